This is an optimization exercise on Yosys and OpenROAD, whose aim is small area, not a production implementation.
Where RTL was checked, it was by simulation tests only, not by an equivalence proof against the original.
The runs stand in the order in which they began. Some may have run side by side, so a run need not build on the results above it, and the first need not be the original design.
The series may have gaps, and a smaller design here may also do less where the tests do not look.
No functional check of the RTL was part of runs 2 to 6.
Power and IR drop assume default switching activity. No driver is modelled on the clock port, so clocking that relies on it looks cheaper here than on a real chip.

==> design/flow/design.v <==
module col216_core (
    input  wire        clk,
    input  wire        rst,           
    input  wire [15:0] prog_len,      
    output wire [15:0] imem_addr,
    input  wire [31:0] imem_rdata,
    output wire [17:0] dmem_addr,     
    output wire        dmem_we,
    output wire [31:0] dmem_wdata,
    input  wire [31:0] dmem_rdata,
    output wire        wb_valid,      
    output wire [4:0]  wb_rd,
    output wire [31:0] wb_data,
    output wire        halted,
    output wire        fault,
    output wire [2:0]  fault_code,
    output wire [15:0] fault_pc
);
    reg [3:0]  ph;                    
    reg        clr;                   
    reg [15:0] pc;
    reg        halt_r;
    reg        fault_r;
    reg [2:0]  fcode;
    reg        c;                     
    reg        z;                     
    reg [31:0] A;                     
    reg [31:0] R;                     
    reg [27:0] acc;                   
    reg [6:0]  mc;                    
    wire rev2  = ph[3];
    wire first = (ph[2:0] == 3'd0);
    wire last  = (ph == 4'd15);
    wire go    = ~fault_r & ~halt_r;
    wire [31:0] instr = imem_rdata;
    wire [5:0]  op    = instr[31:26];
    wire [4:0]  rs    = instr[25:21];
    wire [4:0]  rt    = instr[20:16];
    wire [4:0]  rd    = instr[15:11];
    wire is_add  = (op == 6'd1);
    wire is_sub  = (op == 6'd2);
    wire is_mul  = (op == 6'd3);
    wire is_slt  = (op == 6'd4);
    wire is_addi = (op == 6'd5);
    wire is_lw   = (op == 6'd6);
    wire is_sw   = (op == 6'd7);
    wire is_beq  = (op == 6'd8);
    wire is_bne  = (op == 6'd9);
    wire is_j    = (op == 6'd10);
    wire is_r    = is_add | is_sub | is_mul | is_slt;
    wire is_mem  = is_lw | is_sw;
    wire is_br   = is_beq | is_bne;
    wire writes  = is_r | is_addi | is_lw;
    wire [4:0] dest = is_r ? rd : rt;
    wire op_ok      = (op != 6'd0) & (op <= 6'd10);
    wire bad_syntax = ~op_ok | (is_r & (instr[10:0] != 11'd0));
    wire bad_reg    = (is_r & (rd == 5'd0)) | ((is_addi | is_lw) & (rt == 5'd0));
    wire tgt_big    = (instr[15:0] > prog_len);
    wire bad_label  = (is_br & (instr[15] | tgt_big))
                    | (is_j  & ((instr[25:16] != 10'd0) | tgt_big));
    wire dec_fault  = bad_syntax | bad_reg | bad_label;
    wire [2:0] dec_code = bad_syntax ? 3'd4 : bad_reg ? 3'd1 : 3'd2;
    wire at_end     = (pc == prog_len);
    wire [4:0] rsel = (rev2 ^ is_mem) ? rs : rt;
    wire       wen  = go & rev2 & writes;
    wire [3:0] tap [0:31];
    assign tap[0] = 4'd0;
    wire [3:0] wd;                    
    wire       fix;                   
    genvar g;
    generate
        for (g = 1; g < 32; g = g + 1) begin : rf
            reg  [31:0] ring;
            wire        we = clr | (wen & (dest == g));
            always @(posedge clk)
                ring <= {we ? (wd & {4{~clr}}) : ring[3:0], ring[31:8],
                         ring[7:5], ring[4] | (we & fix)};
            assign tap[g] = ring[3:0];
        end
    endgenerate
    wire [3:0] X = clr ? 4'd0 : tap[rsel];    
    wire [15:0] imm  = instr[15:0];
    wire [3:0]  immd = ph[2] ? {4{imm[15]}} : imm[{ph[1:0], 2'b00} +: 4];
    wire        inv  = rev2 & (is_sub | is_slt | is_br);
    wire [3:0]  Y    = ((rev2 & ~is_addi) ? R[3:0] : immd) ^ {4{inv}};
    wire        cin  = first ? inv : c;
    wire [4:0]  sum  = {1'b0, X} + {1'b0, Y} + {4'd0, cin};
    wire [3:0]  s    = sum[3:0];
    wire        co   = sum[4];
    wire        lt   = X[3] ^ Y[3] ^ co;             
    wire        zc   = (first | z) & (s == 4'd0);    
    assign fix = last & is_slt & lt;
    wire [3:0]  d   = X & {4{rev2}};
    wire [31:0] p0  = A & {32{d[0]}};
    wire [31:0] p1  = {A[30:0] & {31{d[1]}}, 1'b0};
    wire [31:0] p2  = {A[29:0] & {30{d[2]}}, 2'b0};
    wire [31:0] p3  = {A[28:0] & {29{d[3]}}, 3'b0};
    wire [31:0] q0  = {4'd0, acc};
    wire [31:0] s1  = p0 ^ p1 ^ p2;
    wire [31:0] c1  = {((p0 & p1) | (p0 & p2) | (p1 & p2)), 1'b0};
    wire [31:0] s2  = s1 ^ c1 ^ p3;
    wire [31:0] c2  = {((s1 & c1) | (s1 & p3) | (c1 & p3)), 1'b0};
    wire [31:0] s3  = s2 ^ c2 ^ q0;
    wire [31:0] c3  = {((s2 & c2) | (s2 & q0) | (c2 & q0)), 1'b0};
    wire [31:0] msum;
    wire [7:0]  mco;
    genvar k;
    generate
        for (k = 0; k < 8; k = k + 1) begin : nib
            wire cin_k = (k == 0) ? mc[0] : (k < 7 ? mc[k] : 1'b0);
            assign {mco[k], msum[4*k +: 4]} =
                {1'b0, s3[4*k +: 4]} + {1'b0, c3[4*k +: 4]} + {4'd0, cin_k};
        end
    endgenerate
    wire [3:0] mdig = dmem_rdata[{ph[2:0], 2'b00} +: 4];
    wire [3:0] res  = is_lw  ? mdig :
                      is_mul ? msum[3:0] :
                      is_slt ? 4'd0 : s;
    assign wd = res;
    wire [3:0] din  = (~rev2 | is_sw) ? X : res;
    wire [31:0] outv = {din, R[31:5], R[4] | (is_slt & lt)};
    wire ea_bad = (A[1:0] != 2'd0) | (A[31:20] != 12'd0) | (A[19:2] < {2'b00, prog_len});
    wire taken = (is_beq & zc) | (is_bne & ~zc);
    always @(posedge clk) begin
        R   <= {din, R[31:4]};
        if (~rev2)
            A <= {is_mem ? s : X, A[31:4]};
        acc <= msum[31:4];
        mc  <= mco[6:0];
        c   <= co;
        z   <= zc;
        if (rst) begin
            ph      <= 4'd0;
            clr     <= 1'b1;
            pc      <= 16'd0;
            halt_r  <= 1'b0;
            fault_r <= 1'b0;
        end else begin
            ph <= ph + 4'd1;
            if (ph == 4'd7)
                clr <= 1'b0;
            if (go) begin
                if (ph == 4'd0) begin
                    if (at_end)
                        halt_r <= 1'b1;
                    else if (dec_fault) begin
                        fault_r <= 1'b1;
                        fcode   <= dec_code;
                    end
                end
                if (ph == 4'd8 && is_mem && ea_bad) begin
                    fault_r <= 1'b1;
                    fcode   <= 3'd3;
                end
                if (last)
                    pc <= (is_j | (is_br & taken)) ? instr[15:0] : pc + 16'd1;
            end
        end
    end
    assign imem_addr  = pc;
    assign dmem_addr  = A[19:2];
    assign dmem_we    = go & last & is_sw;
    assign dmem_wdata = outv;
    assign wb_valid   = go & last & writes;
    assign wb_rd      = dest;
    assign wb_data    = outv;
    assign halted     = halt_r;
    assign fault      = fault_r;
    assign fault_code = fcode;
    assign fault_pc   = pc;
endmodule
==> design/flow/run.sh <==
#!/bin/bash
# synth_recipe.tcl (not shown) runs the flow's synth.tcl, then flattens the netlist and writes it again
# the make line also repeats each setting of config.mk as NAME=value (left out here)
make -C /OpenROAD-flow-scripts/flow DESIGN_CONFIG=/design/flow/config.mk WORK_HOME=/design/flow/orfs CLKGATE_MAP_FILE= SYNTH_SCRIPT=/design/flow/synth_recipe.tcl finish
==> design/flow/config.mk <==
export PLATFORM = sky130hd
export DESIGN_NAME = col216_core
export DESIGN_NICKNAME = col216_core
export VERILOG_FILES = /design/flow/design.v
export SDC_FILE = /design/flow/constraint.sdc
export NUM_CORES = 4
export LEC_CHECK = 0
export CAP_MARGIN = 20
export CORE_MARGIN = 2
export CORE_UTILIZATION = 40
export SLEW_MARGIN = 20
==> design/flow/constraint.sdc <==
create_clock -name core_clock -period 11.0 [get_ports {clk}]
set_input_delay 2.2000 -clock core_clock [delete_from_list [all_inputs] [get_ports {clk}]]
set_output_delay 2.2000 -clock core_clock [all_outputs]
set_load 0.01 [all_outputs]
==> reports/results.ini, run 1 <==
[status]
status=no timing/DRC/antenna violations

[pwr]
peakVddDrop_v=0.000139
power_density_mw_per_mm2=192
p_leak_nw=17.3
p_total_mw=8.08

[worst_setup_path]
crit_family=buffers and inverters
crit_arrival_ns=8.58
endpoint_kind=output pin
slowest_delay_ns=0.59
critPathMostFrequentCell=ha_1
crit_buf_inv=7
cp_max_fo=29
critical-path-slowest-cell=or4_4
startpoint_type=primary input
path_class=in2out
critPathRequiredTime_ns=8.80

[die]
die_w_microns=299
die_height_microns=299
die-area_sq_mm=0.0895
start_util_pct=40.2
core-area_sq_mm=0.0866
ios=208
rows=108

[finish]
multi_input_area_sq_mm=0.0106
area_growth_pct=21.1
drive_above_1_share_pct=11.9
post-route-cell-area_sq_mm=0.0422
final_common_cell=dfxtp_1
nets=3352
antenna_cells=0
layout_common_cells=1083 x dfxtp_1, 224 x nor2_1, 203 x clkdlybuf4s50_1
instances_no_fill=4344
seq_area_sq_mm=0.0228
fill_cells=7658
utilization_pct=48.7

[synthesis]
synthSimpleGateAreaFrac_pct=8.62
seq_area_frac_synth_pct=65.3
ys_ff_latch=1119
synthMuxAreaShare_pct=5.17
synth_nets=3082
ys.flop_type=dfxtp_1
synth_comb_area_leader=simple AND/OR/NAND/NOR gates
synth-edff-count=35
syn_area_per_cell_sq_um=12.3
syn_area_sq_mm=0.0349
ys_types=80
yosys.area_share.adder_pct=8.14
synthArstFlopShare_pct=0
synth_xor_xnor_area_share_pct=1.22
synth_compound_area_share_pct=6.82
ys.warnings.count=1
syn_inst=2832

[sta]
skew_ns=0.0410
drv_slew=0
finalCriticalPeriod_ns=10.78
setup_viol=0
max-slew-margin-rel_pct=28.1
worst_pin_slew_ns=1.05
fin_ws_ns=0.222
whs_ns=0.289
setup_tns_ns=0
finalHoldViolCount=0
max_freq_mhz=92.8
fin_crit_sh_pct=98.0

[clocking]
cts_inserted_buffers=103
cts_tree=done
clkSinkCount=1119
postCtsHoldBufs=0
htreeDepth=3
clockRootBuffer=clkbuf_16
cts_buffer_depth=3
clk_pin_slew_ns=0.07
insertion_delay_ns=0.68

[route]
viasPerCell=4.80
drt_first_pass_iters=8
antenna_left=0
wl_per_cell_microns=22.0
first_iter_violations=1258
route.detailed.drc=0
via_count=20800
wirelength_microns=95800

[place]
dpl_worst_slack_ns=-0.160
gp_congestion=0.941
placed_area_sq_mm=0.0385
dp_cells=4152
port_buffers=207
place_hpwl_microns=71300

[global_routing]
antenna_found_initial=0
grt-ovfl-total=0
grt_pass1_vias=21300
grtUsageTotal_pct=21.3
grt_first_pass_wirelength_microns=141000
grt_start_max_net_pins=78

[job]
drv_cap=0

[worst_hold_path]
hold_path_class=reg2reg

==> cells in the mapped netlist (4+ instances only) <==
library cell / instances / area, sq um
o2111a_1: 5 / 56.3
nor3_1: 21 / 105
o221ai_1: 4 / 35.0
a21oi_1: 92 / 460
buf_1: 7 / 26.3
clkbuf_1: 79 / 297
nor2_1: 227 / 852
nor2b_1: 23 / 144
o31ai_1: 5 / 37.5
a22oi_1: 10 / 75.1
mux2i_1: 143 / 1430
mux2_2: 9 / 101
a21boi_0: 9 / 67.6
buf_2: 7 / 35.0
o21ai_0: 79 / 395
fa_1: 98 / 1960
nand2_1: 169 / 634
ha_1: 70 / 876
nand4_1: 20 / 125
dfxtp_1: 1084 / 21700
inv_1: 147 / 552
and2_1: 37 / 231
a221oi_1: 8 / 70.1
buf_4: 94 / 706
a31oi_1: 17 / 106
a22o_1: 7 / 61.3
nand2b_1: 17 / 106
and3_1: 18 / 113
o22ai_1: 9 / 56.3
nor4_1: 15 / 93.8
a222oi_1: 8 / 80.1
o21bai_1: 31 / 233
or2_2: 9 / 56.3
nor3b_1: 16 / 120
mux4_2: 12 / 270
xor2_1: 6 / 52.6
nand3_1: 38 / 190
xnor2_1: 40 / 350
a21o_1: 39 / 293
or3_1: 6 / 37.5
edfxtp_1: 35 / 1050
a211oi_1: 6 / 45.0
==> power breakdown <==
group | switching (mW) | internal, mW | total (mW)
logic | 0.199 | 0.126 | 0.324
registers | 0.0197 | 4.08 | 4.10
clock network | 1.53 | 2.13 | 3.66
==> metal layers <==
metal  track usage (%)  vias to the layer above  share of wire (%)
met1              28.1                    10300                 44
met2              36.5                      538                 49
met5                 0                        -                  0
li1                  -                     9879                  -
met4              6.81                        0                2.7
met3              2.68                      149                4.3
==> cell type report <==
| class | count | area share, % |
|---|---|---|
| Clock buffer | 145 | 7.06 |
| Clock inverter | 47 | 1.52 |
| Inverter | 148 | 1.32 |
| Multi-Input combinational cell | 1375 | 25.0 |
| Sequential cell | 1119 | 53.9 |
| Tap cell | 1155 | 3.42 |
| Timing Repair Buffer | 355 | 7.76 |
==> repair_timing <==
action	4_1_cts	5_1_grt
hold endpoints to repair	0	0
setup buffers	0	0
pin swaps	2	2
endpoints found under the setup margin	2	6
resized for setup	7	6
==> sequential cells by signal, indices dropped and copies added (netlist names), 3 cells and up <==
| signal | count |
|---|---|
| A | 32 |
| R | 32 |
| acc | 28 |
| fcode | 3 |
| mc | 7 |
| pc | 16 |
| ph | 4 |
| rf.ring | 992 |
==> cells by family after synthesis <==
| family | after synthesis |
|---|---|
| flops | 1119 |
| simple gates | 636 |
| compound gates | 360 |
| buf+inv | 338 |
| fa+ha+maj | 168 |
| mux | 164 |
| xor+xnor | 47 |
==> path summary, 6_finish.rpt <==
| path | from | endpoint | slack (ns) | cells past startpoint |
|---|---|---|---|---|
| min reg2reg | rf[26].ring[5] | rf[26].ring[1] | 0.29 | 0 |
| min | rf[26].ring[5] | rf[26].ring[1] | 0.29 | 0 |
| max reg2reg | ph[3] | rf[11].ring[31] | 4.01 | 28 |
| max | imem_rdata[28] | wb_data[30] | 0.22 | 25 |
==> run 2: changes to the inputs <==
--- a/design/flow/design.v
+++ b/design/flow/design.v
@@ -30,2 +30,7 @@
     reg [6:0]  mc;                    
+    reg        wbv_r;                 
+    reg        st_r;                  
+    reg [4:0]  wb_rd_r;
+    reg [1:0]  mc0;                   
+    reg        mprev;                 
     wire rev2  = ph[3];
@@ -93,19 +98,25 @@
     wire [3:0]  d   = X & {4{rev2}};
-    wire [31:0] p0  = A & {32{d[0]}};
-    wire [31:0] p1  = {A[30:0] & {31{d[1]}}, 1'b0};
-    wire [31:0] p2  = {A[29:0] & {30{d[2]}}, 2'b0};
-    wire [31:0] p3  = {A[28:0] & {29{d[3]}}, 3'b0};
+    wire        b0n = d[1];
+    wire        b0s1 = d[0] ^ mprev;
+    wire        b0s2 = (d[1] & ~d[0] & ~mprev) | (~d[1] & d[0] & mprev);
+    wire        b1n = d[3];
+    wire        b1s1 = d[2] ^ d[1];
+    wire        b1s2 = (d[3] & ~d[2] & ~d[1]) | (~d[3] & d[2] & d[1]);
+    wire [31:0] A2  = {A[30:0], 1'b0};
+    wire [31:0] r0  = ((A & {32{b0s1}}) | (A2 & {32{b0s2}})) ^ {32{b0n}};
+    wire [31:0] r1x = ((A & {32{b1s1}}) | (A2 & {32{b1s2}})) ^ {32{b1n}};
+    wire [31:0] r1  = {r1x[29:0], 2'b00};
     wire [31:0] q0  = {4'd0, acc};
-    wire [31:0] s1  = p0 ^ p1 ^ p2;
-    wire [31:0] c1  = {((p0 & p1) | (p0 & p2) | (p1 & p2)), 1'b0};
-    wire [31:0] s2  = s1 ^ c1 ^ p3;
-    wire [31:0] c2  = {((s1 & c1) | (s1 & p3) | (c1 & p3)), 1'b0};
-    wire [31:0] s3  = s2 ^ c2 ^ q0;
-    wire [31:0] c3  = {((s2 & c2) | (s2 & q0) | (c2 & q0)), 1'b0};
+    wire [31:0] s3  = r0 ^ r1 ^ q0;
+    wire [31:0] c3  = {((r0 & r1) | (r0 & q0) | (r1 & q0)), 1'b0};
     wire [31:0] msum;
     wire [7:0]  mco;
+    wire [5:0]  n0 = {2'b00, s3[3:0]} + {2'b00, c3[3:0]} + {4'd0, mc0}
+                   + {3'd0, b1n, 1'b0, b0n};
+    assign msum[3:0] = n0[3:0];
+    assign mco[0] = 1'b0;
     genvar k;
     generate
-        for (k = 0; k < 8; k = k + 1) begin : nib
-            wire cin_k = (k == 0) ? mc[0] : (k < 7 ? mc[k] : 1'b0);
+        for (k = 1; k < 8; k = k + 1) begin : nib
+            wire cin_k = (k < 7) ? mc[k] : 1'b0;
             assign {mco[k], msum[4*k +: 4]} =
@@ -120,3 +131,2 @@
     wire [3:0] din  = (~rev2 | is_sw) ? X : res;
-    wire [31:0] outv = {din, R[31:5], R[4] | (is_slt & lt)};
     wire ea_bad = (A[1:0] != 2'd0) | (A[31:20] != 12'd0) | (A[19:2] < {2'b00, prog_len});
@@ -124,3 +134,4 @@
     always @(posedge clk) begin
-        R   <= {din, R[31:4]};
+        R   <= {din, R[31:5], R[4] | fix};
+        wb_rd_r <= dest;
         if (~rev2)
@@ -128,3 +139,5 @@
         acc <= msum[31:4];
-        mc  <= mco[6:0];
+        mc0 <= n0[5:4];
+        mc  <= {mco[6:1], 1'b0};
+        mprev <= d[3] & ~last;
         c   <= co;
@@ -137,3 +150,7 @@
             fault_r <= 1'b0;
+            wbv_r   <= 1'b0;
+            st_r    <= 1'b0;
         end else begin
+            wbv_r <= go & last & writes;
+            st_r  <= go & last & is_sw;
             ph <= ph + 4'd1;
@@ -161,7 +178,7 @@
     assign dmem_addr  = A[19:2];
-    assign dmem_we    = go & last & is_sw;
-    assign dmem_wdata = outv;
-    assign wb_valid   = go & last & writes;
-    assign wb_rd      = dest;
-    assign wb_data    = outv;
+    assign dmem_we    = st_r;
+    assign dmem_wdata = R;
+    assign wb_valid   = wbv_r;
+    assign wb_rd      = wb_rd_r;
+    assign wb_data    = R;
     assign halted     = halt_r;
--- a/design/flow/config.mk
+++ b/design/flow/config.mk
@@ -7,2 +7,3 @@
 export LEC_CHECK = 0
+export ABC_AREA = 1
 export CAP_MARGIN = 20
==> reports/results.ini, run 2 <==
[synthesis]
ys_types=51  ; was 80
syn_area_per_cell_sq_um=11.4  ; was 12.3 sq um
yosysMostFrequentCell=dfxtp_1  ; unchanged
ys_top_cells_by_count=1093 x dfxtp_1, 463 x nand2_1, 202 x o21ai_0, 190 x nand3_1, 167 x inv_1  ; was 1084 x dfxtp_1, 227 x nor2_1, 169 x nand2_1, 147 x inv_1, 143 x mux2i_1
ys_top_cells_by_area=dfxtp_1 66%, nand2_1 5.3%, edfxtp_1 3.2%  ; was dfxtp_1 62%, fa_1 5.6%, mux2i_1 4.1%
netlist.area_leader.share_pct=66.3  ; was 62.3%
synthArstFlopShare_pct=0  ; unchanged
synth_top_cell_by_area=dfxtp_1  ; unchanged
syn_area_sq_mm=0.0330  ; was 0.0349 sq mm
synth_nets=3080  ; was 3082
ys_ff_latch=1128  ; was 1119
seq_area_frac_synth_pct=69.5  ; was 65.3%
ys.warnings.count=1  ; unchanged
synth-edff-count=35  ; unchanged
syn_inst=2886  ; was 2832
ys.flop_type=dfxtp_1  ; unchanged

[die]
rows=105  ; was 108
die_height_microns=291  ; was 299 microns
die_w_microns=291  ; was 299 microns
core-area_sq_mm=0.0818  ; was 0.0866 sq mm
die-area_sq_mm=0.0848  ; was 0.0895 sq mm
start_util_pct=40.3  ; was 40.2%
ios=208  ; unchanged

[global_routing]
antenna_found_initial=2  ; was 0
grt_pass1_vias=18900  ; was 21300
grt-ovfl-total=0  ; unchanged
grt_start_max_net_pins=39  ; was 78
grtUsageTotal_pct=18.1  ; was 21.3%
grt_first_pass_wirelength_microns=116000  ; was 141000 microns

[sta]
setup_tns_ns=0  ; unchanged
whs_ns=0.307  ; was 0.289 ns
rsz0062_at_grt=false
fin_crit_sh_pct=78.0  ; was 98.0%
skew_ns=0.0275  ; was 0.0410 ns
max-slew-margin-rel_pct=33.5  ; was 28.1%
finalCriticalPeriod_ns=8.58  ; was 10.78 ns
drv_slew=0  ; unchanged
max_freq_mhz=117  ; was 92.8 MHz
finalHoldViolCount=0  ; unchanged
fin_ws_ns=2.42  ; was 0.222 ns
setup_viol=0  ; unchanged
worst_pin_slew_ns=0.997  ; was 1.05 ns

[route]
first_iter_violations=1282  ; was 1258
drt_first_pass_iters=6  ; was 8
wirelength_microns=77300  ; was 95800 microns
wl_per_cell_microns=18.3  ; was 22.0 microns
viasPerCell=4.65  ; was 4.80
route.detailed.drc=0  ; unchanged
via_count=19600  ; was 20800
antenna_left=0  ; unchanged

[worst_setup_path]
path_class=in2reg  ; was in2out
slowest_delay_ns=0.68  ; was 0.59 ns
critPathRequiredTime_ns=11.48  ; was 8.80 ns
crit_arrival_ns=9.06  ; was 8.58 ns
critical-path-slowest-cell=inv_2  ; was or4_4
cp_max_fo=31  ; was 29
critPathMostFrequentCell=nand2_1  ; was ha_1
startpoint_type=primary input  ; unchanged
endpoint_kind=flip-flop  ; was output pin

[pwr]
power_density_mw_per_mm2=205  ; was 192 mW/mm^2
peakVddDrop_v=0.000142  ; was 0.000139 V
p_total_mw=8.04  ; was 8.08 mW
p_leak_nw=16.6  ; was 17.3 nW

[clocking]
clockRootBuffer=clkbuf_16  ; unchanged
postCtsSetupRepairBufs=0  ; unchanged
clkSinkCount=1128  ; was 1119
htreeDepth=3  ; unchanged
cts_tree=done  ; unchanged
postCtsHoldBufs=0  ; unchanged
cts_inserted_buffers=102  ; was 103
cts_buffer_depth=3  ; unchanged
insertion_delay_ns=0.66  ; was 0.68 ns
clk_pin_slew_ns=0.06  ; was 0.07 ns
ctsResizeCount=0  ; was 7

[finish]
largest-register=rf.ring  ; unchanged
layout_common_cells=1093 x dfxtp_1, 463 x nand2_1, 207 x clkdlybuf4s50_1  ; was 1083 x dfxtp_1, 224 x nor2_1, 203 x clkdlybuf4s50_1
utilization_pct=47.9  ; was 48.7%
drive_above_1_share_pct=7.44  ; was 11.9%
top_regs=rf.ring: 992 flops, A: 32 flops, R: 32 flops  ; unchanged
largest_reg_flops=992  ; unchanged
area_growth_pct=18.9  ; was 21.1%
nets=3272  ; was 3352
final_common_cell=dfxtp_1  ; unchanged

[place]
gp_congestion=0.951  ; was 0.941
port_buffers=207  ; unchanged
place_hpwl_microns=55000  ; was 71300 microns
dpl_worst_slack_ns=1.73  ; was -0.160 ns

[job]
drv_cap=0  ; unchanged

[status]
status=no timing/DRC/antenna violations  ; unchanged

[worst_hold_path]
hold_path_class=reg2reg  ; unchanged

## run 2: worst paths after layout
check,slack [ns],cells after the start,startpoint,endpoint
worst max-delay path,2.42,32,imem_rdata[29],rf[21].ring[31]
worst max register to register,3.71,30,ph[3],rf[21].ring[31]
worst min register to register,0.31,0,rf[22].ring[13],rf[22].ring[9]
worst min-delay path,0.31,0,rf[22].ring[13],rf[22].ring[9]
## run 2: layout make-up
type / instances / area, sq um
fillers: 7348 / 42600
flip-flops and latches: 1128 / 22900
multi-input cells: 1449 / 8570
clock buffers: 133 / 2880
repair buffers: 220 / 2170
well taps: 1070 / 1340
inverters: 177 / 672
clock inverters: 50 / 666
diodes: 2 / 5.00
## run 2: logic make-up after synthesis
group           Yosys count  share of synthesized area [%]
simple gates            840                           11.4
xor+xnor                103                           2.73
buf+inv                 309                           4.56
compound gates          394                           6.54
flops                  1128                           69.5
fa+ha+maj               112                           5.27
## run 2: worst max-delay path: cells and delay by family
family / cells / cell delay, ns
buffers and inverters: 6 / 1.89
AND/OR/NAND/NOR: 18 / 3.05
adder cells (fa/ha/maj): 3 / 1.03
XOR/XNOR: 2 / 0.38
AO/OA/AOI/OAI: 3 / 0.42
## run 2: layer usage
layer	global-route usage [%]	vias up	wire (microns)
met5	0	-	0
met4	5.23	0	1830
met3	3.18	126	3940
met2	29.2	556	34900
met1	24.9	9248	36700
li1	-	9715	-
## run 2: where the power goes
part / internal (mW) / total (mW) / switching [mW]
Clock: 2.15 / 3.65 / 1.51
Sequential: 4.13 / 4.16 / 0.0253
Combinational: 0.0829 / 0.221 / 0.138
## run 2: through the flow
stage	instance area, sq um	instances
6_report	39200	4229
3_3_place_gp	35700	4044
5_1_grt	39200	4227
2_1_floorplan	33000	2886
3_5_place_dp	35700	4044
4_1_cts	39200	4227
==> run 3: changes to the inputs <==
--- a/design/flow/config.mk
+++ b/design/flow/config.mk
@@ -10,3 +10,4 @@
 export CORE_MARGIN = 2
-export CORE_UTILIZATION = 40
+export CORE_UTILIZATION = 60
+export CTS_BUF_LIST = sky130_fd_sc_hd__clkbuf_8
 export SLEW_MARGIN = 20
==> reports/results.ini, run 3 <==
[clocking]
ctsResizeCount=0  ; unchanged
cts_tree=done  ; unchanged
cts_inserted_buffers=156  ; was 102
cts_buffer_depth=3  ; unchanged
htreeDepth=4  ; was 3
clockRootBuffer=clkbuf_8  ; was clkbuf_16
clk_pin_slew_ns=0.06  ; about the same
clkSinkCount=1128  ; unchanged
postCtsHoldBufs=0  ; unchanged
postCtsSetupRepairBufs=0  ; unchanged
insertion_delay_ns=0.82  ; was 0.66 ns

[synthesis]
netlist.area_leader.share_pct=66.3  ; unchanged
yosysMostFrequentCell=dfxtp_1  ; unchanged
syn_area_sq_mm=0.0330  ; unchanged
ys_top_cells_by_count=1093 x dfxtp_1, 463 x nand2_1, 202 x o21ai_0, 190 x nand3_1, 167 x inv_1  ; unchanged
ys_top_cells_by_area=dfxtp_1 66%, nand2_1 5.3%, edfxtp_1 3.2%  ; unchanged
synth-edff-count=35  ; unchanged
syn_inst=2886  ; unchanged
ys.flop_type=dfxtp_1  ; unchanged
ys_types=51  ; unchanged
synth_top_cell_by_area=dfxtp_1  ; unchanged
synth_nets=3080  ; unchanged
seq_area_frac_synth_pct=69.5  ; unchanged
syn_area_per_cell_sq_um=11.4  ; unchanged
ys_ff_latch=1128  ; unchanged
synthArstFlopShare_pct=0  ; unchanged
ys.warnings.count=1  ; unchanged

[worst_setup_path]
slowest_delay_ns=0.82  ; was 0.68 ns
r2r_end=rf[15].ring[31]  ; was rf[21].ring[31]
r2r_cells=28  ; was 30
crit_arrival_ns=9.98  ; was 9.06 ns
rr_startpoint=ph[3]  ; unchanged
crit_family=simple AND/OR/NAND/NOR gates  ; unchanged
crit_buf_inv=5  ; was 6
r2r_slack_ns=2.97  ; was 3.71 ns
startpoint_type=primary input  ; unchanged
critPathMostFrequentCell=nand2_1  ; unchanged
critical-path-slowest-cell=clkinv_1  ; was inv_2
critPathRequiredTime_ns=11.66  ; was 11.48 ns
cp_max_fo=31  ; unchanged
endpoint_kind=flip-flop  ; unchanged
path_class=in2reg  ; unchanged

[sta]
worst_pin_slew_ns=1.06  ; was 0.997 ns
max_freq_mhz=107  ; was 117 MHz
rsz0062_at_grt=false  ; unchanged
max-slew-margin-rel_pct=29.1  ; was 33.5%
setup_viol=0  ; unchanged
setup_tns_ns=0  ; unchanged
finalCriticalPeriod_ns=9.31  ; was 8.58 ns
drv_slew=0  ; unchanged
skew_ns=0.0509  ; was 0.0275 ns
fin_crit_sh_pct=84.7  ; was 78.0%
finalHoldViolCount=0  ; unchanged

[finish]
post-route-cell-area_sq_mm=0.0385  ; was 0.0392 sq mm
fill_cells=3589  ; was 7348
largest_reg_flops=992  ; unchanged
largest-register=rf.ring  ; unchanged
layout_common_cells=1093 x dfxtp_1, 463 x nand2_1, 212 x inv_1  ; was 1093 x dfxtp_1, 463 x nand2_1, 207 x clkdlybuf4s50_1
utilization_pct=71.1  ; was 47.9%
seq_area_sq_mm=0.0229  ; unchanged
drive_above_1_share_pct=8.79  ; was 7.44%
top_regs=rf.ring: 992 flops, A: 32 flops, R: 32 flops  ; unchanged
multi_input_area_sq_mm=0.00857  ; unchanged
final_common_cell=dfxtp_1  ; unchanged
nets=3324  ; was 3272
area_growth_pct=16.5  ; was 18.9%

[route]
viasPerCell=5.28  ; was 4.65
first_iter_violations=1525  ; was 1282
wl_per_cell_microns=21.2  ; was 18.3 microns
via_count=20800  ; was 19600
drt_first_pass_iters=5  ; was 6
antenna_left=0  ; unchanged
wirelength_microns=83500  ; was 77300 microns
route.detailed.drc=0  ; unchanged

[global_routing]
grt_start_max_net_pins=40  ; was 39
grtUsageTotal_pct=29.6  ; was 18.1%
grt_pass1_vias=21000  ; was 18900
antenna_found_initial=4  ; was 2
grt-ovfl-total=0  ; unchanged
grt_first_pass_wirelength_microns=125000  ; was 116000 microns

[die]
ios=208  ; unchanged
die_w_microns=239  ; was 291 microns
core-area_sq_mm=0.0541  ; was 0.0818 sq mm
start_util_pct=61.0  ; was 40.3%
die-area_sq_mm=0.0569  ; was 0.0848 sq mm
die_height_microns=239  ; was 291 microns
rows=85  ; was 105

[pwr]
p_leak_nw=16.7  ; was 16.6 nW
peakVddDrop_v=0.000190  ; was 0.000142 V
p_total_mw=7.66  ; was 8.04 mW
power_density_mw_per_mm2=199  ; was 205 mW/mm^2

[place]
gp_congestion=0.918  ; was 0.951
place_hpwl_microns=57100  ; was 55000 microns
port_buffers=207  ; unchanged
placed_area_sq_mm=0.0352  ; was 0.0357 sq mm

[worst_hold_path]
whs_path_depth=0  ; unchanged
whs_endpoint=rf[14].ring[6]  ; was rf[22].ring[9]
min_from=rf[14].ring[10]  ; was rf[22].ring[13]
hold_path_class=reg2reg  ; unchanged

[status]
status=no timing/DRC/antenna violations  ; unchanged

[job]
drv_cap=0  ; unchanged

[run 3: kinds of logic (layout without fill, tap and decap cells)]
kind of cell,Yosys count,after routing,share of synthesized area (%)
DFF,1128,1128,69.5
and+or+nand+nor,840,840,11.4
AOI/OAI and AO/OA,394,394,6.54
buffers and inverters,309,665,4.56
adders and majority gates,112,112,5.27
xor gates and xnor gates,103,103,2.73
other,0,4,0
[run 3: cell type report]
cell class	count	share of cell area, %
sequential	1128	59.6
multi-input combinational	1449	22.3
clock buffer	191	6.83
timing repair buffer	218	5.60
tap	696	2.26
inverter	177	1.75
clock inverter	79	1.64
antenna	4	0.0260
[run 3: worst max-delay path by stage]
stage / from / to / cells after the start
final: imem_rdata[28] / rf[15].ring[31] / 30
after global routing: imem_rdata[28] / rf[15].ring[31] / 30
after floorplan: imem_rdata[31] / rf[13].ring[31] / 33
after CTS: imem_rdata[28] / rf[15].ring[31] / 30
after detailed placement: imem_rdata[28] / rf[15].ring[31] / 30
after global placement: imem_rdata[29] / rf[9].ring[31] / 30
[run 3: layer usage]
metal / share of wire, % / vias to the layer above / GRT usage (%)
li1: - / 9836 / -
met1: 42 / 10000 / 37.1
met2: 49 / 775 / 49.6
met3: 5.8 / 160 / 5.95
met4: 3.6 / 2 / 13.5
met5: 0.013 / - / 0
[run 3: where the power goes]
| part | switching, mW | internal, mW |
|---|---|---|
| registers | 0.0271 | 4.14 |
| clock network | 1.56 | 1.72 |
| logic | 0.141 | 0.0825 |
[run 3: per-stage QoR]
step	hold WS, ns	setup WS (ns)	cells
6_report	0.301	1.69	3942
5_1_grt	0.302	1.16	3940
4_1_cts	0.294	2.22	3938
3_5_place_dp	0.312	1.38	3668
3_3_place_gp	0.309	1.60	3668
2_1_floorplan	0.310	3.99	2886
==> run 4: changes to the inputs <==
--- a/design/flow/config.mk
+++ b/design/flow/config.mk
@@ -11,3 +11,3 @@
 export CORE_UTILIZATION = 60
-export CTS_BUF_LIST = sky130_fd_sc_hd__clkbuf_8
+export CTS_BUF_LIST = sky130_fd_sc_hd__clkbuf_4
 export SLEW_MARGIN = 20
==> reports/results.ini, run 4 <==
[sta]
worst_pin_slew_ns=0.984  ; was 1.06 ns
max-slew-margin-rel_pct=34.4  ; was 29.1%
finalHoldViolCount=0  ; unchanged
setup_tns_ns=0  ; unchanged
max_freq_mhz=119  ; was 107 MHz
skew_ns=0.139  ; was 0.0509 ns
setup_viol=0  ; unchanged
drv_slew=0  ; unchanged
fin_crit_sh_pct=76.4  ; was 84.7%
finalCriticalPeriod_ns=8.40  ; was 9.31 ns
rsz0062_at_grt=false  ; unchanged

[worst_setup_path]
endpoint_kind=flip-flop  ; unchanged
crit_arrival_ns=9.27  ; was 9.98 ns
critPathMostFrequentCell=nand2_1  ; unchanged
cp_max_fo=28  ; was 31
path_class=in2reg  ; unchanged
slowest_delay_ns=0.60  ; was 0.82 ns
critPathRequiredTime_ns=11.87  ; was 11.66 ns
startpoint_type=primary input  ; unchanged
critical-path-slowest-cell=nor2_2  ; was clkinv_1

[route]
drt_first_pass_iters=6  ; was 5
wirelength_microns=86700  ; was 83500 microns
route.detailed.drc=0  ; unchanged
first_iter_violations=1650  ; was 1525
viasPerCell=5.25  ; was 5.28
antenna_left=0  ; unchanged
via_count=21600  ; was 20800
wl_per_cell_microns=21.1  ; was 21.2 microns

[clocking]
postCtsSetupRepairBufs=0  ; unchanged
postCtsHoldBufs=0  ; unchanged
cts_inserted_buffers=276  ; was 156
insertion_delay_ns=1.12  ; was 0.82 ns
ctsResizeCount=0  ; unchanged
clk_pin_slew_ns=0.07  ; was 0.06 ns
cts_tree=done  ; unchanged
clockRootBuffer=clkbuf_4  ; was clkbuf_8
cts_buffer_depth=4  ; was 3
htreeDepth=5  ; was 4
clkSinkCount=1128  ; unchanged

[job]
drv_cap=0  ; unchanged

[global_routing]
grt_first_pass_wirelength_microns=130000  ; was 125000 microns
grt_pass1_vias=22500  ; was 21000
grt-ovfl-total=0  ; unchanged
grt_start_max_net_pins=40  ; unchanged
antenna_found_initial=5  ; was 4
grtUsageTotal_pct=30.9  ; was 29.6%

[synthesis]
syn_inst=2886  ; unchanged
yosysMostFrequentCell=dfxtp_1  ; unchanged
ys_ff_latch=1128  ; unchanged
ys_top_cells_by_count=1093 x dfxtp_1, 463 x nand2_1, 202 x o21ai_0, 190 x nand3_1, 167 x inv_1  ; unchanged
ys.flop_type=dfxtp_1  ; unchanged
ys.warnings.count=1  ; unchanged
seq_area_frac_synth_pct=69.5  ; unchanged
syn_area_per_cell_sq_um=11.4  ; unchanged
ys_types=51  ; unchanged
synth-edff-count=35  ; unchanged
netlist.area_leader.share_pct=66.3  ; unchanged
syn_area_sq_mm=0.0330  ; unchanged
ys_top_cells_by_area=dfxtp_1 66%, nand2_1 5.3%, edfxtp_1 3.2%  ; unchanged
synth_nets=3080  ; unchanged
synthArstFlopShare_pct=0  ; unchanged
synth_top_cell_by_area=dfxtp_1  ; unchanged

[place]
place_hpwl_microns=57100  ; unchanged
port_buffers=207  ; unchanged
gp_congestion=0.918  ; unchanged

[finish]
final_common_cell=dfxtp_1  ; unchanged
layout_common_cells=1093 x dfxtp_1, 463 x nand2_1, 394 x clkbuf_4  ; was 1093 x dfxtp_1, 463 x nand2_1, 212 x inv_1
largest_reg_flops=992  ; unchanged
drive_above_1_share_pct=13.8  ; was 8.79%
utilization_pct=71.0  ; was 71.1%
largest-register=rf.ring  ; unchanged
top_regs=rf.ring: 992 flops, A: 32 flops, R: 32 flops  ; unchanged
nets=3445  ; was 3324
area_growth_pct=16.5  ; about the same

[die]
die_height_microns=239  ; unchanged
start_util_pct=61.0  ; unchanged
die_w_microns=239  ; unchanged
ios=208  ; unchanged
rows=85  ; unchanged
die-area_sq_mm=0.0569  ; unchanged
core-area_sq_mm=0.0541  ; unchanged

[pwr]
power_density_mw_per_mm2=199  ; about the same
peakVddDrop_v=0.000197  ; was 0.000190 V
p_leak_nw=16.8  ; was 16.7 nW

[worst_hold_path]
hold_path_class=reg2reg  ; unchanged

[status]
status=no timing/DRC/antenna violations  ; unchanged

## run 4: cell types whose count changed in the layout (fill, tap and decap cells not counted), sizes merged
| cell | change |
|---|---|
| buf | +1 |
| inv | -49 |
| clkbuf | +203 |
| bufinv | -2 |
| clkinv | +21 |
| diode | +5 |
| clkinvlp | -5 |
## run 4: kinds of logic (layout without fill, tap and decap cells)
group                    count (synthesis)  in the layout  synth area share (%)
flip-flops                            1128           1128                  69.5
AND/OR/NAND/NOR                        840            840                  11.4
AO/OA/AOI/OAI                          394            394                  6.54
buffers and inverters                  309            834                  4.56
adder cells (fa/ha/maj)                112            112                  5.27
XOR/XNOR                               103            103                  2.73
other                                    0              9                     0
## run 4: per-layer routing
layer  wire, microns  vias up  global-route usage, %  part of all wire [%]
met5              11        -                      0                 0.013
met4            3530        2                   15.8                   4.1
met3            5010      214                   6.45                   5.8
met2           42400      876                   51.9                    49
met1           35700    10300                   37.7                    41
li1                -    10200                      -                     -
## run 4: final timing paths
| kind | from | end | slack, ns | cells past startpoint |
|---|---|---|---|---|
| setup reg to reg | ph[3] | rf[7].ring[31] | 3.64 | 29 |
| hold / removal | rf[25].ring[31] | rf[25].ring[27] | 0.26 | 0 |
| setup / recovery | imem_rdata[29] | rf[7].ring[31] | 2.60 | 30 |
| hold reg to reg | rf[25].ring[31] | rf[25].ring[27] | 0.26 | 0 |
## run 4: area by class of cell
| type | instances | area [sq um] |
|---|---|---|
| clock inverter | 44 | 256 |
| tap | 696 | 871 |
| timing repair buffer | 219 | 2170 |
| clock buffer | 394 | 2960 |
| antenna | 9 | 22.5 |
| fill | 3657 | 15700 |
| multi-input combinational | 1449 | 8570 |
| sequential | 1128 | 22900 |
| inverter | 177 | 672 |
## run 4: worst max-delay path, delay by kind of cell
family          cells  cell delay, ns
fa+ha+maj           3            1.50
buf+inv             5            1.42
compound gates      3            0.40
xor+xnor            2            0.32
simple gates       17            3.36
## run 4: per-stage QoR
stage          cell area (sq um)  hold slack (ns)  worst slack [ns]  instances  power [mW]
2_1_floorplan              33000            0.310              3.99       2886        4.36
3_3_place_gp               35200            0.309              1.60       3668        4.47
3_5_place_dp               35200            0.312              1.38       3668        4.47
4_1_cts                    38400            0.235              2.44       4106        7.72
5_1_grt                    38400            0.242              2.12       4115        7.94
6_report                   38400            0.256              2.60       4116        7.65
## run 4: power breakdown
part	internal [mW]	total (mW)	leakage (nW)	switching, mW
clock network	1.70	3.26	1.95	1.56
registers	4.13	4.16	9.22	0.0277
logic	0.0827	0.224	5.63	0.141
==> run 5: changes to the inputs <==
--- a/design/flow/config.mk
+++ b/design/flow/config.mk
@@ -10,4 +10,5 @@
 export CORE_MARGIN = 2
-export CORE_UTILIZATION = 60
-export CTS_BUF_LIST = sky130_fd_sc_hd__clkbuf_4
+export CORE_UTILIZATION = 40
+export CTS_CLUSTER_DIAMETER = 100
+export CTS_CLUSTER_SIZE = 30
 export SLEW_MARGIN = 20
==> reports/results.ini, run 5 <==
[status]
status=no timing/DRC/antenna violations  ; unchanged

[worst_setup_path]
critPathMostFrequentCell=nand2_1  ; unchanged
critical-path-slowest-cell=inv_2  ; was nor2_2
critPathRequiredTime_ns=11.45  ; was 11.87 ns
startpoint_type=primary input  ; unchanged
rr_startpoint=ph[3]  ; unchanged
r2r_cells=30  ; was 29
crit_arrival_ns=9.10  ; was 9.27 ns
cp_max_fo=31  ; was 28
r2r_end=rf[11].ring[31]  ; was rf[7].ring[31]
slowest_delay_ns=0.69  ; was 0.60 ns
endpoint_kind=flip-flop  ; unchanged
r2r_slack_ns=3.62  ; was 3.64 ns
path_class=in2reg  ; unchanged

[sta]
skew_ns=0.0424  ; was 0.139 ns
finalCriticalPeriod_ns=8.65  ; was 8.40 ns
finalHoldViolCount=0  ; unchanged
max_freq_mhz=116  ; was 119 MHz
max-slew-margin-rel_pct=33.9  ; was 34.4%
drv_slew=0  ; unchanged
whs_ns=0.316  ; was 0.256 ns
setup_tns_ns=0  ; unchanged
rsz0062_at_grt=false  ; unchanged
fin_crit_sh_pct=78.6  ; was 76.4%
worst_pin_slew_ns=0.990  ; was 0.984 ns
setup_viol=0  ; unchanged

[global_routing]
grtUsageTotal_pct=17.5  ; was 30.9%
grt-ovfl-total=0  ; unchanged
antenna_found_initial=1  ; was 5
grt_first_pass_wirelength_microns=113000  ; was 130000 microns
grt_start_max_net_pins=39  ; was 40
grt_pass1_vias=18000  ; was 22500

[worst_hold_path]
hold_path_class=reg2reg  ; unchanged
whs_path_depth=0  ; unchanged
whs_endpoint=rf[31].ring[3]  ; was rf[25].ring[27]
min_from=rf[31].ring[7]  ; was rf[25].ring[31]

[die]
die_height_microns=291  ; was 239 microns
die_w_microns=291  ; was 239 microns
core-area_sq_mm=0.0818  ; was 0.0541 sq mm
rows=105  ; was 85
start_util_pct=40.3  ; was 61.0%
ios=208  ; unchanged
die-area_sq_mm=0.0848  ; was 0.0569 sq mm

[synthesis]
syn_inst=2886  ; unchanged
synthMuxAreaShare_pct=0  ; unchanged
synth-edff-count=35  ; unchanged
ys_top_cells_by_area=dfxtp_1 66%, nand2_1 5.3%, edfxtp_1 3.2%  ; unchanged
synth_comb_area_leader=simple AND/OR/NAND/NOR gates  ; unchanged
seq_area_frac_synth_pct=69.5  ; unchanged
synth_compound_area_share_pct=6.54  ; unchanged
synth_nets=3080  ; unchanged
yosysMostFrequentCell=dfxtp_1  ; unchanged
synth_xor_xnor_area_share_pct=2.73  ; unchanged
netlist.area_leader.share_pct=66.3  ; unchanged
ys_ff_latch=1128  ; unchanged
syn_area_per_cell_sq_um=11.4  ; unchanged
ys.warnings.count=1  ; unchanged
synthArstFlopShare_pct=0  ; unchanged
synthSimpleGateAreaFrac_pct=11.4  ; unchanged
syn_area_sq_mm=0.0330  ; unchanged
ys_top_cells_by_count=1093 x dfxtp_1, 463 x nand2_1, 202 x o21ai_0, 190 x nand3_1, 167 x inv_1  ; unchanged
synth_top_cell_by_area=dfxtp_1  ; unchanged
yosys.area_share.adder_pct=5.27  ; unchanged
ys.flop_type=dfxtp_1  ; unchanged
ys_types=51  ; unchanged

[route]
dr_wl_met3_microns=3330  ; was 5010 microns
first_iter_violations=1265  ; was 1650
met1_length_microns=36800  ; was 35700 microns
wl_per_cell_microns=18.4  ; was 21.1 microns
route.detailed.drc=0  ; unchanged
dr_wl_met2_microns=33800  ; was 42400 microns
viasPerCell=4.64  ; was 5.25
drt_first_pass_iters=7  ; was 6
antenna_left=0  ; unchanged
wirelength_microns=75500  ; was 86700 microns
via_count=19100  ; was 21600
route.top_layer_used=met5  ; unchanged

[pwr]
p_total_mw=6.40  ; was 7.65 mW
power_density_mw_per_mm2=173  ; was 199 mW/mm^2
p_leak_nw=15.5  ; was 16.8 nW
peakVddDrop_v=0.000149  ; was 0.000197 V

[finish]
utilization_pct=45.2  ; was 71.0%
seq_area_sq_mm=0.0229  ; unchanged
fill_cells=7558  ; was 3657
multi_input_area_sq_mm=0.00857  ; unchanged
final_common_cell=dfxtp_1  ; unchanged
top_regs=rf.ring: 992 flops, A: 32 flops, R: 32 flops  ; unchanged
nets=3216  ; was 3445
drive_above_1_share_pct=4.09  ; was 13.8%
antenna_cells=0  ; was 9
layout_common_cells=1093 x dfxtp_1, 463 x nand2_1, 207 x clkdlybuf4s50_1  ; was 1093 x dfxtp_1, 463 x nand2_1, 394 x clkbuf_4
largest_reg_flops=992  ; unchanged
area_growth_pct=12.1  ; was 16.5%
largest-register=rf.ring  ; unchanged

[clocking]
cts_inserted_buffers=46  ; was 276
htreeDepth=2  ; was 5
ctsResizeCount=0  ; unchanged
cts_tree=done  ; unchanged
clk_pin_slew_ns=0.12  ; was 0.07 ns
clockRootBuffer=clkbuf_16  ; was clkbuf_4
postCtsHoldBufs=0  ; unchanged
insertion_delay_ns=0.64  ; was 1.12 ns
clkSinkCount=1128  ; unchanged
cts_buffer_depth=3  ; was 4
postCtsSetupRepairBufs=0  ; unchanged

[place]
gp_congestion=0.951  ; was 0.918
place_hpwl_microns=55000  ; was 57100 microns
port_buffers=207  ; unchanged

[job]
drv_cap=0  ; unchanged

==> run 5: changes by cell type in the layout (fill, tap and decap cells not counted), moves of 3 or more <==
cell / previous run / this run
clkbuf_4: 394 / 0
clkbuf_16: 0 / 46
clkinv_1: 33 / 2
diode_2: 9 / 0
inv_2: 12 / 7
inv_6: 1 / 5
bufinv_16: 3 / 0
inv_12: 0 / 3
==> run 5: critical path: cells and delay by family <==
family	cells	cell delay [ns]
buffers and inverters	6	1.89
xor gates and xnor gates	2	0.38
AOI/OAI and AO/OA	3	0.44
adders and majority gates	3	1.03
and+or+nand+nor	18	3.09
==> run 5: kinds of logic (layout without fill, tap and decap cells) <==
kind of cell | Yosys count | count (layout)
buffers and inverters | 309 | 457
XOR/XNOR | 103 | 103
adder cells (fa/ha/maj) | 112 | 112
AND/OR/NAND/NOR | 840 | 840
AO/OA/AOI/OAI | 394 | 394
flip-flops | 1128 | 1128
==> run 5: stage by stage <==
| stage | cell area, sq um | setup slack [ns] | instances |
|---|---|---|---|
| final | 37000 | 2.35 | 4104 |
| after global routing | 37000 | 1.77 | 4104 |
| after CTS | 37000 | 2.38 | 4104 |
| after detailed placement | 35700 | 1.73 | 4044 |
| after global placement | 35700 | 1.74 | 4044 |
| after floorplan | 33000 | 3.99 | 2886 |
==> run 5: layer usage <==
layer / track usage [%] / vias up
met2: 28.4 / 465
met4: 4.20 / 2
li1: - / 9510
met5: 0 / -
met3: 2.19 / 83
met1: 24.8 / 8997
==> run 5: area by class of cell <==
class,instances,area share (%)
multi-input combinational,1449,23.1
inverter,177,1.82
clock buffer,48,3.13
sequential,1128,62.0
clock inverter,12,0.477
timing repair buffer,220,5.86
tap,1070,3.62
==> run 5: worst max path at each step <==
stage          slack [ns]      startpoint         endpoint  depth (start not counted)
5_1_grt              1.77  imem_rdata[29]  rf[21].ring[31]                         32
3_3_place_gp         1.74  imem_rdata[29]  rf[11].ring[31]                         32
3_5_place_dp         1.73  imem_rdata[29]  rf[28].ring[31]                         32
6_report             2.35  imem_rdata[29]  rf[11].ring[31]                         32
2_1_floorplan        3.99  imem_rdata[31]  rf[13].ring[31]                         33
4_1_cts              2.38  imem_rdata[29]  rf[21].ring[31]                         32
==> run 5: power by group <==
part | internal [mW] | total, mW | switching [mW]
Sequential | 4.13 | 4.16 | 0.0252
Clock | 0.799 | 2.02 | 1.23
Combinational | 0.0829 | 0.221 | 0.138
==> run 6: changes to the inputs <==
==> design/flow/flow/run.sh (new file) <==
#!/bin/bash
# Standard layout (standard.sh) with two changes: the port buffers are the
# smallest buffer cell, and clock tree synthesis uses larger sink clusters and
# no dummy loads. Each tool's full output stays in orfs/logs; make's own output
# goes to standard.log.
set -o pipefail
export BUFFER_PORTS_ARGS="-buffer_cell sky130_fd_sc_hd__buf_1"
export CTS_ARGS="-sink_clustering_enable -repair_clock_nets -dont_use_dummy_load -sink_clustering_size 30 -sink_clustering_max_diameter 100"
bash standard.sh > standard.log 2>&1
==> design/flow/standard.sh (new file) <==
#!/bin/bash
# synth_recipe.tcl (not shown) runs the flow's synth.tcl, then flattens the netlist and writes it again
# the make line also repeats each setting of config.mk as NAME=value (left out here)
make -C /OpenROAD-flow-scripts/flow DESIGN_CONFIG=/design/flow/config.mk WORK_HOME=/design/flow/orfs CLKGATE_MAP_FILE= SYNTH_SCRIPT=/design/flow/synth_recipe.tcl "${@:-finish}"
--- a/design/flow/config.mk
+++ b/design/flow/config.mk
@@ -10,5 +10,3 @@
 export CORE_MARGIN = 2
-export CORE_UTILIZATION = 40
-export CTS_CLUSTER_DIAMETER = 100
-export CTS_CLUSTER_SIZE = 30
+export CORE_UTILIZATION = 60
 export SLEW_MARGIN = 20
removed: design/flow/run.sh
==> reports/results.ini, run 6 <==
[clocking]
postCtsHoldBufs=0  ; unchanged
htreeDepth=2  ; unchanged
cts_tree=done  ; unchanged
clockRootBuffer=clkbuf_16  ; unchanged
postCtsSetupRepairBufs=0  ; unchanged
insertion_delay_ns=0.64  ; about the same
cts_buffer_depth=3  ; unchanged
cts_inserted_buffers=44  ; was 46
clk_pin_slew_ns=0.11  ; was 0.12 ns
clkSinkCount=1128  ; unchanged
ctsResizeCount=0  ; unchanged

[synthesis]
syn_area_sq_mm=0.0330  ; unchanged
syn_area_per_cell_sq_um=11.4  ; unchanged
synth_nets=3080  ; unchanged
ys_top_cells_by_area=dfxtp_1 66%, nand2_1 5.3%, edfxtp_1 3.2%  ; unchanged
synth_top_cell_by_area=dfxtp_1  ; unchanged
netlist.area_leader.share_pct=66.3  ; unchanged
synthArstFlopShare_pct=0  ; unchanged
yosysMostFrequentCell=dfxtp_1  ; unchanged
ys.warnings.count=1  ; unchanged
ys_types=51  ; unchanged
syn_inst=2886  ; unchanged
ys_top_cells_by_count=1093 x dfxtp_1, 463 x nand2_1, 202 x o21ai_0, 190 x nand3_1, 167 x inv_1  ; unchanged
seq_area_frac_synth_pct=69.5  ; unchanged
ys.flop_type=dfxtp_1  ; unchanged
synth-edff-count=35  ; unchanged
ys_ff_latch=1128  ; unchanged

[worst_hold_path]
hold_path_class=reg2reg  ; unchanged
whs_path_depth=0  ; unchanged
min_from=rf[16].ring[24]  ; was rf[31].ring[7]
whs_endpoint=rf[16].ring[20]  ; was rf[31].ring[3]

[sta]
whs_ns=0.273  ; was 0.316 ns
worst_pin_slew_ns=1.08  ; was 0.990 ns
finalCriticalPeriod_ns=8.69  ; was 8.65 ns
setup_viol=0  ; unchanged
rsz0062_at_grt=false  ; unchanged
fin_ws_ns=2.31  ; was 2.35 ns
max_freq_mhz=115  ; was 116 MHz
finalHoldViolCount=0  ; unchanged
skew_ns=0.0998  ; was 0.0424 ns
max-slew-margin-rel_pct=28.0  ; was 33.9%
setup_tns_ns=0  ; unchanged
drv_slew=0  ; unchanged
fin_crit_sh_pct=79.0  ; was 78.6%

[worst_setup_path]
path_class=in2reg  ; unchanged
crit_arrival_ns=9.17  ; was 9.10 ns
rr_startpoint=ph[3]  ; unchanged
crit_path_start=imem_rdata[27]  ; was imem_rdata[29]
r2r_slack_ns=3.69  ; was 3.62 ns
r2r_cells=28  ; was 30
cp_max_fo=31  ; unchanged
startpoint_type=primary input  ; unchanged
critPathRequiredTime_ns=11.48  ; was 11.45 ns
r2r_end=rf[4].ring[31]  ; was rf[11].ring[31]
endpoint_kind=flip-flop  ; unchanged

[route]
route.detailed.drc=0  ; unchanged
wirelength_microns=77200  ; was 75500 microns
viasPerCell=5.27  ; was 4.64
drt_first_pass_iters=5  ; was 7
via_count=19600  ; was 19100
wl_per_cell_microns=20.8  ; was 18.4 microns
antenna_left=0  ; unchanged
first_iter_violations=1342  ; was 1265

[die]
start_util_pct=61.0  ; was 40.3%
die-area_sq_mm=0.0569  ; was 0.0848 sq mm
rows=85  ; was 105
die_w_microns=239  ; was 291 microns
ios=208  ; unchanged
die_height_microns=239  ; was 291 microns
core-area_sq_mm=0.0541  ; was 0.0818 sq mm

[global_routing]
grt_start_max_net_pins=39  ; unchanged
grtUsageTotal_pct=27.3  ; was 17.5%
grt_first_pass_wirelength_microns=116000  ; was 113000 microns
grtUsageMet1_pct=36.1  ; was 24.8%
use_met2_pct=46.4  ; was 28.4%
grt-ovfl-total=0  ; unchanged
busiest_layer=met2  ; unchanged
grt_pass1_vias=19300  ; was 18000
use_met3_pct=3.52  ; was 2.19%
antenna_found_initial=4  ; was 1

[place]
dp_cells=3670  ; was 4044
place_hpwl_microns=55600  ; was 55000 microns
port_buffers=207  ; unchanged
dpl_worst_slack_ns=1.72  ; was 1.73 ns
placed_area_sq_mm=0.0339  ; was 0.0357 sq mm
gp_congestion=0.975  ; was 0.951

[pwr]
power_density_mw_per_mm2=177  ; was 173 mW/mm^2
p_total_mw=6.20  ; was 6.40 mW
peakVddDrop_v=0.000210  ; was 0.000149 V
p_leak_nw=14.9  ; was 15.5 nW

[finish]
drive_above_1_share_pct=3.61  ; was 4.09%
nets=3214  ; was 3216
layout_common_cells=1093 x dfxtp_1, 463 x nand2_1, 207 x buf_1  ; was 1093 x dfxtp_1, 463 x nand2_1, 207 x clkdlybuf4s50_1
final_common_cell=dfxtp_1  ; unchanged
utilization_pct=64.7  ; was 45.2%
largest-register=rf.ring  ; unchanged
instances_no_fill=3716  ; was 4104
largest_reg_flops=992  ; unchanged
post-route-cell-area_sq_mm=0.0350  ; was 0.0370 sq mm
top_regs=rf.ring: 992 flops, A: 32 flops, R: 32 flops  ; unchanged
area_growth_pct=6.11  ; was 12.1%

[job]
drv_cap=0  ; unchanged

[status]
status=no timing/DRC/antenna violations  ; unchanged

## run 6: power by group
group / internal [mW] / leakage [nW] / total (mW) / switching, mW
combinational: 0.0543 / 5.13 / 0.193 / 0.139
sequential: 4.13 / 9.22 / 4.16 / 0.0260
clock: 0.723 / 0.542 / 1.85 / 1.12
## run 6: worst max-delay path by stage
| stage | endpoint | slack [ns] | cells past startpoint |
|---|---|---|---|
| 6_report | rf[4].ring[31] | 2.31 | 28 |
| 5_1_grt | rf[21].ring[31] | 1.79 | 28 |
| 4_1_cts | rf[6].ring[31] | 2.33 | 28 |
| 3_5_place_dp | rf[21].ring[31] | 1.72 | 28 |
| 3_3_place_gp | rf[2].ring[31] | 1.94 | 30 |
| 2_1_floorplan | rf[13].ring[31] | 3.99 | 33 |
## run 6: logic make-up after synthesis
| logic type | Yosys count | share of synthesized area [%] |
|---|---|---|
| buf+inv | 309 | 4.56 |
| flops | 1128 | 69.5 |
| simple gates | 840 | 11.4 |
| xor+xnor | 103 | 2.73 |
| fa+ha+maj | 112 | 5.27 |
| compound gates | 394 | 6.54 |
## run 6: per-layer routing
metal,up-vias,routed length [microns]
met4,4,2840
met3,124,4270
met1,9355,33300
met5,-,15
met2,623,36700
li1,9495,-
## run 6: final cells by class
class,instances,area (sq um)
sequential,1128,22900
fill,4120,19100
multi-input combinational,1449,8570
clock buffer,44,1100
timing repair buffer,220,875
tap,696,871
inverter,177,672
antenna,2,5.00
## run 6: critical path: stages
cell and delay (ns):
buf_1 0.32, nand4_4 0.27, nand2_4 0.21, nand2_4 0.08, nand2_8 0.19, inv_6 0.14
nor2_4 0.40, nand3_1 0.13, nand2_1 0.09, nor2_1 0.04, nand2_1 0.07, nor2_1 0.05
nand2_1 0.15, o21ai_1 0.15, nor2_2 0.58, nand2_1 0.49, nor2_1 0.23, xor2_1 0.20
fa_1 0.48, fa_1 0.58, inv_1 0.08, fa_1 0.45, xor2_1 0.16, o221ai_1 0.12
nand2_1 0.11, nor2_1 0.06, inv_1 0.78, o21ai_0 0.27
==> run 7: changes to the inputs <==
--- a/design/flow/design.v
+++ b/design/flow/design.v
@@ -28,3 +28,2 @@
     reg [31:0] R;                     
-    reg [27:0] acc;                   
     reg [6:0]  mc;                    
@@ -62,8 +61,10 @@
     wire bad_reg    = (is_r & (rd == 5'd0)) | ((is_addi | is_lw) & (rt == 5'd0));
-    wire tgt_big    = (instr[15:0] > prog_len);
-    wire bad_label  = (is_br & (instr[15] | tgt_big))
-                    | (is_j  & ((instr[25:16] != 10'd0) | tgt_big));
-    wire dec_fault  = bad_syntax | bad_reg | bad_label;
-    wire [2:0] dec_code = bad_syntax ? 3'd4 : bad_reg ? 3'd1 : 3'd2;
-    wire at_end     = (pc == prog_len);
+    wire dec_fault  = bad_syntax | bad_reg;
+    wire [2:0] dec_code = bad_syntax ? 3'd4 : 3'd1;
+    wire [15:0] cx   = rev2 ? A[17:2] : ph[0] ? instr[15:0] : pc;
+    wire        c_gt = (cx > prog_len);
+    wire        c_eq = (cx == prog_len);
+    wire at_end     = c_eq;
+    wire bad_label  = (is_br & (instr[15] | c_gt))
+                    | (is_j  & ((instr[25:16] != 10'd0) | c_gt));
     wire [4:0] rsel = (rev2 ^ is_mem) ? rs : rt;
@@ -108,3 +109,3 @@
     wire [31:0] r1  = {r1x[29:0], 2'b00};
-    wire [31:0] q0  = {4'd0, acc};
+    wire [31:0] q0  = R;              
     wire [31:0] s3  = r0 ^ r1 ^ q0;
@@ -130,7 +131,15 @@
     assign wd = res;
-    wire [3:0] din  = (~rev2 | is_sw) ? X : res;
-    wire ea_bad = (A[1:0] != 2'd0) | (A[31:20] != 12'd0) | (A[19:2] < {2'b00, prog_len});
+    wire [3:0] din  = ~rev2 ? (X & {4{~is_mul}}) : is_sw ? X : res;
+    wire        mrun = rev2 & is_mul;
+    wire [27:0] Rlo;
+    generate
+        for (k = 0; k < 7; k = k + 1) begin : rlo
+            wire take = mrun & ({1'b0, ph[2:0]} <= 4'd6 - k);
+            assign Rlo[4*k +: 4] = take ? msum[4*k+4 +: 4] : R[4*k+4 +: 4];
+        end
+    endgenerate
+    wire ea_bad = (A[1:0] != 2'd0) | (A[31:20] != 12'd0) | ((A[19:18] == 2'd0) & ~c_gt & ~c_eq);
     wire taken = (is_beq & zc) | (is_bne & ~zc);
     always @(posedge clk) begin
-        R   <= {din, R[31:5], R[4] | fix};
+        R   <= {din, Rlo[27:1], Rlo[0] | fix};
         wb_rd_r <= dest;
@@ -138,5 +147,4 @@
             A <= {is_mem ? s : X, A[31:4]};
-        acc <= msum[31:4];
-        mc0 <= n0[5:4];
-        mc  <= {mco[6:1], 1'b0};
+        mc0 <= n0[5:4] & {2{rev2}};
+        mc  <= {mco[6:1], 1'b0} & {7{rev2}};
         mprev <= d[3] & ~last;
@@ -167,2 +175,6 @@
                 end
+                if (ph == 4'd1 && bad_label) begin
+                    fault_r <= 1'b1;
+                    fcode   <= 3'd2;
+                end
                 if (ph == 4'd8 && is_mem && ea_bad) begin
==> reports/results.ini, run 7 <==
[clocking]
postCtsSetupRepairBufs=0  ; unchanged
ctsResizeCount=0  ; unchanged
postCtsHoldBufs=0  ; unchanged
insertion_delay_ns=0.61  ; was 0.64 ns
clkSinkCount=1100  ; was 1128
cts_tree=done  ; unchanged
clockRootBuffer=clkbuf_16  ; unchanged
cts_inserted_buffers=43  ; was 44
cts_buffer_depth=3  ; unchanged
htreeDepth=2  ; unchanged
clk_pin_slew_ns=0.11  ; about the same

[finish]
area_growth_pct=6.11  ; about the same
layout_common_cells=1065 x dfxtp_1, 441 x nand2_1, 219 x o21ai_0  ; was 1093 x dfxtp_1, 463 x nand2_1, 207 x buf_1
nets=3218  ; was 3214
post-route-cell-area_sq_mm=0.0347  ; was 0.0350 sq mm
top_regs=rf.ring: 992 flops, A: 32 flops, R: 32 flops  ; unchanged
seq_area_sq_mm=0.0224  ; was 0.0229 sq mm
multi_input_area_sq_mm=0.00867  ; was 0.00857 sq mm
antenna_cells=0  ; was 2
final_common_cell=dfxtp_1  ; unchanged
fill_cells=4067  ; was 4120
largest-register=rf.ring  ; unchanged
drive_above_1_share_pct=4.91  ; was 3.61%
largest_reg_flops=992  ; unchanged

[worst_setup_path]
crit_arrival_ns=9.21  ; was 9.17 ns
slowest_delay_ns=0.62  ; was 0.78 ns
critPathRequiredTime_ns=11.45  ; was 11.48 ns
r2r_slack_ns=3.56  ; was 3.69 ns
path_class=in2reg  ; unchanged
cp_max_fo=29  ; was 31
endpoint_kind=flip-flop  ; unchanged
critical-path-slowest-cell=inv_1  ; unchanged
startpoint_type=primary input  ; unchanged

[sta]
setup_viol=0  ; unchanged
finalHoldViolCount=0  ; unchanged
skew_ns=0.0458  ; was 0.0998 ns
setup_tns_ns=0  ; unchanged
drv_slew=0  ; unchanged
max_freq_mhz=114  ; was 115 MHz
max-slew-margin-rel_pct=33.5  ; was 28.0%
worst_pin_slew_ns=0.997  ; was 1.08 ns
fin_ws_ns=2.24  ; was 2.31 ns
fin_crit_sh_pct=79.6  ; was 79.0%
rsz0062_at_grt=false  ; unchanged
finalCriticalPeriod_ns=8.76  ; was 8.69 ns

[global_routing]
grt_first_pass_wirelength_microns=121000  ; was 116000 microns
grtUsageTotal_pct=28.5  ; was 27.3%
antenna_found_initial=6  ; was 4
grt-ovfl-total=0  ; unchanged
grt_pass1_vias=19600  ; was 19300
grt_start_max_net_pins=72  ; was 39

[route]
wirelength_microns=80200  ; was 77200 microns
wl_per_cell_microns=21.5  ; was 20.8 microns
route.detailed.drc=0  ; unchanged
via_count=19900  ; was 19600
first_iter_violations=1549  ; was 1342
antenna_left=0  ; unchanged
viasPerCell=5.34  ; was 5.27
drt_first_pass_iters=6  ; was 5

[synthesis]
synth_comb_area_leader=simple AND/OR/NAND/NOR gates  ; unchanged
synth_top_cell_by_area=dfxtp_1  ; unchanged
ys.flop_type=dfxtp_1  ; unchanged
synth_compound_area_share_pct=8.33  ; was 6.54%
synthArstFlopShare_pct=0  ; unchanged
synthMuxAreaShare_pct=0.172  ; was 0%
yosysMostFrequentCell=dfxtp_1  ; unchanged
ys.warnings.count=1  ; unchanged
syn_inst=2904  ; was 2886
synth_xor_xnor_area_share_pct=2.36  ; was 2.73%
yosys.area_share.adder_pct=4.93  ; was 5.27%
ys_types=56  ; was 51
syn_area_per_cell_sq_um=11.3  ; was 11.4 sq um
ys_top_cells_by_area=dfxtp_1 65%, nand2_1 5.1%, o21ai_0 3.3%  ; was dfxtp_1 66%, nand2_1 5.3%, edfxtp_1 3.2%
synthSimpleGateAreaFrac_pct=10.6  ; was 11.4%
syn_area_sq_mm=0.0327  ; was 0.0330 sq mm
synth_nets=3086  ; was 3080
seq_area_frac_synth_pct=68.4  ; was 69.5%
netlist.area_leader.share_pct=65.2  ; was 66.3%
synth-edff-count=35  ; unchanged
ys_top_cells_by_count=1065 x dfxtp_1, 441 x nand2_1, 219 x o21ai_0, 206 x inv_1, 149 x nor2_1  ; was 1093 x dfxtp_1, 463 x nand2_1, 202 x o21ai_0, 190 x nand3_1, 167 x inv_1
ys_ff_latch=1100  ; was 1128

[pwr]
peakVddDrop_v=0.000204  ; was 0.000210 V
power_density_mw_per_mm2=175  ; was 177 mW/mm^2
p_leak_nw=14.4  ; was 14.9 nW

[place]
place_hpwl_microns=57900  ; was 55600 microns
dpl_worst_slack_ns=1.61  ; was 1.72 ns
gp_congestion=0.962  ; was 0.975
placed_area_sq_mm=0.0336  ; was 0.0339 sq mm
port_buffers=207  ; unchanged

[die]
start_util_pct=60.7  ; was 61.0%
die-area_sq_mm=0.0564  ; was 0.0569 sq mm
core-area_sq_mm=0.0539  ; was 0.0541 sq mm
ios=208  ; unchanged
die_w_microns=238  ; was 239 microns
rows=85  ; unchanged
die_height_microns=238  ; was 239 microns

[status]
status=no timing/DRC/antenna violations  ; unchanged

[worst_hold_path]
hold_path_class=reg2reg  ; unchanged

[job]
drv_cap=0  ; unchanged

run 7: cell count changes after synthesis, sizes merged, moves of 8 or more:
cell / delta
nand3: -71
o22ai: +60
nor2: +49
inv: +39
dfxtp: -28
nand2: -23
ha: -15
xor2: -11
a21oi: -9
o211ai: +8
o21ai: +8
run 7: final timing paths:
check,startpoint,to,cells after the start
worst min-delay path,rf[30].ring[13],rf[30].ring[9],0
worst min register to register,rf[30].ring[13],rf[30].ring[9],0
worst max-delay path,imem_rdata[27],rf[22].ring[31],33
worst max register to register,ph[3],rf[22].ring[31],33
run 7: worst max-delay path: cells and delay by family:
kind | cells | cell delay, ns
buf+inv | 8 | 2.13
fa+ha+maj | 3 | 1.51
compound gates | 4 | 0.52
simple gates | 17 | 2.62
xor+xnor | 1 | 0.17
run 7: cells by family (layout without fill, tap and decap cells):
kind of cell,count (synthesis),in the layout
and+or+nand+nor,796,796
buffers and inverters,354,484
adders and majority gates,100,100
xor gates and xnor gates,88,88
AOI/OAI and AO/OA,461,461
DFF,1100,1100
muxes,5,5
run 7: area by class of cell:
cell class | count | share of cell area [%]
flip-flops and latches | 1100 | 64.4
multi-input cells | 1450 | 25.0
clock buffers | 43 | 3.10
repair buffers | 227 | 2.67
well taps | 696 | 2.51
inverters | 214 | 2.32
run 7: power by group:
| part | total (mW) | switching, mW | leakage (nW) | internal [mW] |
|---|---|---|---|---|
| clock network | 1.82 | 1.11 | 0.530 | 0.708 |
| registers | 4.05 | 0.0189 | 9.00 | 4.03 |
| logic | 0.200 | 0.146 | 4.89 | 0.0532 |
| total | 6.07 | 1.27 | 14.4 | 4.79 |
run 7: metal layers:
metal	track usage, %	vias to the layer above	wire length (microns)
met5	0	-	57
met4	9.59	10	2720
met3	4.44	142	3970
met2	48.8	613	38400
met1	37.2	9606	35000
li1	-	9538	-
run 7: per-stage QoR:
| step | cells | hold slack, ns | power, mW | utilization (%) |
|---|---|---|---|---|
| after floorplan | 2904 | 0.310 | 4.26 | - |
| after global placement | 3687 | 0.309 | 4.34 | 62.4 |
| after detailed placement | 3687 | 0.312 | 4.34 | 62.4 |
| after CTS | 3730 | 0.309 | 6.09 | 64.4 |
| after global routing | 3730 | 0.305 | 6.25 | 64.4 |
| final | 3730 | 0.304 | 6.07 | 64.4 |
==> run 8: changes to the inputs <==
==> design/flow/flow/run.sh (replaced) <==
#!/bin/bash
# The standard layout (standard.sh) with three changes:
#  - synthesis maps logic with an area-oriented ABC script (flow/area.abc),
#    through flow/my_synth.tcl, otherwise the same as synth_recipe.tcl;
#  - the port buffers are the smallest buffer cell;
#  - clock tree synthesis uses larger sink clusters and no dummy loads.
# make's output goes to standard.log; each tool's full log is in orfs/logs.
set -o pipefail
W=$(pwd)
sed "s#SYNTH_SCRIPT=[^ ]*#SYNTH_SCRIPT=$W/flow/my_synth.tcl#" standard.sh > my_standard.sh
export MY_ABC_SCRIPT=$W/flow/area.abc
export BUFFER_PORTS_ARGS="-buffer_cell sky130_fd_sc_hd__buf_1"
export CTS_ARGS="-sink_clustering_enable -repair_clock_nets -dont_use_dummy_load -sink_clustering_size 30 -sink_clustering_max_diameter 100"
bash my_standard.sh > standard.log 2>&1
==> design/flow/flow/area.abc (new file) <==
&get -n
&st
&dch -f
&nf -R 1000 -p -F 8 -A 4 -E 50
&put
buffer -c
topo
stime -c
upsize -c
dnsize -c
==> design/flow/flow/my_synth.tcl (new file) <==
# synth_recipe.tcl (the standard synthesis) with one change: ABC maps the
# combinational logic with the script named by MY_ABC_SCRIPT (an area-oriented
# &nf mapping) instead of ORFS's. Registers are mapped before ABC runs, so
# they are the standard synthesis's registers, with the same names and cells.
proc synth {args} { yosys synth -nofsm -noshare {*}$args }
proc abc {args} {
  set i [lsearch -exact $args -script]
  if { $i >= 0 && [info exists ::env(MY_ABC_SCRIPT)] } {
    lset args [expr {$i + 1}] $::env(MY_ABC_SCRIPT)
  }
  yosys abc {*}$args
}
source $::env(SCRIPTS_DIR)/synth.tcl
# left out here: clear keep_hierarchy, flatten, clean up, hide names made inside functions, write 1_2_yosys.v
==> reports/results.ini, run 8 <==
[synthesis]
ys_top_cells_by_count=1065 x dfxtp_1, 245 x nand2_1, 197 x o21ai_0, 137 x nor2_1, 90 x xnor2_1  ; was 1065 x dfxtp_1, 441 x nand2_1, 219 x o21ai_0, 206 x inv_1, 149 x nor2_1
yosysMostFrequentCell=dfxtp_1  ; unchanged
synth-edff-count=35  ; unchanged
ys_ff_latch=1100  ; unchanged
synth_nets=2691  ; was 3086
syn_area_sq_mm=0.0315  ; was 0.0327 sq mm
ys.flop_type=dfxtp_1  ; unchanged
seq_area_frac_synth_pct=70.9  ; was 68.4%
syn_inst=2509  ; was 2904
ys_types=62  ; was 56
netlist.area_leader.share_pct=67.6  ; was 65.2%
synth_top_cell_by_area=dfxtp_1  ; unchanged
ys_top_cells_by_area=dfxtp_1 68%, edfxtp_1 3.3%, o21ai_0 3.1%  ; was dfxtp_1 65%, nand2_1 5.1%, o21ai_0 3.3%
synthArstFlopShare_pct=0  ; unchanged
syn_area_per_cell_sq_um=12.6  ; was 11.3 sq um
ys.warnings.count=1  ; unchanged

[clocking]
htreeDepth=2  ; unchanged
clkSinkCount=1100  ; unchanged
cts_buffer_depth=3  ; unchanged
clk_pin_slew_ns=0.11  ; about the same
cts_tree=done  ; unchanged
postCtsHoldBufs=0  ; unchanged
cts_inserted_buffers=43  ; unchanged
ctsResizeCount=0  ; unchanged
clockRootBuffer=clkbuf_16  ; unchanged
postCtsSetupRepairBufs=0  ; unchanged
insertion_delay_ns=0.61  ; about the same

[finish]
antenna_cells=0  ; unchanged
instances_no_fill=3330  ; was 3730
final_common_cell=dfxtp_1  ; unchanged
fill_cells=4053  ; was 4067
area_growth_pct=6.75  ; was 6.11%
top_regs=rf.ring: 992 flops, A: 32 flops, R: 32 flops  ; unchanged
largest_reg_flops=992  ; unchanged
largest-register=rf.ring  ; unchanged
multi_input_area_sq_mm=0.00819  ; was 0.00867 sq mm
utilization_pct=64.5  ; was 64.4%
nets=2826  ; was 3218
seq_area_sq_mm=0.0224  ; about the same
drive_above_1_share_pct=4.01  ; was 4.91%
layout_common_cells=1064 x dfxtp_1, 245 x nand2_1, 207 x buf_1  ; was 1065 x dfxtp_1, 441 x nand2_1, 219 x o21ai_0

[die]
ios=208  ; unchanged
start_util_pct=60.4  ; was 60.7%
die_height_microns=233  ; was 238 microns
rows=84  ; was 85
die_w_microns=233  ; was 238 microns
core-area_sq_mm=0.0522  ; was 0.0539 sq mm
die-area_sq_mm=0.0544  ; was 0.0564 sq mm

[worst_setup_path]
cp_max_fo=31  ; was 29
r2r_slack_ns=3.21  ; was 3.56 ns
critPathRequiredTime_ns=11.50  ; was 11.45 ns
r2r_cells=27  ; was 33
critPathMostFrequentCell=fa_1
crit_arrival_ns=10.32  ; was 9.21 ns
startpoint_type=primary input  ; unchanged
rr_startpoint=ph[3]  ; unchanged
r2r_end=rf[14].ring[30]  ; was rf[22].ring[31]
crit_path_start=imem_rdata[29]  ; was imem_rdata[27]
path_class=in2reg  ; unchanged
endpoint_kind=flip-flop  ; unchanged
critical-path-slowest-cell=or2_2  ; was inv_1
endpoint=rf[14].ring[30]  ; was rf[22].ring[31]
slowest_delay_ns=0.57  ; was 0.62 ns

[sta]
worst_pin_slew_ns=1.06  ; was 0.997 ns
finalHoldViolCount=0  ; unchanged
skew_ns=0.0614  ; was 0.0458 ns
setup_tns_ns=0  ; unchanged
fin_crit_sh_pct=89.3  ; was 79.6%
finalCriticalPeriod_ns=9.83  ; was 8.76 ns
whs_ns=0.278  ; was 0.304 ns
rsz0062_at_grt=false  ; unchanged
max-slew-margin-rel_pct=29.0  ; was 33.5%
max_freq_mhz=102  ; was 114 MHz
drv_slew=0  ; unchanged
setup_viol=0  ; unchanged

[global_routing]
grt-ovfl-total=0  ; unchanged
grt_pass1_vias=17100  ; was 19600
grtUsageTotal_pct=25.3  ; was 28.5%
grt_first_pass_wirelength_microns=103000  ; was 121000 microns
antenna_found_initial=0  ; was 6
grt_start_max_net_pins=50  ; was 72

[route]
wl_per_cell_microns=20.5  ; was 21.5 microns
via_count=17600  ; was 19900
route.detailed.drc=0  ; unchanged
viasPerCell=5.29  ; was 5.34
drt_first_pass_iters=5  ; was 6
antenna_left=0  ; unchanged
first_iter_violations=1226  ; was 1549
wirelength_microns=68300  ; was 80200 microns

[pwr]
peakVddDrop_v=0.000181  ; was 0.000204 V
p_sw_mw=1.22  ; was 1.27 mW
power_density_mw_per_mm2=179  ; was 175 mW/mm^2
p_comb_share_pct=2.5  ; was 3.3%
power_report.internal_total_mw=4.80  ; was 4.79 mW
p_leak_nw=12.9  ; was 14.4 nW
p_sw_share_pct=20.3  ; was 21.0%
clockPowerShare_pct=29.9  ; about the same
seq_power_share_pct=67.6  ; was 66.8%

[job]
drv_cap=0  ; unchanged

[worst_hold_path]
min_from=rf[30].ring[6]  ; was rf[30].ring[13]
hold_path_class=reg2reg  ; unchanged

[status]
status=no timing/DRC/antenna violations  ; unchanged

[place]
gp_congestion=0.897  ; was 0.962
place_hpwl_microns=49800  ; was 57900 microns
port_buffers=207  ; unchanged
dp_cells=3286  ; was 3687

run 8: area by class of cell:
class                      count  area share, %
tap                          688           2.56
clock buffer                  43           3.20
multi-input combinational   1203           24.3
timing repair buffer         221           2.64
inverter                      75          0.843
sequential                  1100           66.4
run 8: critical path, delay by kind of cell:
family / cells / cell delay, ns
simple gates: 12 / 3.69
mux: 1 / 0.44
buf+inv: 4 / 0.49
fa+ha+maj: 3 / 1.58
xor+xnor: 2 / 0.57
compound gates: 7 / 1.32
run 8: cell families after synthesis:
kind of cell | synth area share, %
flip-flops | 70.9
AND/OR/NAND/NOR | 6.74
AO/OA/AOI/OAI | 8.87
buffers and inverters | 3.28
XOR/XNOR | 2.92
adder cells (fa/ha/maj) | 5.11
multiplexers | 2.16
run 8: worst min path at each step:
stage / cells after the start / slack [ns] / to
global placement: 0 / 0.31 / rf[29].ring[15]
detailed placement: 0 / 0.31 / rf[9].ring[21]
finish: 0 / 0.28 / rf[30].ring[2]
CTS: 0 / 0.28 / rf[30].ring[2]
floorplan: 0 / 0.31 / rf[10].ring[10]
global route: 0 / 0.28 / rf[30].ring[2]
run 8: power groups by stage:
stage / registers [mW] / logic [mW] / clock network [mW]
floorplan: 4.14 / 0.103 / 0
global placement: 4.16 / 0.148 / 0
detailed placement: 4.16 / 0.150 / 0
CTS: 4.07 / 0.151 / 1.84
global route: 4.07 / 0.165 / 1.97
finish: 4.06 / 0.152 / 1.80
run 8: stage by stage:
| step | worst slack (ns) | instance area (sq um) | power (mW) |
|---|---|---|---|
| final | 1.17 | 33700 | 6.02 |
| after global routing | 0.620 | 33700 | 6.21 |
| after CTS | 1.10 | 33600 | 6.06 |
| after detailed placement | 0.544 | 32600 | 4.31 |
| after global placement | 0.886 | 32600 | 4.30 |
| after floorplan | 2.46 | 31500 | 4.24 |
run 8: layer usage:
layer	vias to the layer above	part of all wire, %	track usage [%]
met2	430	48	43.4
met5	-	0	0
li1	8546	-	-
met4	0	4.0	9.77
met3	135	3.8	3.14
met1	8498	44	32.6
==> run 9: changes to the inputs <==
--- a/design/flow/design.v
+++ b/design/flow/design.v
@@ -71,2 +71,13 @@
     wire       wen  = go & rev2 & writes;
+    wire [3:0] whi;
+    wire [7:0] wlo;
+    genvar h;
+    generate
+        for (h = 0; h < 4; h = h + 1) begin : wh
+            assign whi[h] = clr | (wen & (dest[4:3] == h));
+        end
+        for (h = 0; h < 8; h = h + 1) begin : wl
+            assign wlo[h] = clr | (dest[2:0] == h);
+        end
+    endgenerate
     wire [3:0] tap [0:31];
@@ -79,3 +90,3 @@
             reg  [31:0] ring;
-            wire        we = clr | (wen & (dest == g));
+            wire        we = whi[g >> 3] & wlo[g & 7];
             always @(posedge clk)
==> reports/results.ini, run 9 <==
[die]
core-area_sq_mm=0.0515  ; was 0.0522 sq mm
start_util_pct=61.0  ; was 60.4%
die_w_microns=233  ; about the same
rows=83  ; was 84
ios=208  ; unchanged
die-area_sq_mm=0.0542  ; was 0.0544 sq mm
die_height_microns=233  ; about the same

[clocking]
insertion_delay_ns=0.62  ; was 0.61 ns
clockRootBuffer=clkbuf_16  ; unchanged
postCtsHoldBufs=0  ; unchanged
cts_buffer_depth=3  ; unchanged
ctsResizeCount=0  ; unchanged
postCtsSetupRepairBufs=0  ; unchanged
cts_tree=done  ; unchanged
clk_pin_slew_ns=0.10  ; was 0.11 ns
htreeDepth=2  ; unchanged
cts_inserted_buffers=43  ; unchanged
clkSinkCount=1100  ; unchanged

[route]
via_count=17600  ; about the same
antenna_left=0  ; unchanged
route.detailed.drc=0  ; unchanged
wirelength_microns=67700  ; was 68300 microns
first_iter_violations=1375  ; was 1226
wl_per_cell_microns=20.6  ; was 20.5 microns
drt_first_pass_iters=10  ; was 5
viasPerCell=5.37  ; was 5.29

[worst_setup_path]
crit_arrival_ns=10.07  ; was 10.32 ns
startpoint_type=primary input  ; unchanged
cp_max_fo=31  ; unchanged
critPathRequiredTime_ns=11.43  ; was 11.50 ns
crit_path_start=imem_rdata[29]  ; unchanged
path_class=in2reg  ; unchanged
rr_startpoint=ph[3]  ; unchanged
endpoint_kind=flip-flop  ; unchanged

[worst_hold_path]
min_from=rf[31].ring[22]  ; was rf[30].ring[6]
hold_path_class=reg2reg  ; unchanged

[sta]
finalCriticalPeriod_ns=9.64  ; was 9.83 ns
whs_ns=0.285  ; was 0.278 ns
skew_ns=0.0674  ; was 0.0614 ns
fin_crit_sh_pct=87.7  ; was 89.3%
max_freq_mhz=104  ; was 102 MHz
setup_tns_ns=0  ; unchanged
fin_ws_ns=1.36  ; was 1.17 ns
max-slew-margin-rel_pct=22.8  ; was 29.0%
worst_pin_slew_ns=1.16  ; was 1.06 ns
rsz0062_at_grt=false  ; unchanged
setup_viol=0  ; unchanged
finalHoldViolCount=0  ; unchanged
drv_slew=0  ; unchanged

[pwr]
p_leak_nw=13.7  ; was 12.9 nW
peakVddDrop_v=0.000188  ; was 0.000181 V
power_density_mw_per_mm2=182  ; was 179 mW/mm^2
p_total_mw=6.10  ; was 6.02 mW

[global_routing]
grt_first_pass_wirelength_microns=99700  ; was 103000 microns
grt_start_max_net_pins=52  ; was 50
grt-ovfl-total=0  ; unchanged
grtUsageTotal_pct=24.6  ; was 25.3%
grt_pass1_vias=16600  ; was 17100
antenna_found_initial=3  ; was 0

[place]
place_hpwl_microns=48000  ; was 49800 microns
port_buffers=207  ; unchanged
dpl_worst_slack_ns=0.880  ; was 0.544 ns
dp_cells=3243  ; was 3286
gp_congestion=0.953  ; was 0.897
placed_area_sq_mm=0.0325  ; was 0.0326 sq mm

[synthesis]
syn_inst=2468  ; was 2509
seq_area_frac_synth_pct=71.2  ; was 70.9%
yosysMostFrequentCell=dfxtp_1  ; unchanged
ys_types=63  ; was 62
synth-edff-count=35  ; unchanged
synthArstFlopShare_pct=0  ; unchanged
syn_area_per_cell_sq_um=12.7  ; was 12.6 sq um
syn_area_sq_mm=0.0314  ; was 0.0315 sq mm
netlist.area_leader.share_pct=67.9  ; was 67.6%
ys_ff_latch=1100  ; unchanged
synth_top_cell_by_area=dfxtp_1  ; unchanged
ys_top_cells_by_count=1065 x dfxtp_1, 233 x nor2_1, 214 x a21oi_1, 95 x nand2_1, 91 x xnor2_1  ; was 1065 x dfxtp_1, 245 x nand2_1, 197 x o21ai_0, 137 x nor2_1, 90 x xnor2_1
synth_nets=2650  ; was 2691
ys.warnings.count=1  ; unchanged
ys_top_cells_by_area=dfxtp_1 68%, a21oi_1 3.4%, edfxtp_1 3.3%  ; was dfxtp_1 68%, edfxtp_1 3.3%, o21ai_0 3.1%
ys.flop_type=dfxtp_1  ; unchanged

[finish]
fill_cells=4026  ; was 4053
post-route-cell-area_sq_mm=0.0336  ; was 0.0337 sq mm
drive_above_1_share_pct=4.18  ; was 4.01%
layout_common_cells=1064 x dfxtp_1, 233 x nor2_1, 214 x a21oi_1  ; was 1064 x dfxtp_1, 245 x nand2_1, 207 x buf_1
top_regs=rf.ring: 992 flops, A: 32 flops, R: 32 flops  ; unchanged
largest-register=rf.ring  ; unchanged
largest_reg_flops=992  ; unchanged
final_common_cell=dfxtp_1  ; unchanged
utilization_pct=65.1  ; was 64.5%
instances_no_fill=3288  ; was 3330
nets=2790  ; was 2826
area_growth_pct=6.86  ; was 6.75%

[status]
status=no timing/DRC/antenna violations  ; unchanged

[job]
drv_cap=0  ; unchanged

==> run 9: cell types whose count changed after synthesis, sizes merged, moves of 4 or more <==
| cell | delta |
|---|---|
| mux2i | +4 |
| mux2 | -5 |
| o21bai | -30 |
| nor2 | +98 |
| a21oi | +134 |
| nand2 | -150 |
| o21ai | -130 |
| a21o | +30 |
==> run 9: path summary, 6_finish.rpt <==
path | slack [ns] | to | cells past startpoint
hold / removal | 0.29 | rf[31].ring[18] | 0
setup / recovery | 1.36 | rf[14].ring[30] | 28
hold reg to reg | 0.29 | rf[31].ring[18] | 0
setup reg to reg | 3.63 | rf[14].ring[30] | 26
==> run 9: cell type report <==
type | count | area (sq um) | area share, %
Sequential cell | 1100 | 22400 | 66.7
Multi-Input combinational cell | 1160 | 8040 | 24.0
Clock buffer | 43 | 1080 | 3.21
Timing Repair Buffer | 226 | 920 | 2.74
Tap cell | 680 | 851 | 2.54
Inverter | 77 | 289 | 0.861
Antenna cell | 2 | 5.00 | 0.0149
==> run 9: power by group <==
group          switching (mW)  internal [mW]
Combinational           0.104         0.0616
Sequential             0.0486           4.09
Clock                    1.09          0.707
Total                    1.24           4.86
==> run 9: cell families after synthesis <==
kind of cell | after synthesis | synth area share [%]
DFF | 1100 | 71.2
adders and majority gates | 100 | 5.13
and+or+nand+nor | 442 | 6.25
buffers and inverters | 208 | 3.28
muxes | 50 | 2.12
AOI/OAI and AO/OA | 465 | 9.05
xor gates and xnor gates | 103 | 2.93
==> run 9: worst max-delay path: stages <==
cell	delay, ns
buf_1	0.14
nor4b_4	0.58
nand2_2	0.29
xnor2_4	0.35
mux2i_1	0.70
nand2b_1	0.23
nor2_1	0.29
a22o_1	0.21
a221oi_1	0.06
nand4_1	0.17
nor3_1	0.11
nor2_4	0.16
inv_2	0.10
nor2_8	0.48
inv_2	0.07
or3_1	0.38
o21ai_2	0.06
buf_4	0.34
a22oi_1	0.14
xnor2_1	0.18
fa_1	0.54
inv_1	0.05
fa_1	0.51
fa_1	0.58
o22ai_1	0.09
a21oi_1	0.19
or2_2	0.68
a21oi_1	0.15
==> run 9: layer usage <==
layer / track usage [%] / vias up / share of wire [%]
met2: 37.3 / 608 / 43
met1: 35.8 / 8477 / 47
li1: - / 8435 / -
met5: 0 / - / 0.012
met4: 9.12 / 2 / 3.7
met3: 4.13 / 119 / 6.3
==> run 10: changes to the inputs <==
--- a/design/flow/flow/run.sh
+++ b/design/flow/flow/run.sh
@@ -12,3 +12,3 @@
 export BUFFER_PORTS_ARGS="-buffer_cell sky130_fd_sc_hd__buf_1"
-export CTS_ARGS="-sink_clustering_enable -repair_clock_nets -dont_use_dummy_load -sink_clustering_size 30 -sink_clustering_max_diameter 100"
+export CTS_ARGS="-sink_clustering_enable -repair_clock_nets -dont_use_dummy_load -buf_list sky130_fd_sc_hd__clkbuf_8 -sink_clustering_size 20 -sink_clustering_max_diameter 50"
 bash my_standard.sh > standard.log 2>&1
--- a/design/flow/config.mk
+++ b/design/flow/config.mk
@@ -10,3 +10,3 @@
 export CORE_MARGIN = 2
-export CORE_UTILIZATION = 60
+export CORE_UTILIZATION = 70
 export SLEW_MARGIN = 20
==> reports/results.ini, run 10 <==
[die]
core-area_sq_mm=0.0442  ; was 0.0515 sq mm
die_height_microns=216  ; was 233 microns
rows=77  ; was 83
die-area_sq_mm=0.0466  ; was 0.0542 sq mm
ios=208  ; unchanged
die_w_microns=216  ; was 233 microns
start_util_pct=71.0  ; was 61.0%

[clocking]
postCtsHoldBufs=0  ; unchanged
cts_inserted_buffers=71  ; was 43
cts_buffer_depth=3  ; unchanged
clk_pin_slew_ns=0.11  ; was 0.10 ns
clkSinkCount=1100  ; unchanged
clockRootBuffer=clkbuf_8  ; was clkbuf_16
postCtsSetupRepairBufs=0  ; unchanged
insertion_delay_ns=0.71  ; was 0.62 ns
cts_tree=done  ; unchanged
htreeDepth=3  ; was 2
ctsResizeCount=0  ; unchanged

[synthesis]
syn_inst=2468  ; unchanged
syn_area_per_cell_sq_um=12.7  ; unchanged
synth_top_cell_by_area=dfxtp_1  ; unchanged
synth_nets=2650  ; unchanged
synthArstFlopShare_pct=0  ; unchanged
synth-edff-count=35  ; unchanged
syn_area_sq_mm=0.0314  ; unchanged
yosysMostFrequentCell=dfxtp_1  ; unchanged
ys_top_cells_by_area=dfxtp_1 68%, a21oi_1 3.4%, edfxtp_1 3.3%  ; unchanged
ys.flop_type=dfxtp_1  ; unchanged
ys_ff_latch=1100  ; unchanged
seq_area_frac_synth_pct=71.2  ; unchanged
ys_types=63  ; unchanged
ys.warnings.count=1  ; unchanged
netlist.area_leader.share_pct=67.9  ; unchanged
ys_top_cells_by_count=1065 x dfxtp_1, 233 x nor2_1, 214 x a21oi_1, 95 x nand2_1, 91 x xnor2_1  ; unchanged

[global_routing]
antenna_found_initial=3  ; unchanged
grt_first_pass_wirelength_microns=106000  ; was 99700 microns
grt-ovfl-total=0  ; unchanged
grt_pass1_vias=17800  ; was 16600
grt_start_max_net_pins=52  ; unchanged
grtUsageTotal_pct=30.1  ; was 24.6%

[finish]
final_common_cell=dfxtp_1  ; unchanged
seq_area_sq_mm=0.0224  ; unchanged
nets=2815  ; was 2790
multi_input_area_sq_mm=0.00806  ; was 0.00804 sq mm
top_regs=rf.ring: 992 flops, A: 32 flops, R: 32 flops  ; unchanged
drive_above_1_share_pct=5.13  ; was 4.18%
largest-register=rf.ring  ; unchanged
area_growth_pct=6.19  ; was 6.86%
layout_common_cells=1064 x dfxtp_1, 233 x nor2_1, 214 x a21oi_1  ; unchanged
fill_cells=2783  ; was 4026
largest_reg_flops=992  ; unchanged

[place]
dpl_worst_slack_ns=0.647  ; was 0.880 ns
gp_congestion=1.00  ; was 0.953
port_buffers=207  ; unchanged
place_hpwl_microns=48800  ; was 48000 microns

[status]
status=no timing/DRC/antenna violations  ; unchanged

[worst_setup_path]
endpoint_kind=flip-flop  ; unchanged
crit_family=simple AND/OR/NAND/NOR gates  ; unchanged
crit_buf_inv=4  ; was 5
critical-path-slowest-cell=mux2i_1  ; unchanged
startpoint_type=primary input  ; unchanged
cp_max_fo=31  ; unchanged
path_class=in2reg  ; unchanged
crit_arrival_ns=10.03  ; was 10.07 ns
slowest_delay_ns=0.71  ; was 0.70 ns
critPathMostFrequentCell=fa_1  ; unchanged
critPathRequiredTime_ns=11.51  ; was 11.43 ns

[pwr]
seq_power_share_pct=69.1  ; was 67.8%
p_sw_share_pct=21.0  ; was 20.4%
power_density_mw_per_mm2=180  ; was 182 mW/mm^2
p_sw_mw=1.26  ; was 1.24 mW
power_report.internal_total_mw=4.73  ; was 4.86 mW
p_comb_share_pct=2.7  ; about the same
clockPowerShare_pct=28.2  ; was 29.5%
p_leak_nw=13.7  ; about the same
peakVddDrop_v=0.000191  ; was 0.000188 V

[sta]
fin_crit_sh_pct=86.6  ; was 87.7%
setup_tns_ns=0  ; unchanged
max-slew-margin-rel_pct=28.7  ; was 22.8%
drv_slew=0  ; unchanged
max_freq_mhz=105  ; was 104 MHz
setup_viol=0  ; unchanged
finalCriticalPeriod_ns=9.52  ; was 9.64 ns
skew_ns=0.126  ; was 0.0674 ns
rsz0062_at_grt=false  ; unchanged
worst_pin_slew_ns=1.07  ; was 1.16 ns
finalHoldViolCount=0  ; unchanged
fin_ws_ns=1.48  ; was 1.36 ns

[route]
first_iter_violations=1773  ; was 1375
route.detailed.drc=0  ; unchanged
viasPerCell=5.65  ; was 5.37
drt_first_pass_iters=6  ; was 10
wl_per_cell_microns=21.5  ; was 20.6 microns
wirelength_microns=69500  ; was 67700 microns
via_count=18200  ; was 17600
antenna_left=0  ; unchanged

[job]
drv_cap=0  ; unchanged

[worst_hold_path]
hold_path_class=reg2reg  ; unchanged

## run 10: worst paths after layout
| path | from | to | slack [ns] | cells past startpoint |
|---|---|---|---|---|
| min | rf[9].ring[28] | rf[9].ring[24] | 0.29 | 0 |
| min reg2reg | rf[9].ring[28] | rf[9].ring[24] | 0.29 | 0 |
| max | imem_rdata[29] | rf[11].ring[30] | 1.48 | 27 |
| max reg2reg | ph[3] | rf[11].ring[30] | 3.64 | 25 |
## run 10: per-stage QoR
| step | std cells | area [sq um] | total power [mW] | hold slack, ns | util [%] |
|---|---|---|---|---|---|
| 2_1_floorplan | 2468 | 31400 | 4.31 | 0.310 | - |
| 3_3_place_gp | 3151 | 32300 | 4.38 | 0.310 | 73.1 |
| 3_5_place_dp | 3151 | 32300 | 4.39 | 0.312 | 73.1 |
| 4_1_cts | 3222 | 33300 | 6.02 | 0.287 | 75.3 |
| 5_1_grt | 3223 | 33300 | 6.18 | 0.292 | 75.4 |
| 6_report | 3225 | 33300 | 5.99 | 0.292 | 75.4 |
## run 10: logic make-up (layout without fill, tap and decap cells)
| family | Yosys count | in the layout | synth area share [%] |
|---|---|---|---|
| DFF | 1100 | 1100 | 71.2 |
| AOI/OAI and AO/OA | 465 | 465 | 9.05 |
| and+or+nand+nor | 442 | 442 | 6.25 |
| buffers and inverters | 208 | 371 | 3.28 |
| xor gates and xnor gates | 103 | 103 | 2.93 |
| adders and majority gates | 100 | 100 | 5.13 |
| muxes | 50 | 50 | 2.12 |
| other | 0 | 2 | 0 |
## run 10: cell type report
class / instances / share of cell area (%)
repair buffers: 223 / 2.71
flip-flops and latches: 1100 / 67.1
inverters: 77 / 0.867
diodes: 2 / 0.0150
clock buffers: 71 / 2.93
multi-input cells: 1160 / 24.2
well taps: 592 / 2.22
## run 10: layer usage
layer  up-vias  part of all wire [%]  wire, microns  global-route usage (%)
li1       8481                     -              -                       -
met1      8869                    44          30800                    42.4
met2       731                    45          31400                    46.9
met3       150                   7.2           5000                    5.96
met4         4                   3.2           2250                    10.3
met5         -                 0.039             27                       0
## run 10: power by group through the flow
stage	clock, mW	combinational [mW]	sequential, mW
3_5_place_dp	0	0.159	4.23
2_1_floorplan	0	0.110	4.20
3_3_place_gp	0	0.155	4.23
5_1_grt	1.85	0.179	4.15
6_report	1.69	0.163	4.14
4_1_cts	1.72	0.160	4.14
==> run 11: changes to the inputs <==
--- a/design/flow/flow/run.sh
+++ b/design/flow/flow/run.sh
@@ -12,3 +12,3 @@
 export BUFFER_PORTS_ARGS="-buffer_cell sky130_fd_sc_hd__buf_1"
-export CTS_ARGS="-sink_clustering_enable -repair_clock_nets -dont_use_dummy_load -buf_list sky130_fd_sc_hd__clkbuf_8 -sink_clustering_size 20 -sink_clustering_max_diameter 50"
+export CTS_ARGS="-sink_clustering_enable -repair_clock_nets -dont_use_dummy_load -buf_list sky130_fd_sc_hd__clkbuf_8 -sink_clustering_size 20 -sink_clustering_max_diameter 80"
 bash my_standard.sh > standard.log 2>&1
--- a/design/flow/config.mk
+++ b/design/flow/config.mk
@@ -10,3 +10,3 @@
 export CORE_MARGIN = 2
-export CORE_UTILIZATION = 70
+export CORE_UTILIZATION = 60
 export SLEW_MARGIN = 20
==> reports/results.ini, run 11 <==
[pwr]
p_total_mw=5.94  ; was 5.99 mW
clockPowerShare_pct=27.5  ; was 28.2%
p_comb_share_pct=2.8  ; was 2.7%
p_leak_nw=13.6  ; was 13.7 nW
seq_power_share_pct=69.7  ; was 69.1%
p_sw_share_pct=20.9  ; was 21.0%
power_density_mw_per_mm2=178  ; was 180 mW/mm^2
power_report.internal_total_mw=4.70  ; was 4.73 mW
peakVddDrop_v=0.000159  ; was 0.000191 V
p_sw_mw=1.24  ; was 1.26 mW

[die]
start_util_pct=61.0  ; was 71.0%
die_height_microns=233  ; was 216 microns
ios=208  ; unchanged
core-area_sq_mm=0.0515  ; was 0.0442 sq mm
die-area_sq_mm=0.0542  ; was 0.0466 sq mm
die_w_microns=233  ; was 216 microns
rows=83  ; was 77

[place]
port_buffers=207  ; unchanged
gp_congestion=0.953  ; was 1.00
place_hpwl_microns=48000  ; was 48800 microns

[synthesis]
synth-edff-count=35  ; unchanged
ys_ff_latch=1100  ; unchanged
synth_comb_area_leader=compound AO/OA/AOI/OAI gates  ; unchanged
synthArstFlopShare_pct=0  ; unchanged
synth_nets=2650  ; unchanged
syn_area_per_cell_sq_um=12.7  ; unchanged
netlist.area_leader.share_pct=67.9  ; unchanged
ys.warnings.count=1  ; unchanged
syn_inst=2468  ; unchanged
ys_top_cells_by_count=1065 x dfxtp_1, 233 x nor2_1, 214 x a21oi_1, 95 x nand2_1, 91 x xnor2_1  ; unchanged
yosys.area_share.adder_pct=5.13  ; unchanged
ys_types=63  ; unchanged
synth_compound_area_share_pct=9.05  ; unchanged
syn_area_sq_mm=0.0314  ; unchanged
yosysMostFrequentCell=dfxtp_1  ; unchanged
ys_top_cells_by_area=dfxtp_1 68%, a21oi_1 3.4%, edfxtp_1 3.3%  ; unchanged
ys.flop_type=dfxtp_1  ; unchanged
synthSimpleGateAreaFrac_pct=6.25  ; unchanged
synth_top_cell_by_area=dfxtp_1  ; unchanged
synth_xor_xnor_area_share_pct=2.93  ; unchanged
synthMuxAreaShare_pct=2.12  ; unchanged
seq_area_frac_synth_pct=71.2  ; unchanged

[global_routing]
grt_start_max_net_pins=52  ; unchanged
antenna_found_initial=4  ; was 3
grt_pass1_vias=16800  ; was 17800
grt_first_pass_wirelength_microns=100000  ; was 106000 microns
grt-ovfl-total=0  ; unchanged
busiest_layer=met2  ; unchanged
grtUsageMet1_pct=35.6  ; was 42.4%
grtUsageTotal_pct=24.8  ; was 30.1%
use_met2_pct=37.0  ; was 46.9%
use_met3_pct=4.84  ; was 5.96%

[worst_setup_path]
endpoint_kind=flip-flop  ; unchanged
slowest_delay_ns=0.72  ; was 0.71 ns
critPathMostFrequentCell=fa_1  ; unchanged
crit_arrival_ns=10.09  ; was 10.03 ns
critPathRequiredTime_ns=11.50  ; was 11.51 ns
startpoint_type=primary input  ; unchanged
r2r_cells=26  ; was 25
critical-path-slowest-cell=mux2i_1  ; unchanged
path_class=in2reg  ; unchanged
r2r_slack_ns=3.57  ; was 3.64 ns
cp_max_fo=31  ; unchanged

[clocking]
postCtsHoldBufs=0  ; unchanged
clk_pin_slew_ns=0.11  ; about the same
htreeDepth=3  ; unchanged
clkSinkCount=1100  ; unchanged
cts_inserted_buffers=66  ; was 71
clockRootBuffer=clkbuf_8  ; unchanged
cts_tree=done  ; unchanged
postCtsSetupRepairBufs=0  ; unchanged
ctsResizeCount=0  ; unchanged
cts_buffer_depth=3  ; unchanged
insertion_delay_ns=0.69  ; was 0.71 ns

[worst_hold_path]
whs_path_depth=0  ; unchanged
hold_path_class=reg2reg  ; unchanged

[route]
via_count=17800  ; was 18200
route.detailed.drc=0  ; unchanged
antenna_left=0  ; unchanged
viasPerCell=5.37  ; was 5.65
wirelength_microns=67800  ; was 69500 microns
drt_first_pass_iters=6  ; unchanged
wl_per_cell_microns=20.5  ; was 21.5 microns
first_iter_violations=1436  ; was 1773

[finish]
area_growth_pct=6.33  ; was 6.19%
largest_reg_flops=992  ; unchanged
drive_above_1_share_pct=5.02  ; was 5.13%
top_regs=rf.ring: 992 flops, A: 32 flops, R: 32 flops  ; unchanged
largest-register=rf.ring  ; unchanged
layout_common_cells=1064 x dfxtp_1, 233 x nor2_1, 214 x a21oi_1  ; unchanged
nets=2813  ; was 2815
final_common_cell=dfxtp_1  ; unchanged

[sta]
finalHoldViolCount=0  ; unchanged
setup_tns_ns=0  ; unchanged
skew_ns=0.102  ; was 0.126 ns
setup_viol=0  ; unchanged
drv_slew=0  ; unchanged
worst_pin_slew_ns=1.09  ; was 1.07 ns
max-slew-margin-rel_pct=27.1  ; was 28.7%
rsz0062_at_grt=false  ; unchanged
fin_crit_sh_pct=87.2  ; was 86.6%
max_freq_mhz=104  ; was 105 MHz
finalCriticalPeriod_ns=9.59  ; was 9.52 ns

[status]
status=no timing/DRC/antenna violations  ; unchanged

[job]
drv_cap=0  ; unchanged

==> run 11: cell counts after synthesis <==
No cell type changed its count.
==> run 11: power groups by stage <==
stage | clock network (mW) | logic, mW | registers [mW]
2_1_floorplan | 0 | 0.110 | 4.20
3_3_place_gp | 0 | 0.159 | 4.23
3_5_place_dp | 0 | 0.162 | 4.23
4_1_cts | 1.69 | 0.163 | 4.14
5_1_grt | 1.82 | 0.180 | 4.15
6_report | 1.64 | 0.165 | 4.14
==> run 11: routing by layer <==
| metal | share of wire [%] | routed length (microns) | vias up |
|---|---|---|---|
| li1 | - | - | 8474 |
| met1 | 47 | 31700 | 8559 |
| met2 | 43 | 28900 | 614 |
| met3 | 6.5 | 4380 | 147 |
| met4 | 4.1 | 2800 | 2 |
| met5 | 0.012 | 8 | - |
==> run 11: layout make-up <==
| class | instances | area (sq um) |
|---|---|---|
| sequential | 1100 | 22400 |
| fill | 4039 | 18100 |
| multi-input combinational | 1160 | 8040 |
| timing repair buffer | 226 | 920 |
| clock buffer | 66 | 908 |
| tap | 680 | 851 |
| inverter | 77 | 289 |
| antenna | 3 | 7.51 |
==> run 11: metrics by stage <==
step	instances	util [%]	worst slack, ns	hold slack (ns)	cell area (sq um)
2_1_floorplan	2468	-	2.43	0.310	31400
3_3_place_gp	3243	63.0	1.21	0.309	32500
3_5_place_dp	3243	63.0	0.880	0.312	32500
4_1_cts	3309	64.8	1.59	0.294	33400
5_1_grt	3311	64.8	1.05	0.303	33400
6_report	3312	64.8	1.41	0.298	33400
==> run 11: cells by family after synthesis <==
group / Yosys count
AOI/OAI and AO/OA: 465
xor gates and xnor gates: 103
adders and majority gates: 100
buffers and inverters: 208
DFF: 1100
muxes: 50
and+or+nand+nor: 442
==> run 11: final timing paths <==
check	startpoint	endpoint
worst max register to register	ph[3]	rf[6].ring[30]
worst min register to register	rf[30].ring[29]	rf[30].ring[25]
worst max-delay path	imem_rdata[29]	rf[6].ring[30]
worst min-delay path	rf[30].ring[29]	rf[30].ring[25]
==> run 11: worst max-delay path, delay by kind of cell <==
family / cells / cell delay, ns
buf+inv: 5 / 0.70
simple gates: 10 / 3.37
xor+xnor: 2 / 0.53
mux: 1 / 0.72
fa+ha+maj: 3 / 1.62
compound gates: 7 / 0.89
==> run 12: changes to the inputs <==
--- a/design/flow/flow/run.sh
+++ b/design/flow/flow/run.sh
@@ -12,3 +12,3 @@
 export BUFFER_PORTS_ARGS="-buffer_cell sky130_fd_sc_hd__buf_1"
-export CTS_ARGS="-sink_clustering_enable -repair_clock_nets -dont_use_dummy_load -buf_list sky130_fd_sc_hd__clkbuf_8 -sink_clustering_size 20 -sink_clustering_max_diameter 80"
+export CTS_ARGS="-sink_clustering_enable -repair_clock_nets -dont_use_dummy_load -buf_list \"sky130_fd_sc_hd__clkbuf_8 sky130_fd_sc_hd__clkbuf_16\" -root_buf sky130_fd_sc_hd__clkbuf_16 -tree_buf sky130_fd_sc_hd__clkbuf_16 -sink_clustering_buffer sky130_fd_sc_hd__clkbuf_8 -sink_clustering_size 20 -sink_clustering_max_diameter 80"
 bash my_standard.sh > standard.log 2>&1
==> reports/results.ini, run 12 <==
[finish]
final_common_cell=dfxtp_1  ; unchanged
fill_cells=4027  ; was 4039
multi_input_area_sq_mm=0.00804  ; unchanged
largest_reg_flops=992  ; unchanged
area_growth_pct=6.65  ; was 6.33%
layout_common_cells=1064 x dfxtp_1, 233 x nor2_1, 214 x a21oi_1  ; unchanged
top_regs=rf.ring: 992 flops, A: 32 flops, R: 32 flops  ; unchanged
drive_above_1_share_pct=5.02  ; unchanged
utilization_pct=65.0  ; was 64.8%
seq_area_sq_mm=0.0224  ; unchanged
largest-register=rf.ring  ; unchanged
instances_no_fill=3311  ; was 3312
nets=2813  ; unchanged

[sta]
fin_crit_sh_pct=87.3  ; was 87.2%
drv_slew=0  ; unchanged
rsz0062_at_grt=false  ; unchanged
finalHoldViolCount=0  ; unchanged
worst_pin_slew_ns=1.11  ; was 1.09 ns
fin_ws_ns=1.40  ; was 1.41 ns
setup_tns_ns=0  ; unchanged
finalCriticalPeriod_ns=9.60  ; was 9.59 ns
skew_ns=0.0803  ; was 0.102 ns
setup_viol=0  ; unchanged
max_freq_mhz=104  ; about the same
max-slew-margin-rel_pct=25.8  ; was 27.1%

[place]
place_hpwl_microns=48000  ; unchanged
gp_congestion=0.953  ; unchanged
dpl_worst_slack_ns=0.880  ; unchanged
port_buffers=207  ; unchanged
dp_cells=3243  ; unchanged

[clocking]
clockRootBuffer=clkbuf_16  ; was clkbuf_8
htreeDepth=3  ; unchanged
cts_inserted_buffers=66  ; unchanged
cts_buffer_depth=3  ; unchanged
clkSinkCount=1100  ; unchanged
ctsResizeCount=0  ; unchanged
postCtsSetupRepairBufs=0  ; unchanged
cts_tree=done  ; unchanged
postCtsHoldBufs=0  ; unchanged
clk_pin_slew_ns=0.11  ; about the same
insertion_delay_ns=0.60  ; was 0.69 ns

[synthesis]
netlist.area_leader.share_pct=67.9  ; unchanged
ys.flop_type=dfxtp_1  ; unchanged
syn_area_per_cell_sq_um=12.7  ; unchanged
syn_area_sq_mm=0.0314  ; unchanged
ys_top_cells_by_area=dfxtp_1 68%, a21oi_1 3.4%, edfxtp_1 3.3%  ; unchanged
synth_top_cell_by_area=dfxtp_1  ; unchanged
ys_top_cells_by_count=1065 x dfxtp_1, 233 x nor2_1, 214 x a21oi_1, 95 x nand2_1, 91 x xnor2_1  ; unchanged
yosysMostFrequentCell=dfxtp_1  ; unchanged
syn_inst=2468  ; unchanged
ys.warnings.count=1  ; unchanged
seq_area_frac_synth_pct=71.2  ; unchanged
synth_nets=2650  ; unchanged
ys_ff_latch=1100  ; unchanged
ys_types=63  ; unchanged
synthArstFlopShare_pct=0  ; unchanged
synth-edff-count=35  ; unchanged

[global_routing]
grt_pass1_vias=16800  ; about the same
grt-ovfl-total=0  ; unchanged
grt_first_pass_wirelength_microns=100000  ; about the same
antenna_found_initial=4  ; unchanged
grtUsageTotal_pct=24.9  ; was 24.8%
grt_start_max_net_pins=52  ; unchanged

[route]
wl_per_cell_microns=20.4  ; was 20.5 microns
first_iter_violations=1380  ; was 1436
via_count=17800  ; about the same
route.top_layer_used=met5  ; unchanged
met1_length_microns=31400  ; was 31700 microns
dr_wl_met3_microns=4610  ; was 4380 microns
viasPerCell=5.38  ; was 5.37
route.detailed.drc=0  ; unchanged
antenna_left=0  ; unchanged
wirelength_microns=67600  ; was 67800 microns
drt_first_pass_iters=6  ; unchanged
dr_wl_met2_microns=29000  ; was 28900 microns

[worst_setup_path]
rr_startpoint=ph[3]  ; unchanged
startpoint_type=primary input  ; unchanged
crit_arrival_ns=10.03  ; was 10.09 ns
critPathRequiredTime_ns=11.43  ; was 11.50 ns
cp_max_fo=31  ; unchanged
path_class=in2reg  ; unchanged
endpoint_kind=flip-flop  ; unchanged
crit_path_start=imem_rdata[29]  ; unchanged

[die]
start_util_pct=61.0  ; unchanged
die-area_sq_mm=0.0542  ; unchanged
core-area_sq_mm=0.0515  ; unchanged
die_w_microns=233  ; unchanged
rows=83  ; unchanged
die_height_microns=233  ; unchanged
ios=208  ; unchanged

[status]
status=no timing/DRC/antenna violations  ; unchanged

[worst_hold_path]
hold_path_class=reg2reg  ; unchanged
min_from=rf[7].ring[29]  ; was rf[30].ring[29]

[pwr]
peakVddDrop_v=0.000160  ; was 0.000159 V
power_density_mw_per_mm2=180  ; was 178 mW/mm^2
p_leak_nw=13.7  ; was 13.6 nW

[job]
drv_cap=0  ; unchanged

run 12: final cells by class:
cell class              instances  area share (%)
diodes                          2          0.0149
clock buffers                  66            3.02
inverters                      77           0.863
multi-input cells            1160            24.0
flip-flops and latches       1100            66.8
well taps                     680            2.54
repair buffers                226            2.75
run 12: final timing paths:
check                                      end  slack (ns)  cells past startpoint
worst min register to register  rf[7].ring[25]        0.32                      0
worst max register to register  rf[6].ring[30]        3.60                     26
worst max-delay path            rf[6].ring[30]        1.40                     28
worst min-delay path            rf[7].ring[25]        0.32                      0
run 12: kinds of logic (layout without fill, tap and decap cells):
logic type / after synthesis / after routing / synth area share [%]
flops: 1100 / 1100 / 71.2
compound gates: 465 / 465 / 9.05
simple gates: 442 / 442 / 6.25
buf+inv: 208 / 369 / 3.28
xor+xnor: 103 / 103 / 2.93
fa+ha+maj: 100 / 100 / 5.13
mux: 50 / 50 / 2.12
other cells: 0 / 2 / 0
run 12: per-stage QoR:
step,hold WS (ns),power [mW],area [sq um]
finish,0.316,6.02,33500
CTS,0.313,6.07,33500
detailed placement,0.312,4.39,32500
global route,0.318,6.24,33500
floorplan,0.310,4.31,31400
global placement,0.309,4.38,32500
run 12: layer usage:
layer | global-route usage [%] | up-vias
met1 | 35.5 | 8530
met3 | 4.85 | 156
met5 | 0 | -
met2 | 37.0 | 661
met4 | 10.8 | 4
li1 | - | 8470
run 12: power by group:
part | switching (mW) | internal, mW
clock network | 1.10 | 0.620
logic | 0.104 | 0.0616
registers | 0.0485 | 4.09
total | 1.25 | 4.77
run 12: critical path, cell delays in order:
cell and delay [ns]:
buf_1 0.14, nor4b_4 0.56, nand2_2 0.27, xnor2_4 0.35, mux2i_1 0.70, nand2b_1 0.23
nor2_1 0.29, a22o_1 0.21, a221oi_1 0.06, nand4_1 0.17, nor3_1 0.11, nor2_4 0.16
inv_2 0.10, nor2_8 0.48, inv_2 0.07, or3_1 0.37, o21ai_2 0.06, buf_4 0.34
a22oi_1 0.14, xnor2_1 0.18, fa_1 0.54, inv_1 0.05, fa_1 0.51, fa_1 0.57
o22ai_1 0.09, a21oi_1 0.19, or2_2 0.68, a21oi_1 0.14
==> run 13: changes to the inputs <==
--- a/design/flow/flow/run.sh
+++ b/design/flow/flow/run.sh
@@ -12,3 +12,3 @@
 export BUFFER_PORTS_ARGS="-buffer_cell sky130_fd_sc_hd__buf_1"
-export CTS_ARGS="-sink_clustering_enable -repair_clock_nets -dont_use_dummy_load -buf_list \"sky130_fd_sc_hd__clkbuf_8 sky130_fd_sc_hd__clkbuf_16\" -root_buf sky130_fd_sc_hd__clkbuf_16 -tree_buf sky130_fd_sc_hd__clkbuf_16 -sink_clustering_buffer sky130_fd_sc_hd__clkbuf_8 -sink_clustering_size 20 -sink_clustering_max_diameter 80"
+export CTS_ARGS="-sink_clustering_enable -repair_clock_nets -dont_use_dummy_load -buf_list sky130_fd_sc_hd__clkbuf_8 -sink_clustering_size 20 -sink_clustering_max_diameter 80"
 bash my_standard.sh > standard.log 2>&1
--- a/design/flow/config.mk
+++ b/design/flow/config.mk
@@ -8,5 +8,5 @@
 export ABC_AREA = 1
-export CAP_MARGIN = 20
+export CAP_MARGIN = 0
 export CORE_MARGIN = 2
 export CORE_UTILIZATION = 60
-export SLEW_MARGIN = 20
+export SLEW_MARGIN = 0
==> reports/results.ini, run 13 <==
[worst_setup_path]
slowest_delay_ns=0.72  ; was 0.70 ns
critical-path-slowest-cell=mux2i_1  ; unchanged
crit_arrival_ns=10.09  ; was 10.03 ns
critPathRequiredTime_ns=11.50  ; was 11.43 ns
cp_max_fo=31  ; unchanged
crit_buf_inv=5  ; unchanged
crit_family=simple AND/OR/NAND/NOR gates  ; unchanged
path_class=in2reg  ; unchanged
r2r_cells=26  ; unchanged
startpoint_type=primary input  ; unchanged
crit_cells=28  ; unchanged
endpoint_kind=flip-flop  ; unchanged
critPathMostFrequentCell=fa_1  ; unchanged

[finish]
drive_above_1_share_pct=5.02  ; unchanged
utilization_pct=64.8  ; was 65.0%
top_regs=rf.ring: 992 flops, A: 32 flops, R: 32 flops  ; unchanged
fill_cells=4039  ; was 4027
post-route-cell-area_sq_mm=0.0334  ; was 0.0335 sq mm
area_growth_pct=6.33  ; was 6.65%
instances_no_fill=3312  ; was 3311
nets=2813  ; unchanged
largest-register=rf.ring  ; unchanged
largest_reg_flops=992  ; unchanged
layout_common_cells=1064 x dfxtp_1, 233 x nor2_1, 214 x a21oi_1  ; unchanged
final_common_cell=dfxtp_1  ; unchanged

[synthesis]
ys_top_cells_by_area=dfxtp_1 68%, a21oi_1 3.4%, edfxtp_1 3.3%  ; unchanged
ys_ff_latch=1100  ; unchanged
synth_top_cell_by_area=dfxtp_1  ; unchanged
synth-edff-count=35  ; unchanged
ys.warnings.count=1  ; unchanged
syn_area_sq_mm=0.0314  ; unchanged
seq_area_frac_synth_pct=71.2  ; unchanged
yosysMostFrequentCell=dfxtp_1  ; unchanged
synth_xor_xnor_area_share_pct=2.93  ; unchanged
synth_comb_area_leader=compound AO/OA/AOI/OAI gates  ; unchanged
netlist.area_leader.share_pct=67.9  ; unchanged
synthMuxAreaShare_pct=2.12  ; unchanged
synth_nets=2650  ; unchanged
syn_inst=2468  ; unchanged
synthSimpleGateAreaFrac_pct=6.25  ; unchanged
synth_compound_area_share_pct=9.05  ; unchanged
ys.flop_type=dfxtp_1  ; unchanged
ys_top_cells_by_count=1065 x dfxtp_1, 233 x nor2_1, 214 x a21oi_1, 95 x nand2_1, 91 x xnor2_1  ; unchanged
syn_area_per_cell_sq_um=12.7  ; unchanged
yosys.area_share.adder_pct=5.13  ; unchanged
synthArstFlopShare_pct=0  ; unchanged
ys_types=63  ; unchanged

[clocking]
ctsResizeCount=0  ; unchanged
clk_pin_slew_ns=0.11  ; about the same
insertion_delay_ns=0.69  ; was 0.60 ns
cts_inserted_buffers=66  ; unchanged
htreeDepth=3  ; unchanged
postCtsHoldBufs=0  ; unchanged
postCtsSetupRepairBufs=0  ; unchanged
cts_tree=done  ; unchanged
cts_buffer_depth=3  ; unchanged
clockRootBuffer=clkbuf_8  ; was clkbuf_16
clkSinkCount=1100  ; unchanged

[worst_hold_path]
hold_path_class=reg2reg  ; unchanged
whs_path_depth=0  ; unchanged

[route]
wl_per_cell_microns=20.5  ; was 20.4 microns
route.detailed.drc=0  ; unchanged
viasPerCell=5.37  ; was 5.38
via_count=17800  ; about the same
wirelength_microns=67800  ; was 67600 microns
first_iter_violations=1436  ; was 1380
drt_first_pass_iters=6  ; unchanged
antenna_left=0  ; unchanged

[sta]
fin_crit_sh_pct=87.2  ; was 87.3%
finalHoldViolCount=0  ; unchanged
max-slew-margin-rel_pct=27.1  ; was 25.8%
setup_tns_ns=0  ; unchanged
setup_viol=0  ; unchanged
fin_ws_ns=1.41  ; was 1.40 ns
drv_slew=0  ; unchanged
whs_ns=0.298  ; was 0.316 ns
rsz0062_at_grt=false  ; unchanged
max_freq_mhz=104  ; about the same
finalCriticalPeriod_ns=9.59  ; was 9.60 ns
skew_ns=0.102  ; was 0.0803 ns
worst_pin_slew_ns=1.09  ; was 1.11 ns

[place]
gp_congestion=0.953  ; unchanged
placed_area_sq_mm=0.0325  ; unchanged
dp_cells=3243  ; unchanged
port_buffers=207  ; unchanged
dpl_worst_slack_ns=0.880  ; unchanged
place_hpwl_microns=48000  ; unchanged

[pwr]
power_density_mw_per_mm2=178  ; was 180 mW/mm^2
p_total_mw=5.94  ; was 6.02 mW
peakVddDrop_v=0.000159  ; was 0.000160 V
p_leak_nw=13.6  ; was 13.7 nW

[die]
start_util_pct=61.0  ; unchanged
die-area_sq_mm=0.0542  ; unchanged
rows=83  ; unchanged
core-area_sq_mm=0.0515  ; unchanged
ios=208  ; unchanged
die_w_microns=233  ; unchanged
die_height_microns=233  ; unchanged

[global_routing]
grt-ovfl-total=0  ; unchanged
grtUsageTotal_pct=24.8  ; was 24.9%
grt_start_max_net_pins=52  ; unchanged
grt_pass1_vias=16800  ; about the same
grt_first_pass_wirelength_microns=100000  ; about the same
antenna_found_initial=4  ; unchanged

[job]
drv_cap=0  ; unchanged

[status]
status=no timing/DRC/antenna violations  ; unchanged

-- run 13: cell counts after synthesis --
Identical to the previous run, type by type.
-- run 13: metal layers --
layer	vias to the layer above	GRT usage [%]	wire length [microns]
met3	147	4.84	4380
li1	8474	-	-
met4	2	10.6	2800
met2	614	37.0	28900
met1	8559	35.6	31700
met5	-	0	8
-- run 13: worst register-to-register path, cell delays in order (launching register included) --
cell and delay, ns:
dfxtp_1 0.37, inv_2 0.08, xnor2_4 0.30, mux2i_1 0.72
nand2b_1 0.24, nor2_1 0.29, a22o_1 0.21, a221oi_1 0.06
nand4_1 0.17, nor3_1 0.11, nor2_4 0.17, inv_2 0.10
nor2_8 0.49, inv_2 0.08, or3_1 0.38, o21ai_2 0.06
buf_4 0.34, a22oi_1 0.15, xnor2_1 0.18, fa_1 0.54
inv_1 0.05, fa_1 0.51, fa_1 0.57, o22ai_1 0.09
a21oi_1 0.18, or2_2 0.69, a21oi_1 0.16
-- run 13: final cells by class --
class	count	area [sq um]	share of cell area, %
clock buffers	66	908	2.72
well taps	680	851	2.55
flip-flops and latches	1100	22400	67.0
repair buffers	226	920	2.75
diodes	3	7.51	0.0225
multi-input cells	1160	8040	24.1
inverters	77	289	0.866
-- run 13: power breakdown --
part / switching, mW / internal, mW
Sequential: 0.0484 / 4.09
Combinational: 0.104 / 0.0616
Clock: 1.09 / 0.545
-- run 13: worst paths after layout --
kind | from | end | slack (ns)
worst max-delay path | imem_rdata[29] | rf[6].ring[30] | 1.41
worst min-delay path | rf[30].ring[29] | rf[30].ring[25] | 0.30
worst max register to register | ph[3] | rf[6].ring[30] | 3.57
worst min register to register | rf[30].ring[29] | rf[30].ring[25] | 0.30
-- run 13: logic make-up after synthesis --
group                      after synthesis
adders and majority gates              100
buffers and inverters                  208
and+or+nand+nor                        442
AOI/OAI and AO/OA                      465
muxes                                   50
xor gates and xnor gates               103
DFF                                   1100

[separate check: timing with driven ports]
No port has a modelled driver above. Below, the same layouts with a new extraction and two added sets of constraints. Step 1 sets driving cells, clkbuf_16 on the clock port and buf_2 on the other inputs (assumed; they add their load-dependent delay and slew). Step 2 also shifts input and output timing later by t, the mid clock arrival at the registers, as if the neighbouring blocks saw the same clock. Three values: no drivers, after step 1, after step 2; two values: the first two.
| run | t (ns) | slack for setup (ns) | worst setup path after step 2 |
|---|---|---|---|
| run 1 | 0.724 | 0.222 / 0.192 / 0.192 | input to output |
| run 2 | 0.704 | 2.419 / 2.452 / 1.748 | input to register |
| run 3 | 0.849 | 1.687 / 1.717 / 0.868 | input to register |
| run 4 | 1.109 | 2.598 / 2.624 / 1.514 | input to register |
| run 5 | 0.676 | 2.351 / 2.383 / 1.706 | input to register |
| run 6 | 0.650 | 2.305 / 2.345 / 1.695 | input to register |
| run 7 | 0.643 | 2.242 / 2.198 / 1.555 | input to register |
| run 8 | 0.633 | 1.174 / 1.210 / 0.577 | input to register |
| run 9 | 0.641 | 1.357 / 1.392 / 0.751 | input to register |
| run 10 | 0.701 | 1.479 / 1.498 / 0.797 | input to register |
| run 11 | 0.691 | 1.411 / 1.443 / 0.752 | input to register |
| run 12 | 0.621 | 1.397 / 1.432 / 0.810 | input to register |
| run 13 | 0.691 | 1.411 / 1.443 / 0.752 | input to register |
After both steps every run listed still meets setup and hold. For run 4, which loses most, drivers alone change the setup slack by +0.026 ns; drivers and shift together by -1.084 ns.
